From an optimization exercise on the open Yosys and OpenROAD flow, aimed at small area, a short achievable clock period and few clock cycles; shortcuts taken in it are not production practice.
RTL that was checked went through simulation tests only; none was proved equivalent to the original.
The runs stand in the order in which they began. Some may have run side by side, so a run need not build on the results above it, and the first need not be the original design.
The series may have gaps, and a smaller design here may also do less where the tests do not look.
No functional check of the RTL was part of run 2.

==> flow/constraint.sdc <==
create_clock -name core_clock -period 28.0 [get_ports {clk}]
set_input_delay 5.6000 -clock core_clock [delete_from_list [all_inputs] [get_ports {clk}]]
set_output_delay 5.6000 -clock core_clock [all_outputs]
set_load 0.01 [all_outputs]
==> flow/config.mk <==
export PLATFORM = sky130hd
export DESIGN_NAME = jfxr_noise
export DESIGN_NICKNAME = jfxr_noise
export VERILOG_FILES = /design/flow/design.v
export SDC_FILE = /design/flow/constraint.sdc
export NUM_CORES = 4
export LEC_CHECK = 0
export CAP_MARGIN = 20
export CORE_MARGIN = 2
export CORE_UTILIZATION = 25
export PLACE_DENSITY = 0.35
export SLEW_MARGIN = 20
==> flow/run.sh <==
#!/bin/bash
# synth_recipe.tcl (not shown) runs the flow's synth.tcl, then flattens the netlist and writes it again
# the make line also repeats each setting of config.mk as NAME=value (left out here)
make -C /OpenROAD-flow-scripts/flow DESIGN_CONFIG=/design/flow/config.mk WORK_HOME=/design/flow/orfs CLKGATE_MAP_FILE= SYNTH_SCRIPT=/design/flow/synth_recipe.tcl finish
==> flow/design.v <==
module jfxr_fp64_mul (
    input  wire [63:0] a,
    input  wire [63:0] b,
    output reg  [63:0] y
);
    wire        sa = a[63];
    wire        sb = b[63];
    wire [10:0] ea = a[62:52];
    wire [10:0] eb = b[62:52];
    wire [52:0] ma = {(ea != 11'd0), a[51:0]};
    wire [52:0] mb = {(eb != 11'd0), b[51:0]};
    wire [12:0] ea_u = (ea == 11'd0) ? 13'd1 : {2'b00, ea};
    wire [12:0] eb_u = (eb == 11'd0) ? 13'd1 : {2'b00, eb};
    wire [105:0] prod = ma * mb;
    integer       i;
    reg   [6:0]   lead;        
    reg   [105:0] norm;        
    reg signed [13:0] e_res;   
    reg   [6:0]   rsh;         
    reg   [214:0] wide;        
    reg   [106:0] den;
    reg           sticky;
    reg   [52:0]  mant;
    reg           rnd, stk, up;
    reg   [53:0]  mant_r;
    reg   [62:0]  mag;
    always @* begin
        lead = 7'd0;
        for (i = 0; i < 106; i = i + 1)
            if (prod[i]) lead = i[6:0];
        norm  = prod << (7'd105 - lead);
        e_res = $signed({1'b0, ea_u}) + $signed({1'b0, eb_u})
              + $signed({7'd0, lead}) - 14'sd1127;
        if (e_res < 14'sd1) begin
            if (e_res < -14'sd107) rsh = 7'd108;
            else                   rsh = 7'd1 - e_res[6:0];
        end else begin
            rsh = 7'd0;
        end
        wide   = {norm, 1'b0, 108'd0} >> rsh;
        den    = wide[214:108];
        sticky = |wide[107:0];
        mant   = den[106:54];
        rnd    = den[53];
        stk    = (|den[52:0]) | sticky;
        up     = rnd & (stk | mant[0]);
        mant_r = {1'b0, mant} + {53'd0, up};
        if (e_res < 14'sd1)
            mag = {11'd0, 52'd0} + {9'd0, mant_r};
        else
            mag = {e_res[10:0] - 11'd1, 52'd0} + {9'd0, mant_r};
        if (prod == 106'd0)
            y = {sa ^ sb, 63'd0};
        else
            y = {sa ^ sb, mag};
    end
endmodule
module jfxr_fp64_add (
    input  wire [63:0] a,
    input  wire [63:0] b,
    output reg  [63:0] y
);
    wire        swap = (b[62:0] > a[62:0]);
    wire [63:0] x = swap ? b : a;
    wire [63:0] z = swap ? a : b;
    wire [10:0] ex = (x[62:52] == 11'd0) ? 11'd1 : x[62:52];
    wire [10:0] ez = (z[62:52] == 11'd0) ? 11'd1 : z[62:52];
    wire [52:0] mx = {(x[62:52] != 11'd0), x[51:0]};
    wire [52:0] mz = {(z[62:52] != 11'd0), z[51:0]};
    wire [10:0] d  = ex - ez;
    integer       i;
    reg   [55:0]  ax, az;      
    reg   [111:0] zsh;
    reg   [56:0]  s;
    reg   [10:0]  e;
    reg   [5:0]   lz;
    reg   [5:0]   sh;
    reg   [52:0]  mant;
    reg           rnd, stk, up;
    reg   [53:0]  mant_r;
    reg   [62:0]  mag;
    always @* begin
        ax  = {mx, 3'b000};
        zsh = {mz, 3'b000, 56'd0} >> ((d > 11'd63) ? 7'd63 : d[6:0]);
        az  = {zsh[111:57], zsh[56] | (|zsh[55:0])};
        e   = ex;
        lz  = 6'd0;
        sh  = 6'd0;
        if (x[63] == z[63]) begin
            s = {1'b0, ax} + {1'b0, az};
            if (s[56]) begin
                s = {1'b0, s[56:2], s[1] | s[0]};
                e = e + 11'd1;
            end
        end else begin
            s = {1'b0, ax} - {1'b0, az};
            lz = 6'd56;
            for (i = 0; i < 56; i = i + 1)
                if (s[i]) lz = 6'd55 - i[5:0];
            if ({5'd0, lz} > e - 11'd1) sh = e[5:0] - 6'd1;
            else                        sh = lz;
            s = s << sh;
            e = e - {5'd0, sh};
        end
        mant   = s[55:3];
        rnd    = s[2];
        stk    = s[1] | s[0];
        up     = rnd & (stk | mant[0]);
        mant_r = {1'b0, mant} + {53'd0, up};
        mag    = {e - 11'd1, 52'd0} + {9'd0, mant_r};
        if (s == 57'd0)
            y = {x[63] & z[63], 63'd0};
        else
            y = {x[63], mag};
    end
endmodule
module jfxr_fp64_round (
    input  wire               sign,
    input  wire signed [13:0] e,
    input  wire [63:0]        m,
    input  wire               sticky,
    output reg  [63:0]        y
);
    reg   [6:0]   rsh;
    reg   [127:0] wide;
    reg   [52:0]  mant;
    reg           rnd, stk, up;
    reg   [53:0]  mant_r;
    reg   [62:0]  mag;
    always @* begin
        if (e < 14'sd1) begin
            if (e < -14'sd60) rsh = 7'd62;
            else              rsh = 7'd1 - e[6:0];
        end else begin
            rsh = 7'd0;
        end
        wide   = {m, 64'd0} >> rsh;
        mant   = wide[127:75];
        rnd    = wide[74];
        stk    = (|wide[73:0]) | sticky;
        up     = rnd & (stk | mant[0]);
        mant_r = {1'b0, mant} + {53'd0, up};
        if (e < 14'sd1)
            mag = {9'd0, mant_r};
        else
            mag = {e[10:0] - 11'd1, 52'd0} + {9'd0, mant_r};
        y = {sign, mag};
    end
endmodule
module jfxr_noise (
    input  wire        clk,
    input  wire        rst,
    input  wire        start,
    input  wire [1:0]  op,
    input  wire [63:0] w,
    output wire        ready,
    output reg         done,
    output reg  [63:0] sample
);
    localparam [1:0] OP_WHITE = 2'd0, OP_PINK = 2'd1, OP_BROWN = 2'd2, OP_INIT = 2'd3;
    localparam [63:0] C0 = 64'h3feff6a93f290abb;    
    localparam [63:0] K0 = 64'h3fac6cd799af690f;    
    localparam [63:0] C1 = 64'h3fefc947064ece9a;    
    localparam [63:0] K1 = 64'h3fb3382c9737bf8a;    
    localparam [63:0] C2 = 64'h3fef020c49ba5e35;    
    localparam [63:0] K2 = 64'h3fc3b16c1e364bec;    
    localparam [63:0] C3 = 64'h3febba5e353f7cee;    
    localparam [63:0] K3 = 64'h3fd3defefe784083;    
    localparam [63:0] C4 = 64'h3fe199999999999a;    
    localparam [63:0] K4 = 64'h3fe10df1c5aa999c;    
    localparam [63:0] C5 = 64'hbfe85f06f6944674;    
    localparam [63:0] K5 = 64'h3f914db59578a2a9;    
    localparam [63:0] KD = 64'h3fe1288ce703afb8;    
    localparam [63:0] K6 = 64'h3fbdad538ac18f82;    
    localparam [63:0] CB = 64'h3fb999999999999a;    
    localparam [63:0] ONE = 64'h3ff0000000000000;
    reg        busy;
    reg [4:0]  step;
    reg [1:0]  op_q;
    reg [63:0] w_q;
    reg [63:0] p0, p1, p2, p3, p4, p5, p6;
    reg [63:0] brown;
    reg [63:0] t1, t2, acc;
    assign ready = ~busy;
    reg  [63:0] mul_a, mul_b, add_a, add_b;
    wire [63:0] mul_y, add_y;
    jfxr_fp64_mul u_mul (.a(mul_a), .b(mul_b), .y(mul_y));
    jfxr_fp64_add u_add (.a(add_a), .b(add_b), .y(add_y));
    always @* begin
        mul_a = w_q;
        mul_b = CB;
        add_a = acc;
        add_b = t1;
        if (op_q == OP_PINK) begin
            case (step)
                5'd0:  begin mul_a = C0;  mul_b = p0; end
                5'd1:  begin mul_a = w_q; mul_b = K0; end
                5'd2:  begin add_a = t1;  add_b = t2; end
                5'd3:  begin mul_a = C1;  mul_b = p1; end
                5'd4:  begin mul_a = w_q; mul_b = K1; end
                5'd5:  begin add_a = t1;  add_b = t2; end
                5'd6:  begin mul_a = C2;  mul_b = p2; end
                5'd7:  begin mul_a = w_q; mul_b = K2; end
                5'd8:  begin add_a = t1;  add_b = t2; end
                5'd9:  begin mul_a = C3;  mul_b = p3; end
                5'd10: begin mul_a = w_q; mul_b = K3; end
                5'd11: begin add_a = t1;  add_b = t2; end
                5'd12: begin mul_a = C4;  mul_b = p4; end
                5'd13: begin mul_a = w_q; mul_b = K4; end
                5'd14: begin add_a = t1;  add_b = t2; end
                5'd15: begin mul_a = C5;  mul_b = p5; end
                5'd16: begin mul_a = w_q; mul_b = K5; end
                5'd17: begin add_a = t1;  add_b = t2; end
                5'd18: begin add_a = p0;  add_b = p1; end
                5'd19: begin add_a = acc; add_b = p2; end
                5'd20: begin add_a = acc; add_b = p3; end
                5'd21: begin add_a = acc; add_b = p4; end
                5'd22: begin add_a = acc; add_b = p5; end
                5'd23: begin add_a = acc; add_b = p6; end
                5'd24: begin mul_a = w_q; mul_b = KD; end
                5'd25: begin add_a = acc; add_b = t1; end
                5'd26: begin mul_a = w_q; mul_b = K6; end
                default: ;
            endcase
        end else begin
            mul_a = CB;
            mul_b = w_q;
            add_a = brown;
            add_b = t1;
        end
    end
    wire        brown_big = (add_y[62:0] > ONE[62:0]);
    wire [63:0] brown_new = brown_big ? {add_y[63], ONE[62:0]} : add_y;
    reg               d_sign;
    reg               d_zero;
    reg signed [13:0] d_exp;
    reg [63:0]        d_num;      
    reg [63:0]        d_quo;
    reg [2:0]         d_rem;
    integer     k, j;
    reg [5:0]   acc_lz;
    reg [52:0]  acc_m;
    reg [52:0]  acc_mn;
    reg signed [13:0] acc_e;
    always @* begin
        acc_m  = {(acc[62:52] != 11'd0), acc[51:0]};
        acc_lz = 6'd0;
        for (k = 0; k < 53; k = k + 1)
            if (acc_m[k]) acc_lz = 6'd52 - k[5:0];
        acc_mn = acc_m << acc_lz;
        acc_e  = ((acc[62:52] == 11'd0) ? 14'sd1 : $signed({3'b000, acc[62:52]}))
               - $signed({8'd0, acc_lz});
    end
    reg [2:0]  ds_rem;
    reg [15:0] ds_quo;
    reg [3:0]  ds_part;
    always @* begin
        ds_rem = d_rem;
        for (j = 15; j >= 0; j = j - 1) begin
            ds_part = {ds_rem, d_num[48 + j]};
            if (ds_part >= 4'd7) begin
                ds_quo[j] = 1'b1;
                ds_rem    = ds_part[2:0] - 3'd7;
            end else begin
                ds_quo[j] = 1'b0;
                ds_rem    = ds_part[2:0];
            end
        end
    end
    wire              q_hi   = d_quo[56];
    wire [63:0]       q_norm = q_hi ? (d_quo << 7) : (d_quo << 8);
    wire signed [13:0] q_exp = q_hi ? (d_exp - 14'sd2) : (d_exp - 14'sd3);
    wire [63:0]       div_y;
    jfxr_fp64_round u_round (
        .sign(d_sign), .e(q_exp), .m(q_norm), .sticky(d_rem != 3'd0), .y(div_y)
    );
    always @(posedge clk) begin
        if (rst) begin
            busy   <= 1'b0;
            done   <= 1'b0;
            step   <= 5'd0;
            sample <= 64'd0;
            p0 <= 64'd0; p1 <= 64'd0; p2 <= 64'd0; p3 <= 64'd0;
            p4 <= 64'd0; p5 <= 64'd0; p6 <= 64'd0;
            brown  <= 64'd0;
        end else begin
            done <= 1'b0;
            if (!busy) begin
                if (start) begin
                    busy <= 1'b1;
                    step <= 5'd0;
                    op_q <= op;
                    w_q  <= w;
                end
            end else begin
                step <= step + 5'd1;
                case (op_q)
                    OP_WHITE: begin
                        sample <= w_q;
                        done   <= 1'b1;
                        busy   <= 1'b0;
                    end
                    OP_INIT: begin
                        p0 <= 64'd0; p1 <= 64'd0; p2 <= 64'd0; p3 <= 64'd0;
                        p4 <= 64'd0; p5 <= 64'd0; p6 <= 64'd0;
                        brown  <= 64'd0;
                        sample <= 64'd0;
                        done   <= 1'b1;
                        busy   <= 1'b0;
                    end
                    OP_BROWN: begin
                        if (step == 5'd0) begin
                            t1 <= mul_y;
                        end else begin
                            brown  <= brown_new;
                            sample <= brown_new;
                            done   <= 1'b1;
                            busy   <= 1'b0;
                        end
                    end
                    default: begin  
                        case (step)
                            5'd0, 5'd3, 5'd6, 5'd9, 5'd12, 5'd15: t1 <= mul_y;
                            5'd1, 5'd4, 5'd7, 5'd10, 5'd13:      t2 <= mul_y;
                            5'd16: t2 <= {~mul_y[63], mul_y[62:0]};
                            5'd2:  p0 <= add_y;
                            5'd5:  p1 <= add_y;
                            5'd8:  p2 <= add_y;
                            5'd11: p3 <= add_y;
                            5'd14: p4 <= add_y;
                            5'd17: p5 <= add_y;
                            5'd18, 5'd19, 5'd20, 5'd21, 5'd22, 5'd23, 5'd25: acc <= add_y;
                            5'd24: t1 <= mul_y;
                            5'd26: begin
                                p6     <= mul_y;
                                d_sign <= acc[63];
                                d_zero <= (acc[62:0] == 63'd0);
                                d_exp  <= acc_e;
                                d_num  <= {5'd0, acc_mn, 6'd0};
                                d_quo  <= 64'd0;
                                d_rem  <= 3'd0;
                            end
                            5'd27, 5'd28, 5'd29, 5'd30: begin
                                d_num <= d_num << 16;
                                d_quo <= {d_quo[47:0], ds_quo};
                                d_rem <= ds_rem;
                            end
                            default: begin  
                                sample <= d_zero ? {d_sign, 63'd0} : div_y;
                                done   <= 1'b1;
                                busy   <= 1'b0;
                            end
                        endcase
                    end
                endcase
            end
        end
    end
endmodule
==> results of run 1 <==
[cell usage in the layout, fill, tap and decap left out, types with 145 or more instances in the layout]
cell type | synthesis | routed
nand2_1 | 3562 | 3549
inv_1 | 2741 | 2738
fa_1 | 2615 | 2615
nor2_1 | 2528 | 2476
buf_4 | 35 | 1881
a21oi_1 | 1239 | 1201
ha_1 | 755 | 750
mux2i_1 | 686 | 683
o21ai_0 | 690 | 658
dfxtp_1 | 583 | 582
nand3_1 | 516 | 512
nor3_1 | 438 | 428
edfxtp_1 | 390 | 390
a211oi_1 | 320 | 315
xnor2_1 | 328 | 309
a22oi_1 | 308 | 308
a21o_1 | 241 | 223
o22ai_1 | 205 | 201
o211ai_1 | 197 | 197
nand4_1 | 193 | 193
and2_1 | 197 | 192
nor4_1 | 182 | 176
nand2b_1 | 164 | 160
xor2_1 | 154 | 150
a221oi_1 | 150 | 146
mux2_2 | 145 | 145
[per-stage QoR]
stage / TNS, ns / hold slack, ns / cells / util, % / cell area [um^2]
2_1_floorplan: 0 / 0.422 / 23569 / - / 188000
3_3_place_gp: 0 / 0.433 / 33904 / 28.3 / 212000
3_5_place_dp: 0 / 0.439 / 33920 / 28.3 / 212000
4_1_cts: 0 / 0.448 / 34138 / 28.9 / 216000
5_1_grt: -0.129 / 0.464 / 34154 / 28.9 / 217000
6_report: 0 / 0.447 / 34202 / 28.9 / 217000
[routing by layer]
metal / GRT usage (%) / vias up
met2: 44.7 / 9349
met1: 44.5 / 99881
met5: 0 / -
met4: 11.7 / 48
li1: - / 80949
met3: 8.08 / 1542
[worst min-delay path, delay by kind of cell (launching register included)]
family / cells / cell delay, ns
AO/OA/AOI/OAI: 1 / 0.05
AND/OR/NAND/NOR: 1 / 0.05
flip-flops: 1 / 0.30
[worst max path at each step]
stage             from          to  slack [ns]  cells after the start
2_1_floorplan  step[2]      p6[62]        2.17                    111
3_3_place_gp   step[0]  sample[20]        0.07                     93
3_5_place_dp   step[0]  sample[20]        0.44                     97
4_1_cts        step[0]  sample[20]        0.32                     97
5_1_grt        step[0]  sample[20]       -0.05                     99
6_report       step[0]   brown[39]        0.94                     98
[cells in the mapped netlist, types with 63 or more instances]
cell type and number:
o31ai_1 68, o22ai_1 205, clkbuf_1 1235, nor3_1 438
nand2b_1 164, a211o_1 82, nor2b_1 68, ha_1 755
and2_1 197, o221ai_1 65, o2111ai_1 65, o21bai_1 94
mux2_2 145, fa_1 2615, xnor2_1 328, a221oi_1 150
mux2i_1 686, a22o_1 110, nor2_1 2528, o21a_1 116
o21ai_1 121, buf_2 172, edfxtp_1 390, nand2_1 3562
a221o_1 63, a21o_1 241, a21oi_1 1239, a211oi_1 320
dfxtp_1 583, a222oi_1 85, mux4_2 70, nand3_1 516
nor4_1 182, xor2_1 154, or3_1 75, o211ai_1 197
and3_1 138, nand4_1 193, buf_1 193, or2_2 92
inv_1 2741, a31oi_1 142, o21ai_0 690, a22oi_1 308
[cells by family (layout without fill, tap and decap cells)]
logic type               Yosys count  after routing  share of synthesized area, %
buffers and inverters           4411           5070                          9.08
AND/OR/NAND/NOR                 8461           8463                          19.9
other                              1             53                       0.00200
adder cells (fa/ha/maj)         3371           3371                          32.9
AO/OA/AOI/OAI                   4969           4969                          18.1
flip-flops                       973            973                          12.4
XOR/XNOR                         482            482                          2.25
multiplexers                     901            901                          5.36
[repair_timing]
item                                    4_1_cts  5_1_grt
endpoints found under the setup margin        0      160
hold buffers                                  0        0
gates resized for setup                       0       25
hold endpoints to repair                      0        0
setup buffers                                 0        5
[cell type report]
type	instances	area, um^2
inverter	2754	10300
timing repair buffer	2098	17100
clock buffer	168	3270
sequential	973	23400
clock inverter	50	611
fill	81719	533000
antenna	52	130
multi-input combinational	18187	149000
tap	9920	12400
==> impl_metrics.yaml, run 1 <==
status:
  status: "no timing/DRC/antenna violations"
logic_synthesis:
  synthArstFlopShare_pct: 0
  yosys_warnings: 4
  synth_top_area_cell: "fa_1"
  ys_seq_elements: 973
  ys_types: 134
  postSynthCellCount: 23569
  syn-mean-instance-area_um2: 7.97
  synth_ff_type: "dfxtp_1"
  synthesis.area_mm2: 0.188
  synth_top_area_share_pct: 27.9
  synth_area_leaders: "fa_1 28%, nand2_1 7.1%, edfxtp_1 6.2%"
  synth-seq-area-share_pct: 12.4
  synth_edf_count: 390
floorplanning:
  dieArea_mm2: 0.758
  die_h_um: 871
  die_w_um: 871
  initial_utilization_pct: 25.1
  io_pins: 135
  rows: 318
  core-area_mm2: 0.749
clocking:
  cts.sinks: 973
  cts_root_buffer: "clkbuf_16"
  cts.clk_slew.worst_paths_ns: 0.07
  cts_htree_levels: 3
  cts_buffer_depth: 3
  cts_made_buffers: 115
  insertion_delay_ns: 0.83
  cts_tree: "built"
place:
  port_buffers: 134
  place_ws_ns: 0.444
  gp_congestion: 0.994
  hpwl_um: 1000000
drt:
  wl_met1_um: 550000
  routed_wl_um: 1230000
  first_pass_iters: 8
  via_per_inst: 5.61
  ant_nets: 0
  highest_layer: "met5"
  drt_iter0_drc: 24214
  wl_met2_um: 502000
  drcViolationCount: 0
  wl_met3_um: 117000
  detail_route.wl_per_cell_um: 35.8
  vias: 191769
setup_path:
  path_max_fanout: 61
  worstPathRequired_ns: 28.64
  path_common_cell: "buf_4"
  crit_path_start_kind: "flop"
  cp_slowest_stage_delay_ns: 0.99
  r2r-end: "brown[39]"
  rr_worst_depth: 98
  end_kind: "flop"
  r2r-start: "step[0]"
  r2r_slack_ns: 0.94
  worstSetupPathType: "flop to flop"
  cp_slowest_cell: "a2111oi_2"
  critPathBufInv: 20
  critPathTopFamily: "compound AO/OA/AOI/OAI gates"
  cp.arrival_ns: 27.69
timing:
  period_share_pct: 96.6
  tightest_slew_ns: 1.36
  finalMaxSlewViolations: 0
  fin_ws_ns: 0.945
  period_needed_ns: 27.06
  final_hold_viol_count: 0
  relSlewSlack_pct: 9.34
  fmax_ghz: 0.0370
  finClkSkew_ns: 0.0985
  setup-violations-final: 0
final_layout:
  area_growth_pct: 15.3
  drive_gt1_share_pct: 12.2
  fin_nets: 27568
global_routing:
  grt_pass1_wl_um: 1660000
  grt_pass1_vias: 186555
  antenna_found_initial: 130
  overflow: 0
  globalRouteTotalUtil_pct: 31.1
  grt_max_degree: 110
worst_hold_path:
  min_path_type: "flop to flop"
  min_from: "brown[12]"
  min_to: "brown[12]"
  hold_path_depth: 2
job:
  maxCapViolations: 0
Testbench counts, summed over its fixed seeds: cycles 34,297.
Power of run 1 is left out: the tool's default activity adds up to more than one toggle a clock period on the data nets, which glitch-free logic cannot reach.
--- run 2: outline of the changes from run 1 ---
flow/design.v: 359 -> 3387 lines; modules unchanged: 0
  jfxr_fp64_mul: edited, 57 -> 3007 lines, shown in part
  jfxr_fp64_add: edited, 59 -> 94 lines
  jfxr_fp64_div7: new, 135 lines
  jfxr_noise: edited, 210 -> 151 lines
  removed: jfxr_fp64_round
==> module jfxr_fp64_mul, changes in run 2, first 54 of 3060 lines <==
@@ -1,57 +1,3007 @@
 module jfxr_fp64_mul (
-    input  wire [63:0] a,
-    input  wire [63:0] b,
-    output reg  [63:0] y
+    input  wire        clk,
+    input  wire [63:0] x,
+    input  wire [3:0]  sel,
+    output wire [63:0] y
 );
-    wire        sa = a[63];
-    wire        sb = b[63];
-    wire [10:0] ea = a[62:52];
-    wire [10:0] eb = b[62:52];
-    wire [52:0] ma = {(ea != 11'd0), a[51:0]};
-    wire [52:0] mb = {(eb != 11'd0), b[51:0]};
-    wire [12:0] ea_u = (ea == 11'd0) ? 13'd1 : {2'b00, ea};
-    wire [12:0] eb_u = (eb == 11'd0) ? 13'd1 : {2'b00, eb};
-    wire [105:0] prod = ma * mb;
-    integer       i;
-    reg   [6:0]   lead;        
-    reg   [105:0] norm;        
-    reg signed [13:0] e_res;   
-    reg   [6:0]   rsh;         
-    reg   [214:0] wide;        
-    reg   [106:0] den;
-    reg           sticky;
-    reg   [52:0]  mant;
-    reg           rnd, stk, up;
-    reg   [53:0]  mant_r;
-    reg   [62:0]  mag;
+    reg [26:0] one, two, neg;
+    reg [105:0] corr;
+    reg        ks;          
+    reg [11:0] rc;          
     always @* begin
-        lead = 7'd0;
-        for (i = 0; i < 106; i = i + 1)
-            if (prod[i]) lead = i[6:0];
-        norm  = prod << (7'd105 - lead);
-        e_res = $signed({1'b0, ea_u}) + $signed({1'b0, eb_u})
-              + $signed({7'd0, lead}) - 14'sd1127;
-        if (e_res < 14'sd1) begin
-            if (e_res < -14'sd107) rsh = 7'd108;
-            else                   rsh = 7'd1 - e_res[6:0];
-        end else begin
-            rsh = 7'd0;
-        end
-        wide   = {norm, 1'b0, 108'd0} >> rsh;
-        den    = wide[214:108];
-        sticky = |wide[107:0];
-        mant   = den[106:54];
-        rnd    = den[53];
-        stk    = (|den[52:0]) | sticky;
==> module jfxr_fp64_add as of run 2 <==
module jfxr_fp64_add (
    input  wire        clk,
    input  wire [63:0] a,
    input  wire [63:0] b,
    output wire [63:0] y
);
    wire        sa = a[63];
    wire        sb = b[63];
    wire [10:0] ea = (a[62:52] == 11'd0) ? 11'd1 : a[62:52];
    wire [10:0] eb = (b[62:52] == 11'd0) ? 11'd1 : b[62:52];
    wire [52:0] ma = {(a[62:52] != 11'd0), a[51:0]};
    wire [52:0] mb = {(b[62:52] != 11'd0), b[51:0]};
    wire        esub = sa ^ sb;
    wire [11:0] dab = {1'b0, ea} - {1'b0, eb};
    wire [11:0] dba = {1'b0, eb} - {1'b0, ea};
    wire        a_ge = ~dab[11];                  
    wire [10:0] d    = a_ge ? dab[10:0] : dba[10:0];
    wire        d0   = (d == 11'd0);
    wire        d1   = (d == 11'd1);
    wire        sx = a_ge ? sa : sb;
    wire [10:0] ex_1 = a_ge ? ea : eb;
    wire [52:0] mx = a_ge ? ma : mb;
    wire [52:0] mz = a_ge ? mb : ma;
    wire [5:0]  dc = (d > 11'd63) ? 6'd63 : d[5:0];
    wire [55:0] zf = {mz, 3'b000};
    wire [55:0] zs = zf >> dc;
    wire [55:0] zmask = (56'd1 << dc) - 56'd1;
    wire        zstk = |(zf & zmask) | (d > 11'd63 && mz != 53'd0);
    wire [55:0] az_1 = {zs[55:1], zs[0] | zstk};
    wire [54:0] n_ab = {1'b0, ma, 1'b0} - {1'b0, mb, 1'b0};    
    wire [54:0] n_ba = {1'b0, mb, 1'b0} - {1'b0, ma, 1'b0};
    wire [54:0] n_a1 = {1'b0, ma, 1'b0} - {2'b00, mb};         
    wire [54:0] n_b1 = {1'b0, mb, 1'b0} - {2'b00, ma};         
    wire        e_eq = (ea == eb);
    wire        n_bneg = e_eq ? n_ab[54] : ~a_ge;              
    wire [53:0] nd_1 = e_eq ? (n_ab[54] ? n_ba[53:0] : n_ab[53:0]) :
                       a_ge ? n_a1[53:0] : n_b1[53:0];
    wire        ns_1 = n_bneg ? sb : sa;
    reg         esub2, sx2, ns2, d0_2, d1_2;
    reg  [10:0] ex2;
    reg  [52:0] mx2;
    reg  [55:0] az2;
    reg  [53:0] nd2;
    always @(posedge clk) begin
        esub2 <= esub;
        sx2   <= sx;
        ns2   <= ns_1;
        d0_2  <= d0;
        d1_2  <= d1;
        ex2   <= ex_1;
        mx2   <= mx;
        az2   <= az_1;
        nd2   <= nd_1;
    end
    wire [55:0] ax = {mx2, 3'b000};
    wire [56:0] fs = esub2 ? ({1'b0, ax} - {1'b0, az2}) : ({1'b0, ax} + {1'b0, az2});
    reg  [52:0] f_mant;
    reg         f_rnd, f_stk;
    always @* begin
        if (fs[56]) begin
            f_mant = fs[56:4]; f_rnd = fs[3]; f_stk = |fs[2:0];
        end else if (fs[55] | ~esub2) begin
            f_mant = fs[55:3]; f_rnd = fs[2]; f_stk = |fs[1:0];
        end else begin
            f_mant = fs[54:2]; f_rnd = fs[1]; f_stk = fs[0];
        end
    end
    wire        f_up   = f_rnd & (f_stk | f_mant[0]);
    wire [51:0] f_inc  = f_mant[51:0] + 52'd1;
    wire        f_cy   = f_up & (&f_mant[51:0]);
    wire [51:0] f_frac = f_up ? f_inc : f_mant[51:0];
    wire [10:0] ex    = ex2;
    wire [10:0] ex_m1 = ex - 11'd1;
    wire [10:0] ex_p1 = ex + 11'd1;
    wire [10:0] ex_p2 = ex + 11'd2;
    wire [10:0] f_exp = fs[56] ? (f_cy ? ex_p2 : ex_p1) :
                        fs[55] ? (f_cy ? ex_p1 : ex)    :
                                 (f_cy ? ex    : ex_m1);
    wire [62:0] f_mag = {f_exp, f_frac};
    integer     i;
    reg  [5:0]  nlz;
    always @* begin
        nlz = 6'd54;
        for (i = 0; i < 54; i = i + 1)
            if (nd2[i]) nlz = 6'd53 - i[5:0];
    end
    wire [10:0] nlim = ex - 11'd1;                 
    wire [5:0]  nsh  = ({5'd0, nlz} > nlim) ? nlim[5:0] : nlz;
    wire [53:0] nn   = nd2 << nsh;
    wire [62:0] n_mag = {ex - {5'd0, nsh} - 11'd1 + {10'd0, nn[53]}, nn[52:1]};
    wire        nzero = (nd2 == 54'd0);
    wire use_near = esub2 & (d0_2 | (d1_2 & ~nd2[53]));
    assign y = use_near ? (nzero ? 64'd0 : {ns2, n_mag}) : {sx2, f_mag};
endmodule
==> module jfxr_fp64_div7 as of run 2 <==
module jfxr_fp64_div7 (
    input  wire        clk,
    input  wire [63:0] s,
    output wire [63:0] y
);
    wire [10:0] e_eff = (s[62:52] == 11'd0) ? 11'd1 : s[62:52];
    wire [59:0] x = {2'b00, (s[62:52] != 11'd0), s[51:0], 5'd0};
    function [2:0] add7;
        input [2:0] a, b;
        reg   [2:0] s, k;
        reg         c0, c1, c2;
        begin
            s[0] = a[0] ^ b[0];         c0 = a[0] & b[0];
            s[1] = a[1] ^ b[1] ^ c0;    c1 = (a[1] & b[1]) | (c0 & (a[1] | b[1]));
            s[2] = a[2] ^ b[2] ^ c1;    c2 = (a[2] & b[2]) | (c1 & (a[2] | b[2]));
            add7[0] = s[0] ^ c2;        k[0] = s[0] & c2;
            add7[1] = s[1] ^ k[0];      k[1] = s[1] & k[0];
            add7[2] = s[2] ^ k[1];
        end
    endfunction
    function [2:0] qdig;
        input [2:0] r, d;
        begin
            case ({r, d})
                6'o00: qdig = 3'd0;
                6'o01: qdig = 3'd0;
                6'o02: qdig = 3'd0;
                6'o03: qdig = 3'd0;
                6'o04: qdig = 3'd0;
                6'o05: qdig = 3'd0;
                6'o06: qdig = 3'd0;
                6'o07: qdig = 3'd1;
                6'o10: qdig = 3'd1;
                6'o11: qdig = 3'd1;
                6'o12: qdig = 3'd1;
                6'o13: qdig = 3'd1;
                6'o14: qdig = 3'd1;
                6'o15: qdig = 3'd1;
                6'o16: qdig = 3'd2;
                6'o17: qdig = 3'd2;
                6'o20: qdig = 3'd2;
                6'o21: qdig = 3'd2;
                6'o22: qdig = 3'd2;
                6'o23: qdig = 3'd2;
                6'o24: qdig = 3'd2;
                6'o25: qdig = 3'd3;
                6'o26: qdig = 3'd3;
                6'o27: qdig = 3'd3;
                6'o30: qdig = 3'd3;
                6'o31: qdig = 3'd3;
                6'o32: qdig = 3'd3;
                6'o33: qdig = 3'd3;
                6'o34: qdig = 3'd4;
                6'o35: qdig = 3'd4;
                6'o36: qdig = 3'd4;
                6'o37: qdig = 3'd4;
                6'o40: qdig = 3'd4;
                6'o41: qdig = 3'd4;
                6'o42: qdig = 3'd4;
                6'o43: qdig = 3'd5;
                6'o44: qdig = 3'd5;
                6'o45: qdig = 3'd5;
                6'o46: qdig = 3'd5;
                6'o47: qdig = 3'd5;
                6'o50: qdig = 3'd5;
                6'o51: qdig = 3'd5;
                6'o52: qdig = 3'd6;
                6'o53: qdig = 3'd6;
                6'o54: qdig = 3'd6;
                6'o55: qdig = 3'd6;
                6'o56: qdig = 3'd6;
                6'o57: qdig = 3'd6;
                6'o60: qdig = 3'd6;
                6'o61: qdig = 3'd7;
                6'o62: qdig = 3'd7;
                6'o63: qdig = 3'd7;
                6'o64: qdig = 3'd7;
                6'o65: qdig = 3'd7;
                6'o66: qdig = 3'd7;
                6'o67: qdig = 3'd7;
                6'o70: qdig = 3'd0;
                6'o71: qdig = 3'd0;
                6'o72: qdig = 3'd0;
                6'o73: qdig = 3'd0;
                6'o74: qdig = 3'd0;
                6'o75: qdig = 3'd0;
                6'o76: qdig = 3'd0;
                6'o77: qdig = 3'd1;
            endcase
        end
    endfunction
    integer u, l;
    reg [2:0] p [0:19];
    reg [59:0] q;
    reg [2:0] dig, rr;
    always @* begin
        for (u = 0; u < 20; u = u + 1)
            p[u] = x[59 - 3*u -: 3];
        for (l = 0; l < 5; l = l + 1)
            for (u = 0; u < 20; u = u + 1)
                if ((u >> l) & 1)
                    p[u] = add7(p[u], p[((u >> l) << l) - 1]);
        for (u = 0; u < 20; u = u + 1) begin
            rr   = (u == 0) ? 3'd0 : p[u-1];
            dig  = x[59 - 3*u -: 3];
            q[59 - 3*u -: 3] = qdig(rr, dig);
        end
    end
    reg  [55:0] q2;
    reg  [2:0]  rem;
    reg  [10:0] e2;
    reg         s2;
    always @(posedge clk) begin
        q2  <= q[55:0];
        rem <= p[19];
        e2  <= e_eff;
        s2  <= s[63];
    end
    wire        h  = q2[55];
    wire [2:0]  ts = (e2 >= 11'd6) ? 3'd0 : (3'd6 - e2[2:0]);
    wire [2:0]  sh = (ts > {2'b01, h}) ? ts : {2'b01, h};
    wire [55:0] qs   = q2 >> sh;
    wire [52:0] mant = qs[52:0];
    wire [4:0]  lowm = (5'd1 << sh) - 5'd1;       
    wire [4:0]  low  = q2[4:0] & lowm;
    wire        rnd  = |(low & ~(lowm >> 1));     
    wire        stk  = |(low & (lowm >> 1)) | (rem != 3'd0 && rem != 3'd7);
    wire        up   = rnd & (stk | mant[0]);
    wire signed [12:0] ef_s = $signed({2'b00, e2}) + (h ? 13'sd55 : 13'sd54) - 13'sd58;
    wire [10:0] ef   = ef_s[12] ? 11'd0 : ef_s[10:0];
    wire        cy   = up & (&mant[51:0]);
    wire [51:0] frac = up ? (mant[51:0] + 52'd1) : mant[51:0];
    wire [62:0] mag  = {ef + {10'd0, mant[52]} + {10'd0, cy}, frac};
    assign y = {s2, mag};
endmodule
==> module jfxr_noise as of run 2 <==
module jfxr_noise (
    input  wire        clk,
    input  wire        rst,
    input  wire        start,
    input  wire [1:0]  op,
    input  wire [63:0] w,
    output wire        ready,
    output reg         done,
    output wire [63:0] sample
);
    localparam [1:0] OP_WHITE = 2'd0, OP_PINK = 2'd1, OP_BROWN = 2'd2, OP_INIT = 2'd3;
    localparam [63:0] ONE = 64'h3ff0000000000000;
    localparam [63:0] NZERO = 64'h8000000000000000;
    localparam [3:0] SK0 = 4'd0, SK1 = 4'd1, SK2 = 4'd2, SK3 = 4'd3, SK4 = 4'd4,
                     SK5N = 4'd5, SKD = 4'd6, SK6 = 4'd7, SC0 = 4'd8, SC1 = 4'd9,
                     SC2 = 4'd10, SC3 = 4'd11, SC4 = 4'd12, SC5 = 4'd13, SCB = 4'd14;
    reg        busy;
    reg        pink;            
    reg [4:0]  step;
    reg        bpend;           
    reg [63:0] wq;
    reg [63:0] q0, q1, q2, q3, q4, q5, p6;
    reg [63:0] brown;
    reg [63:0] M, A, S;
    wire        a_big     = (A[62:0] > ONE[62:0]);
    wire [63:0] brown_new = a_big ? {A[63], ONE[62:0]} : A;
    assign ready  = ~busy;
    assign sample = bpend ? brown_new : wq;
    localparam NC = 32;
    function [NC-1:0] ctl;
        input       pk;
        input [4:0] st;
        reg [3:0] ms; reg ma, mss, wm, bm, lst; reg [5:0] wqs; reg wp; reg [9:0] as;
        begin
            ms = SCB; ma = 1'b0; mss = 1'b0; wm = 1'b0; wqs = 6'd0; wp = 1'b0;
            as = 10'd0; bm = 1'b0; lst = 1'b0;
            if (pk) begin
                case (st)
                    5'd1:  begin ms = SK0; end
                    5'd2:  begin ms = SK1; wm = 1'b1; end
                    5'd3:  begin ms = SK2; wm = 1'b1; as[0] = 1'b1; bm = 1'b1; end
                    5'd4:  begin ms = SK3; wm = 1'b1; as[1] = 1'b1; bm = 1'b1; end
                    5'd5:  begin ms = SC0; ma = 1'b1; wm = 1'b1; as[2] = 1'b1; bm = 1'b1; end
                    5'd6:  begin ms = SC1; ma = 1'b1; wqs[0] = 1'b1; as[6] = 1'b1; end
                    5'd7:  begin ms = SK4; wqs[1] = 1'b1; as[3] = 1'b1; bm = 1'b1; end
                    5'd8:  begin ms = SC2; mss = 1'b1; wm = 1'b1; as[6] = 1'b1; end
                    5'd9:  begin ms = SK5N; wqs[2] = 1'b1; as[4] = 1'b1; bm = 1'b1; end
                    5'd10: begin ms = SC3; mss = 1'b1; wm = 1'b1; as[6] = 1'b1; end
                    5'd11: begin ms = SC4; ma = 1'b1; wqs[3] = 1'b1; as[5] = 1'b1; bm = 1'b1; end
                    5'd12: begin wqs[4] = 1'b1; as[6] = 1'b1; end
                    5'd13: begin ms = SC5; ma = 1'b1; end
                    5'd14: begin ms = SKD; wqs[5] = 1'b1; as[6] = 1'b1; end
                    5'd15: begin ms = SK6; wm = 1'b1; end
                    5'd16: begin wp = 1'b1; as[7] = 1'b1; end
                    5'd18: begin as[8] = 1'b1; end
                    5'd21: lst = 1'b1;
                    default: ;
                endcase
            end else begin
                case (st)
                    5'd1: begin ms = SCB; end
                    5'd2: begin wm = 1'b1; end
                    5'd3: begin as[9] = 1'b1; bm = 1'b1; end
                    5'd4: lst = 1'b1;
                    default: ;
                endcase
            end
            ctl = {6'd0, lst, bm, as, wp, wqs, wm, mss, ma, ms};
        end
    endfunction
    reg [NC-1:0] c;
    wire [3:0] msel = c[3:0];
    wire       m_a  = c[4];
    wire       m_s  = c[5];
    wire       c_wm = c[6];
    wire [5:0] c_wq = c[12:7];
    wire       c_wp6 = c[13];
    wire [9:0] c_a  = c[23:14];
    wire       c_bm = c[24];
    wire       last = c[25];
    wire accept = start & ~busy;
    wire go     = accept & (op == OP_PINK || op == OP_BROWN);
    wire [NC-1:0] c_next = go ? ctl(op == OP_PINK, 5'd1) :
                           (busy & ~last) ? ctl(pink, step + 5'd1) : {NC{1'b0}};
    wire [63:0] add_a = ({64{c_a[0]}} & q0) | ({64{c_a[1]}} & q1) | ({64{c_a[2]}} & q2) |
                        ({64{c_a[3]}} & q3) | ({64{c_a[4]}} & q4) | ({64{c_a[5]}} & q5) |
                        ({64{c_a[6]}} & S)  | ({64{c_a[7]}} & p6) | ({64{c_a[8]}} & M)  |
                        ({64{c_a[9]}} & brown);
    wire [63:0] add_b = c_bm ? M : A;
    wire [63:0] mul_y, add_y, div_y;
    jfxr_fp64_mul  u_mul (.clk(clk), .x(m_a ? A : m_s ? S : wq), .sel(msel), .y(mul_y));
    jfxr_fp64_add  u_add (.clk(clk), .a(add_a), .b(add_b), .y(add_y));
    jfxr_fp64_div7 u_div (.clk(clk), .s(A), .y(div_y));
    always @(posedge clk) begin
        S <= A;
        A <= add_y;
        if (c_wm) M <= mul_y;
        if (rst) begin
            busy  <= 1'b0;
            done  <= 1'b0;
            bpend <= 1'b0;
            c     <= {NC{1'b0}};
            q0 <= 64'd0; q1 <= 64'd0; q2 <= 64'd0; q3 <= 64'd0; q4 <= 64'd0;
            q5 <= NZERO; p6 <= 64'd0;
            brown <= 64'd0;
        end else begin
            c     <= c_next;
            done  <= 1'b0;
            bpend <= 1'b0;
            if (bpend) brown <= brown_new;
            if (c_wq[0]) q0 <= mul_y;
            if (c_wq[1]) q1 <= mul_y;
            if (c_wq[2]) q2 <= mul_y;
            if (c_wq[3]) q3 <= mul_y;
            if (c_wq[4]) q4 <= mul_y;
            if (c_wq[5]) q5 <= mul_y;
            if (c_wp6)   p6 <= mul_y;
            if (!busy) begin
                if (start) begin
                    case (op)
                        OP_WHITE: begin
                            wq   <= w;
                            done <= 1'b1;
                        end
                        OP_INIT: begin
                            q0 <= 64'd0; q1 <= 64'd0; q2 <= 64'd0; q3 <= 64'd0; q4 <= 64'd0;
                            q5 <= NZERO; p6 <= 64'd0;
                            brown <= 64'd0;
                            wq    <= 64'd0;
                            done  <= 1'b1;
                        end
                        default: begin
                            wq   <= w;
                            busy <= 1'b1;
                            pink <= (op == OP_PINK);
                            step <= 5'd1;
                        end
                    endcase
                end
            end else begin
                step <= step + 5'd1;
                if (last) begin
                    if (pink) wq <= div_y;
                    else      bpend <= 1'b1;
                    done <= 1'b1;
                    busy <= 1'b0;
                end
            end
        end
    end
endmodule
--- a/flow/config.mk
+++ b/flow/config.mk
@@ -7,6 +7,6 @@
 export LEC_CHECK = 0
 export CAP_MARGIN = 20
 export CORE_MARGIN = 2
-export CORE_UTILIZATION = 25
-export PLACE_DENSITY = 0.35
+export CORE_UTILIZATION = 45
+export PLACE_DENSITY = 0.6
 export SLEW_MARGIN = 20
==> run 2 against run 1 <==
Net effect: sequential share of layout area rose by 5.4 points; global-route usage rose by 11 points; final area fell by 22%; clock skew rose by 0.034 ns; sequential cell count rose by 310; synthesized area fell by 17%; fmax rose by 140%; hold slack got worse by 0.012 ns; register-to-register slack improved by 17 ns; worst setup slack improved by 16 ns; synthesized cell count fell by 21%.
==> impl_metrics.yaml, run 2 <==
drt:
  vias: 151874
  first_pass_iters: 14
  routed_wl_um: 762000
  drcViolationCount: 0
  ant_nets: 0
  drt_iter0_drc: 20369
  detail_route.wl_per_cell_um: 33.4
  via_per_inst: 6.67
final_layout:
  final_util_pct: 48.8
  final_cell_mix: "1617 x inv_1, 1516 x a22oi_1, 1392 x fa_1"
  final_cells: 22784
  fill_cells: 33809
  drive_gt1_share_pct: 6.96
  area_growth_pct: 7.89
  layout_commonest_cell: "inv_1"
  fin_nets: 20033
timing:
  final_hold_viol_count: 0
  period_share_pct: 39.9
  final.setup.tns_ns: 0
  period_needed_ns: 11.17
  whs_ns: 0.435
  finalMaxSlewViolations: 0
  fmax_ghz: 0.0895
  rsz0062_at_grt: "false"
  tightest_slew_ns: 1.44
  setup-violations-final: 0
  relSlewSlack_pct: 4.31
  finClkSkew_ns: 0.132
logic_synthesis:
  synth_edf_count: 134
  synth_compound_area_share_pct: 23.2
  postSynthCellCount: 18611
  synth_ff_type: "dfxtp_1"
  synthesis.area_mm2: 0.156
  synth_comb_area_leader: "adder cells"
  netlist_top_cells_count: "1620 x inv_1, 1516 x a22oi_1, 1392 x fa_1"
  yosys.area_share.simple_pct: 11.7
  synthArstFlopShare_pct: 0
  ys_seq_elements: 1283
  synthMuxAreaShare_pct: 5.58
  synthAdderAreaFrac_pct: 23.8
  syn-mean-instance-area_um2: 8.40
  synth_top_area_cell: "fa_1"
  yosysMostFrequentCell: "inv_1"
  synth_top_area_share_pct: 17.8
  synth_xor_area_share_pct: 10.7
  synth_area_leaders: "fa_1 18%, dfxtp_1 15%, a22oi_1 7.3%"
  yosys_warnings: 5
  synth-seq-area-share_pct: 17.3
  ys_types: 127
clocking:
  cts_htree_levels: 4
  cts_hold_buf: 0
  post_cts_buffers: 0
  cts_root_buffer: "clkbuf_16"
  insertion_delay_ns: 0.91
  cts_buffer_depth: 4
  cts_tree: "built"
  cts_resized: 0
  cts.clk_slew.worst_paths_ns: 0.07
  cts.sinks: 1283
  cts_made_buffers: 159
global_routing:
  use_met1_pct: 49.1
  grtUsageMet2_pct: 61.9
  grt_pass1_vias: 145650
  busiest_layer: "met2"
  met3_usage_pct: 12.3
  overflow: 0
  grt_pass1_wl_um: 1070000
  antenna_found_initial: 112
  globalRouteTotalUtil_pct: 42.1
  grt_max_degree: 107
floorplanning:
  core-area_mm2: 0.346
  die_h_um: 593
  rows: 216
  io_pins: 135
  dieArea_mm2: 0.352
  die_w_um: 593
  initial_utilization_pct: 45.2
job:
  maxCapViolations: 0
worst_hold_path:
  hold_path_depth: 0
  min_path_type: "flop to flop"
setup_path:
  rr_worst_depth: 36
  cp.arrival_ns: 5.57
  worstPathRequired_ns: 22.40
  end_kind: "output pin"
  worstSetupPathType: "flop to output pin"
  crit_path_start_kind: "flop"
  path_max_fanout: 68
status:
  status: "no timing/DRC/antenna violations"
place:
  port_buffers: 134
  hpwl_um: 552000
  dpl.cell_count: 22247
  gp_congestion: 1.06
## run 2: final cells by class
| cell class | count | area, um^2 | share of cell area [%] |
|---|---|---|---|
| inverter | 1639 | 6150 | 3.65 |
| antenna | 246 | 616 | 0.365 |
| multi-input combinational | 14149 | 118000 | 70.2 |
| clock buffer | 213 | 4700 | 2.78 |
| tap | 4578 | 5730 | 3.40 |
| sequential | 1283 | 27300 | 16.2 |
| clock inverter | 78 | 852 | 0.505 |
| timing repair buffer | 598 | 4960 | 2.94 |
## run 2: logic make-up (layout without fill, tap and decap cells)
group	count (synthesis)	after routing
xor+xnor	1903	1903
buf+inv	3180	2528
simple gates	3936	3936
mux	825	825
other cells	1	248
flops	1283	1283
fa+ha+maj	2143	2143
compound gates	5340	5340
## run 2: path summary, 6_finish.rpt
check | slack (ns) | to | from
setup / recovery | 16.83 | sample[23] | A[53]
hold / removal | 0.43 | S[53] | A[53]
setup reg to reg | 18.08 | u_div.q2[6] | A[52]
hold reg to reg | 0.43 | S[53] | A[53]
## run 2: layer usage
layer	wire, um	vias to the layer above
met4	84800	32
li1	-	63848
met3	89200	3371
met5	479	-
met2	320000	10758
met1	268000	73865
## run 2: metrics by stage
stage,worst slack (ns),instance area (um^2)
after floorplan,18.92,156000
after global placement,17.83,162000
after detailed placement,17.83,162000
after CTS,16.92,168000
after global routing,16.87,169000
final,16.83,169000
## run 2: worst max-delay path, cell delays in order (launching register included)
cell	delay, ns
dfxtp_1	0.42
inv_1	0.35
or4_1	0.61
nor3_1	0.89
nand2_1	0.15
o21ai_0	0.15
and2_4	0.82
nand2_1	0.16
o21ai_0	0.36
clkdlybuf4s50_1	0.75
Power of run 2 is left out for the same reason.
==> run 3, diff against run 2 <==
--- a/flow/design.v
+++ b/flow/design.v
@@ -3084,17 +3084,18 @@
                         fs[55] ? (f_cy ? ex_p1 : ex)    :
                                  (f_cy ? ex    : ex_m1);
     wire [62:0] f_mag = {f_exp, f_frac};
+    wire [53:0] nlim = (ex > 11'd54) ? 54'd0 : ({1'b1, 53'd0} >> (ex - 11'd1));
+    wire [53:0] nlzin = nd2 | nlim;
     integer     i;
-    reg  [5:0]  nlz;
+    reg  [5:0]  nsh;
     always @* begin
-        nlz = 6'd54;
+        nsh = 6'd54;
         for (i = 0; i < 54; i = i + 1)
-            if (nd2[i]) nlz = 6'd53 - i[5:0];
+            if (nlzin[i]) nsh = 6'd53 - i[5:0];
     end
-    wire [10:0] nlim = ex - 11'd1;                 
-    wire [5:0]  nsh  = ({5'd0, nlz} > nlim) ? nlim[5:0] : nlz;
     wire [53:0] nn   = nd2 << nsh;
-    wire [62:0] n_mag = {ex - {5'd0, nsh} - 11'd1 + {10'd0, nn[53]}, nn[52:1]};
+    wire [10:0] nexp = ex - {5'd0, nsh};
+    wire [62:0] n_mag = {nexp & {11{nn[53]}}, nn[52:1]};
     wire        nzero = (nd2 == 54'd0);
     wire use_near = esub2 & (d0_2 | (d1_2 & ~nd2[53]));
     assign y = use_near ? (nzero ? 64'd0 : {ns2, n_mag}) : {sx2, f_mag};
@@ -3254,6 +3255,7 @@
     reg        pink;            
     reg [4:0]  step;
     reg        bpend;           
+    reg        ipend;           
     reg [63:0] wq;
     reg [63:0] q0, q1, q2, q3, q4, q5, p6;
     reg [63:0] brown;
@@ -3335,6 +3337,7 @@
             busy  <= 1'b0;
             done  <= 1'b0;
             bpend <= 1'b0;
+            ipend <= 1'b0;
             c     <= {NC{1'b0}};
             q0 <= 64'd0; q1 <= 64'd0; q2 <= 64'd0; q3 <= 64'd0; q4 <= 64'd0;
             q5 <= NZERO; p6 <= 64'd0;
@@ -3343,7 +3346,13 @@
             c     <= c_next;
             done  <= 1'b0;
             bpend <= 1'b0;
+            ipend <= 1'b0;
             if (bpend) brown <= brown_new;
+            if (ipend) begin
+                q0 <= 64'd0; q1 <= 64'd0; q2 <= 64'd0; q3 <= 64'd0; q4 <= 64'd0;
+                q5 <= NZERO; p6 <= 64'd0;
+                brown <= 64'd0;
+            end
             if (c_wq[0]) q0 <= mul_y;
             if (c_wq[1]) q1 <= mul_y;
             if (c_wq[2]) q2 <= mul_y;
@@ -3359,9 +3368,7 @@
                             done <= 1'b1;
                         end
                         OP_INIT: begin
-                            q0 <= 64'd0; q1 <= 64'd0; q2 <= 64'd0; q3 <= 64'd0; q4 <= 64'd0;
-                            q5 <= NZERO; p6 <= 64'd0;
-                            brown <= 64'd0;
+                            ipend <= 1'b1;
                             wq    <= 64'd0;
                             done  <= 1'b1;
                         end
--- a/flow/config.mk
+++ b/flow/config.mk
@@ -5,8 +5,8 @@
 export SDC_FILE = /design/flow/constraint.sdc
 export NUM_CORES = 4
 export LEC_CHECK = 0
-export CAP_MARGIN = 20
+export CAP_MARGIN = 30
 export CORE_MARGIN = 2
 export CORE_UTILIZATION = 45
 export PLACE_DENSITY = 0.6
-export SLEW_MARGIN = 20
+export SLEW_MARGIN = 30
==> run 3 against run 2 <==
Net effect: non-clock buffer count rose by 57; die area rose by 0.34%; final cell count barely moved; hold slack got worse by 0.025 ns; first-iteration DRC count rose by 14%; count of clock-buffer cells in the layout fell by 6; highest routed layer unchanged; synthesized area rose by 0.34%; final area rose by 0.17%; fmax fell by 3.7%; global-route usage barely moved; clock skew fell by 0.014 ns; synthesized cell count rose by 0.87%.
==> impl_metrics.yaml, run 3 <==
status:
  status: "no timing/DRC/antenna violations"
final_layout:
  fill_cells: 33563
  drive_gt1_share_pct: 7.53
  stdcell_area_mm2: 0.169
  final_cell_mix: "1547 x inv_1, 1527 x a22oi_1, 1391 x fa_1"
  multiInputGateArea_mm2: 0.119
  area_growth_pct: 7.71
  seq_area_mm2: 0.0273
  layout_commonest_cell: "inv_1"
  fin_nets: 20170
timing:
  final.setup.tns_ns: 0
  rsz0062_at_grt: "false"
  final_hold_viol_count: 0
  finClkSkew_ns: 0.118
  period_needed_ns: 11.60
  whs_ns: 0.410
  setup-violations-final: 0
  period_share_pct: 41.4
  relSlewSlack_pct: 17.9
  fmax_ghz: 0.0862
  tightest_slew_ns: 1.23
  finalMaxSlewViolations: 0
logic_synthesis:
  synth_comb_area_leader: "adder cells"
  syn-mean-instance-area_um2: 8.36
  yosysMostFrequentCell: "inv_1"
  yosys.area_share.simple_pct: 12.9
  postSynthCellCount: 18772
  synth_ff_type: "dfxtp_1"
  synth_compound_area_share_pct: 23.2
  synth_top_area_share_pct: 17.8
  synthAdderAreaFrac_pct: 23.7
  synthArstFlopShare_pct: 0
  synth_xor_area_share_pct: 10.9
  netlist_top_cells_count: "1549 x inv_1, 1527 x a22oi_1, 1391 x fa_1"
  ys_seq_elements: 1284
  synth_area_leaders: "fa_1 18%, dfxtp_1 15%, a22oi_1 7.3%"
  yosys_warnings: 5
  synth_top_area_cell: "fa_1"
  synthMuxAreaShare_pct: 4.35
  ys_types: 127
  synthesis.area_mm2: 0.157
  synth-seq-area-share_pct: 17.2
  synth_edf_count: 134
global_routing:
  grt_max_degree: 164
  grt_pass1_wl_um: 1080000
  antenna_found_initial: 69
  globalRouteTotalUtil_pct: 42.1
  overflow: 0
  grt_pass1_vias: 145906
worst_hold_path:
  min_to: "S[51]"
  min_path_type: "flop to flop"
  hold_path_depth: 0
  min_from: "A[51]"
clocking:
  cts_hold_buf: 0
  cts_htree_levels: 4
  post_cts_buffers: 0
  cts_resized: 0
  cts.clk_slew.worst_paths_ns: 0.07
  cts_made_buffers: 157
  cts_buffer_depth: 4
  cts.sinks: 1284
  cts_tree: "built"
  insertion_delay_ns: 0.92
  cts_root_buffer: "clkbuf_16"
floorplanning:
  dieArea_mm2: 0.353
  core-area_mm2: 0.346
  io_pins: 135
  initial_utilization_pct: 45.3
  rows: 216
  die_w_um: 594
  die_h_um: 594
setup_path:
  r2r-start: "c[4]"
  r2r_slack_ns: 17.99
  cp.arrival_ns: 6.00
  crit_path_start_kind: "flop"
  rr_worst_depth: 25
  worstSetupPathType: "flop to output pin"
  path_max_fanout: 65
  worstPathRequired_ns: 22.40
  r2r-end: "u_mul.zlo"
  end_kind: "output pin"
place:
  placed_area_mm2: 0.163
  gp_congestion: 1.03
  port_buffers: 134
  hpwl_um: 558000
drt:
  ant_nets: 0
  routed_wl_um: 771000
  detail_route.wl_per_cell_um: 33.9
  first_pass_iters: 10
  drt_iter0_drc: 23175
  via_per_inst: 6.77
  vias: 154232
  drcViolationCount: 0
job:
  maxCapViolations: 0
==> run 3: cell types whose count changed in the layout (fill, tap and decap cells not counted), sizes merged, moves of 118 or more <==
cell,delta
a211oi,-203
diode,-152
nor2,-118
nor3b,+286
a21oi,+172
mux2i,-221
==> run 3: kinds of logic after synthesis <==
family / count (synthesis)
AO/OA/AOI/OAI: 5427
XOR/XNOR: 1947
adder cells (fa/ha/maj): 2132
buffers and inverters: 3182
flip-flops: 1284
multiplexers: 622
other: 1
AND/OR/NAND/NOR: 4177
==> run 3: worst max path at each step <==
stage | endpoint | depth (start not counted) | startpoint | slack, ns
floorplan | wq[0] | 4 | rst | 18.17
global placement | sample[38] | 10 | A[41] | 17.47
detailed placement | u_mul.one[23] | 14 | op[1] | 17.81
CTS | sample[38] | 10 | A[41] | 16.84
global route | sample[16] | 10 | A[41] | 16.52
finish | sample[16] | 10 | A[41] | 16.40
==> run 3: area by class of cell <==
cell class | count | share of cell area [%]
well taps | 4578 | 3.39
repair buffers | 655 | 3.19
clock buffers | 207 | 2.60
inverters | 1567 | 3.48
multi-input cells | 14307 | 70.5
diodes | 94 | 0.139
clock inverters | 78 | 0.564
flip-flops and latches | 1284 | 16.1
==> run 3: per-layer routing <==
layer  track usage (%)  part of all wire, %  up-vias  routed length [um]
met5             0.419                0.079        -                 610
met1              54.8                   38    75325              291000
met3              15.8                   15     2702              115000
met2              57.9                   39    11980              303000
li1                  -                    -    64187                   -
met4              27.2                  8.0       38               61300
==> run 3: critical path: stages (launching register included) <==
cell             delay, ns
dfxtp_1               0.46
nor4_1                0.82
nand4_1               0.29
nor4_2                0.78
nand2_1               0.12
o21ai_0               0.12
and2_2                0.21
buf_4                 0.70
nand2_1               0.18
o21ai_1               0.58
clkdlybuf4s50_1       0.70
==> run 3: per-stage QoR <==
stage	utilization, %	std cells	setup slack [ns]
6_report	48.8	22770	16.40
5_1_grt	48.7	22720	16.52
4_1_cts	48.7	22674	16.84
3_5_place_dp	47.1	22389	17.81
3_3_place_gp	47.0	22388	17.47
2_1_floorplan	-	18773	18.17
Testbench counts for the RTL of run 3, summed over its fixed seeds: cycles 25,641.
Power of run 3 is left out for the same reason.
==> run 4, diff against run 3 <==
--- a/flow/design.v
+++ b/flow/design.v
@@ -2991,7 +2991,8 @@
         eb  <= eb_1;
         sg  <= x[63] ^ ks;
     end
-    wire [54:0]  ph   = ha + hb + {54'd0, c51};      
+    wire [55:0]  phc  = {ha, 1'b1} + {hb, c51};       
+    wire [54:0]  ph   = phc[55:1];                    
     wire [54:0]  q    = ph >> t0;
     wire [6:0]   m7   = (7'd1 << t0) - 7'd1;
     wire         hq   = q[54];
@@ -3009,7 +3010,8 @@
     input  wire        clk,
     input  wire [63:0] a,
     input  wire [63:0] b,
-    output wire [63:0] y
+    output wire [63:0] y,
+    output wire        gt1       
 );
     wire        sa = a[63];
     wire        sb = b[63];
@@ -3084,6 +3086,16 @@
                         fs[55] ? (f_cy ? ex_p1 : ex)    :
                                  (f_cy ? ex    : ex_m1);
     wire [62:0] f_mag = {f_exp, f_frac};
+    wire        f_fnz = f_up ? ~(&f_mant[51:0]) : (|f_mant[51:0]);
+    function [1:0] cmp1;       
+        input [10:0] e;
+        cmp1 = {e > 11'h3ff, e == 11'h3ff};
+    endfunction
+    wire [1:0]  c_p2 = cmp1(ex_p2), c_p1 = cmp1(ex_p1), c_0 = cmp1(ex), c_m1 = cmp1(ex_m1);
+    wire [1:0]  f_c  = fs[56] ? (f_cy ? c_p2 : c_p1) :
+                       fs[55] ? (f_cy ? c_p1 : c_0)  :
+                                (f_cy ? c_0  : c_m1);
+    wire        f_gt1 = f_c[1] | (f_c[0] & f_fnz);
     wire [53:0] nlim = (ex > 11'd54) ? 54'd0 : ({1'b1, 53'd0} >> (ex - 11'd1));
     wire [53:0] nlzin = nd2 | nlim;
     integer     i;
@@ -3098,7 +3110,9 @@
     wire [62:0] n_mag = {nexp & {11{nn[53]}}, nn[52:1]};
     wire        nzero = (nd2 == 54'd0);
     wire use_near = esub2 & (d0_2 | (d1_2 & ~nd2[53]));
-    assign y = use_near ? (nzero ? 64'd0 : {ns2, n_mag}) : {sx2, f_mag};
+    wire        n_gt1 = ~nzero & (n_mag[62:0] > 63'h3ff0000000000000);
+    assign y   = use_near ? (nzero ? 64'd0 : {ns2, n_mag}) : {sx2, f_mag};
+    assign gt1 = use_near ? n_gt1 : f_gt1;
 endmodule
 module jfxr_fp64_div7 (
     input  wire        clk,
@@ -3193,8 +3207,7 @@
     endfunction
     integer u, l;
     reg [2:0] p [0:19];
-    reg [59:0] q;
-    reg [2:0] dig, rr;
+    reg [59:0] pr;             
     always @* begin
         for (u = 0; u < 20; u = u + 1)
             p[u] = x[59 - 3*u -: 3];
@@ -3202,22 +3215,27 @@
             for (u = 0; u < 20; u = u + 1)
                 if ((u >> l) & 1)
                     p[u] = add7(p[u], p[((u >> l) << l) - 1]);
-        for (u = 0; u < 20; u = u + 1) begin
-            rr   = (u == 0) ? 3'd0 : p[u-1];
-            dig  = x[59 - 3*u -: 3];
-            q[59 - 3*u -: 3] = qdig(rr, dig);
-        end
+        for (u = 0; u < 20; u = u + 1)
+            pr[59 - 3*u -: 3] = (u == 0) ? 3'd0 : p[u-1];
     end
-    reg  [55:0] q2;
+    reg  [56:0] x2;            
+    reg  [59:0] pr2;
     reg  [2:0]  rem;
     reg  [10:0] e2;
     reg         s2;
     always @(posedge clk) begin
-        q2  <= q[55:0];
+        x2  <= x[59:3];
+        pr2 <= pr;
         rem <= p[19];
         e2  <= e_eff;
         s2  <= s[63];
     end
+    reg [59:0] q;
+    always @* begin
+        for (u = 0; u < 20; u = u + 1)
+            q[59 - 3*u -: 3] = qdig(pr2[59 - 3*u -: 3], (u == 19) ? 3'd0 : x2[56 - 3*u -: 3]);
+    end
+    wire [55:0] q2 = q[55:0];
     wire        h  = q2[55];
     wire [2:0]  ts = (e2 >= 11'd6) ? 3'd0 : (3'd6 - e2[2:0]);
     wire [2:0]  sh = (ts > {2'b01, h}) ? ts : {2'b01, h};
@@ -3260,7 +3278,7 @@
     reg [63:0] q0, q1, q2, q3, q4, q5, p6;
     reg [63:0] brown;
     reg [63:0] M, A, S;
-    wire        a_big     = (A[62:0] > ONE[62:0]);
+    reg         a_big;
     wire [63:0] brown_new = a_big ? {A[63], ONE[62:0]} : A;
     assign ready  = ~busy;
     assign sample = bpend ? brown_new : wq;
@@ -3326,12 +3344,14 @@
                         ({64{c_a[9]}} & brown);
     wire [63:0] add_b = c_bm ? M : A;
     wire [63:0] mul_y, add_y, div_y;
+    wire        add_gt1;
     jfxr_fp64_mul  u_mul (.clk(clk), .x(m_a ? A : m_s ? S : wq), .sel(msel), .y(mul_y));
-    jfxr_fp64_add  u_add (.clk(clk), .a(add_a), .b(add_b), .y(add_y));
+    jfxr_fp64_add  u_add (.clk(clk), .a(add_a), .b(add_b), .y(add_y), .gt1(add_gt1));
     jfxr_fp64_div7 u_div (.clk(clk), .s(A), .y(div_y));
     always @(posedge clk) begin
         S <= A;
         A <= add_y;
+        a_big <= add_gt1;
         if (c_wm) M <= mul_y;
         if (rst) begin
             busy  <= 1'b0;
--- a/flow/config.mk
+++ b/flow/config.mk
@@ -7,6 +7,6 @@
 export LEC_CHECK = 0
 export CAP_MARGIN = 30
 export CORE_MARGIN = 2
-export CORE_UTILIZATION = 45
-export PLACE_DENSITY = 0.6
+export CORE_UTILIZATION = 35
+export PLACE_DENSITY = 0.5
 export SLEW_MARGIN = 30
==> run 4 against run 3 <==
Net effect: still clean; worst setup slack better by 1.6 ns; fmax increased by 16%; synthesized cell count down 0.38%; largest cell class unchanged.
==> impl_metrics.yaml, run 4 <==
setup_path:
  worstSetupPathType: "flop to flop"
  crit_path_start_kind: "flop"
  path_max_fanout: 10
  cp_slowest_stage_delay_ns: 0.91
  worstPathRequired_ns: 28.85
  path_common_cell: "ha_1"
  end_kind: "flop"
  cp.arrival_ns: 10.82
  cp_slowest_cell: "a2111oi_1"
floorplanning:
  initial_utilization_pct: 35.2
  rows: 245
  io_pins: 135
  die_h_um: 673
  die_w_um: 673
  dieArea_mm2: 0.453
  core-area_mm2: 0.446
clocking:
  cts.sinks: 1282
  insertion_delay_ns: 0.94
  cts_resized: 0
  cts_hold_buf: 0
  cts_tree: "built"
  cts_htree_levels: 4
  cts.clk_slew.worst_paths_ns: 0.06
  cts_root_buffer: "clkbuf_16"
  cts_buffer_depth: 4
  cts_made_buffers: 161
  post_cts_buffers: 0
timing:
  finClkSkew_ns: 0.126
  tightest_slew_ns: 1.16
  finalMaxSlewViolations: 0
  rsz0062_at_grt: "false"
  fmax_ghz: 0.100
  final_hold_viol_count: 0
  fin_ws_ns: 18.03
  setup-violations-final: 0
  relSlewSlack_pct: 22.7
  period_needed_ns: 9.97
  final.setup.tns_ns: 0
  period_share_pct: 35.6
global_routing:
  grt_pass1_wl_um: 1140000
  globalRouteTotalUtil_pct: 34.8
  grt_max_degree: 112
  overflow: 0
  antenna_found_initial: 46
  grt_pass1_vias: 147445
logic_synthesis:
  yosys_warnings: 5
  synth_area_leaders: "fa_1 18%, dfxtp_1 15%, a22oi_1 7.5%"
  ys_types: 110
  yosysMostFrequentCell: "a22oi_1"
  synth-seq-area-share_pct: 17.2
  synth_ff_type: "dfxtp_1"
  synthesis.area_mm2: 0.157
  synth_edf_count: 134
  synth_top_area_cell: "fa_1"
  postSynthCellCount: 18701
  synthArstFlopShare_pct: 0
  synth_top_area_share_pct: 17.7
  netlist_top_cells_count: "1561 x a22oi_1, 1538 x inv_1, 1390 x fa_1"
  syn-mean-instance-area_um2: 8.39
  ys_seq_elements: 1282
final_layout:
  drive_gt1_share_pct: 7.25
  multiInputGateArea_mm2: 0.119
  layout_commonest_cell: "a22oi_1"
  final_cell_mix: "1561 x a22oi_1, 1534 x inv_1, 1390 x fa_1"
  area_growth_pct: 8.76
  seq_area_mm2: 0.0272
  fill_cells: 45924
  fin_nets: 20144
drt:
  detail_route.wl_per_cell_um: 34.0
  routed_wl_um: 816000
  drt_iter0_drc: 19452
  ant_nets: 0
  first_pass_iters: 7
  vias: 152156
  drcViolationCount: 0
  via_per_inst: 6.33
status:
  status: "no timing/DRC/antenna violations"
worst_hold_path:
  min_path_type: "flop to flop"
place:
  hpwl_um: 588000
  port_buffers: 134
  place_ws_ns: 17.74
  gp_congestion: 1.03
job:
  maxCapViolations: 0
-- run 4: cell count changes in the layout (fill, tap and decap cells not counted), moves of 34 or more --
cell and delta:
nor3b_1 -62, diode_2 -74, a21oi_1 -90, nand2_1 +51
nor2_1 -38, a22o_1 +88, a21o_1 +39, o21ai_0 -43
a22oi_1 +34, o21a_1 +35, nand3_1 -54
-- run 4: final timing paths --
check / start / to / slack [ns] / cells after the start
min reg2reg: q3[47] / q3[47] / 0.45 / 2
max: u_mul.hb[1] / q5[62] / 18.03 / 34
min: q3[47] / q3[47] / 0.45 / 2
max reg2reg: u_mul.hb[1] / q5[62] / 18.03 / 34
-- run 4: kinds of logic after synthesis --
logic type      share of synthesized area [%]
simple gates                             12.6
other cells                           0.00239
flops                                    17.2
compound gates                           23.9
xor+xnor                                 11.0
mux                                      4.01
buf+inv                                  7.49
fa+ha+maj                                23.7
-- run 4: final cells by class --
| type | count | area share [%] |
|---|---|---|
| antenna | 20 | 0.0293 |
| multi-input combinational | 14307 | 69.9 |
| timing repair buffer | 639 | 3.08 |
| clock buffer | 222 | 2.75 |
| inverter | 1551 | 3.41 |
| tap | 5928 | 4.35 |
| clock inverter | 72 | 0.512 |
| sequential | 1282 | 16.0 |
-- run 4: per-stage QoR --
stage / utilization (%) / hold WS [ns] / cells / cell area, um^2
after floorplan: - / 0.364 / 18702 / 157000
after global placement: 37.0 / 0.433 / 23704 / 165000
after detailed placement: 37.0 / 0.443 / 23705 / 165000
after CTS: 38.2 / 0.456 / 23999 / 170000
after global routing: 38.3 / 0.477 / 24003 / 171000
final: 38.3 / 0.454 / 24021 / 171000
-- run 4: metal layers --
layer | routed length (um) | vias to the layer above | share of wire [%] | global-route usage [%]
li1 | - | 64226 | - | -
met1 | 319000 | 75895 | 39 | 44.6
met2 | 347000 | 9677 | 42 | 52.2
met3 | 87100 | 2344 | 11 | 8.67
met4 | 63100 | 14 | 7.7 | 22.1
met5 | 313 | - | 0.038 | 0.0957
-- run 4: worst max-delay path: cells and delay by family, from the launching register on --
family | cells | cell delay [ns]
adder cells (fa/ha/maj) | 4 | 1.53
multiplexers | 2 | 0.71
AND/OR/NAND/NOR | 14 | 3.07
XOR/XNOR | 1 | 0.68
AO/OA/AOI/OAI | 11 | 3.34
buffers and inverters | 2 | 0.34
flip-flops | 1 | 0.30
Testbench counts for the RTL of run 4, summed over its fixed seeds: cycles 25,641.
Power of run 4 is left out for the same reason.
==> run 5, diff against run 4 <==
--- a/flow/config.mk
+++ b/flow/config.mk
@@ -7,6 +7,6 @@
 export LEC_CHECK = 0
 export CAP_MARGIN = 30
 export CORE_MARGIN = 2
-export CORE_UTILIZATION = 35
-export PLACE_DENSITY = 0.5
+export CORE_UTILIZATION = 25
+export PLACE_DENSITY = 0.35
 export SLEW_MARGIN = 30
==> run 5 against run 4 <==
Net effect: still clean; worst setup slack lost 0.79 ns; core utilization shrank 10 points; count of clock-buffer cells in the layout grew 16; non-clock buffer count grew 115; register-to-register slack lost 0.79 ns; synthesized area is the same; critical path type unchanged.
==> impl_metrics.yaml, run 5 <==
drt:
  ant_nets: 0
  via_per_inst: 5.62
  vias: 149801
  drcViolationCount: 0
  routed_wl_um: 934000
  first_pass_iters: 8
  detail_route.wl_per_cell_um: 35.1
  drt_iter0_drc: 16810
clocking:
  cts_tree: "built"
  cts_made_buffers: 168
  cts.clk_slew.worst_paths_ns: 0.09
  cts.sinks: 1282
  cts_hold_buf: 0
  cts_buffer_depth: 4
  cts_root_buffer: "clkbuf_16"
  cts_resized: 0
  post_cts_buffers: 0
  insertion_delay_ns: 0.96
  cts_htree_levels: 4
timing:
  rsz0062_at_grt: "false"
  final.setup.tns_ns: 0
  finalMaxSlewViolations: 0
  fmax_ghz: 0.0929
  final_hold_viol_count: 0
  relSlewSlack_pct: 14.5
  tightest_slew_ns: 1.27
  whs_ns: 0.459
  period_needed_ns: 10.77
  finClkSkew_ns: 0.125
  period_share_pct: 38.4
  setup-violations-final: 0
setup_path:
  path_max_fanout: 53
  r2r_slack_ns: 17.23
  worstSetupPathType: "flop to flop"
  cp.arrival_ns: 11.62
  cp_slowest_stage_delay_ns: 0.93
  critPathBufInv: 8
  path_common_cell: "fa_1"
  worstSetupEndpoint: "u_mul.zlo"
  r2r-end: "u_mul.zlo"
  worstPathRequired_ns: 28.85
  critPathTopFamily: "adder cells"
  crit_path_start_kind: "flop"
  end_kind: "flop"
  crit_start: "c[4]"
  rr_worst_depth: 25
  cp_slowest_cell: "dfxtp_4"
  cp.depth: 25
  r2r-start: "c[4]"
floorplanning:
  initial_utilization_pct: 25.1
  rows: 290
  die_w_um: 796
  core-area_mm2: 0.624
  dieArea_mm2: 0.634
  io_pins: 135
  die_h_um: 796
logic_synthesis:
  synth_edf_count: 134
  synthAdderAreaFrac_pct: 23.7
  yosys_warnings: 5
  synth_ff_type: "dfxtp_1"
  netlist_top_cells_count: "1561 x a22oi_1, 1538 x inv_1, 1390 x fa_1"
  synth_compound_area_share_pct: 23.9
  synth-seq-area-share_pct: 17.2
  ys_seq_elements: 1282
  synth_top_area_share_pct: 17.7
  synth_top_area_cell: "fa_1"
  postSynthCellCount: 18701
  yosys.area_share.simple_pct: 12.6
  synth_area_leaders: "fa_1 18%, dfxtp_1 15%, a22oi_1 7.5%"
  synthMuxAreaShare_pct: 4.01
  syn-mean-instance-area_um2: 8.39
  synthesis.area_mm2: 0.157
  ys_types: 110
  yosysMostFrequentCell: "a22oi_1"
  synth_comb_area_leader: "compound AO/OA/AOI/OAI gates"
  synth_xor_area_share_pct: 11.0
  synthArstFlopShare_pct: 0
final_layout:
  drive_gt1_share_pct: 8.02
  layout_commonest_cell: "a22oi_1"
  area_growth_pct: 11.8
  fin_nets: 20266
  final_cell_mix: "1561 x a22oi_1, 1533 x inv_1, 1390 x fa_1"
global_routing:
  grt_max_degree: 120
  globalRouteTotalUtil_pct: 28.3
  overflow: 0
  grt_pass1_vias: 148325
  grt_pass1_wl_um: 1280000
  antenna_found_initial: 92
worst_hold_path:
  min_path_type: "flop to flop"
  min_from: "q0[45]"
place:
  gp_congestion: 0.936
  port_buffers: 134
  hpwl_um: 689000
job:
  maxCapViolations: 0
status:
  status: "no timing/DRC/antenna violations"
==> run 5: cell counts after synthesis <==
No cell type changed its count.
==> run 5: final cells by class <==
type | count | area [um^2]
Clock inverter | 68 | 827
Multi-Input combinational cell | 14307 | 119000
Sequential cell | 1282 | 27200
Inverter | 1551 | 5820
Clock buffer | 238 | 4870
Fill cell | 67248 | 449000
Tap cell | 8322 | 10400
Antenna cell | 115 | 288
Timing Repair Buffer | 754 | 6420
==> run 5: per-layer routing <==
layer / part of all wire (%) / vias up / routed length (um) / global-route usage [%]
met3: 6.5 / 1696 / 61100 / 4.24
li1: - / 64561 / - / -
met1: 42 / 76692 / 393000 / 37.0
met4: 5.8 / 26 / 53900 / 13.6
met5: 0.017 / - / 162 / 0
met2: 46 / 6826 / 426000 / 45.9
==> run 5: kinds of logic (layout without fill, tap and decap cells) <==
logic type      after synthesis  in the layout
other cells                   1            117
buf+inv                    3113           2611
mux                         578            578
compound gates             5511           5511
flops                      1282           1282
xor+xnor                   1976           1976
simple gates               4098           4098
fa+ha+maj                  2142           2142
==> run 5: stage by stage <==
| step | setup WS, ns | area [um^2] | utilization (%) | cells |
|---|---|---|---|---|
| global route | 16.77 | 175000 | 28.1 | 26606 |
| finish | 17.23 | 175000 | 28.1 | 26637 |
| CTS | 17.17 | 175000 | 28.0 | 26517 |
| floorplan | 18.37 | 157000 | - | 18702 |
| detailed placement | 17.21 | 169000 | 27.1 | 26211 |
| global placement | 16.69 | 169000 | 27.0 | 26196 |
==> run 5: worst min-delay path by stage <==
| stage | to | cells past startpoint | slack (ns) |
|---|---|---|---|
| 3_3_place_gp | q4[41] | 2 | 0.43 |
| 6_report | q0[45] | 2 | 0.46 |
| 5_1_grt | p6[22] | 2 | 0.48 |
| 4_1_cts | q1[36] | 2 | 0.46 |
| 2_1_floorplan | u_div.s2 | 0 | 0.36 |
| 3_5_place_dp | q1[51] | 2 | 0.44 |
==> run 5: worst reg2reg max path, delay by kind of cell, from the launching register on <==
family | cells | cell delay (ns)
fa+ha+maj | 8 | 3.94
flops | 1 | 0.93
xor+xnor | 2 | 0.89
compound gates | 2 | 0.26
buf+inv | 8 | 2.97
simple gates | 5 | 1.72
Power of run 5 is left out for the same reason.
==> run 6, diff against run 5 <==
--- a/flow/config.mk
+++ b/flow/config.mk
@@ -7,6 +7,6 @@
 export LEC_CHECK = 0
 export CAP_MARGIN = 30
 export CORE_MARGIN = 2
-export CORE_UTILIZATION = 25
-export PLACE_DENSITY = 0.35
+export CORE_UTILIZATION = 40
+export PLACE_DENSITY = 0.55
 export SLEW_MARGIN = 30
==> run 6 against run 5 <==
Net effect: sequential cell count unchanged; non-clock buffer count decreased by 142; first-iteration DRC count increased by 25%; fmax about the same; final area decreased by 3.5%; wire length decreased by 15%; clock skew decreased by 0.013 ns; synthesized cell count unchanged; global-route usage increased by 10 points; final cell count decreased by 13%; via count increased by 2.4%; hold slack got worse by 0.0044 ns; critical path type unchanged; critical endpoint is now q1[62].
==> impl_metrics.yaml, run 6 <==
worst_hold_path:
  min_to: "A[63]"
  min_from: "u_add.ns2"
  min_path_type: "flop to flop"
  hold_path_depth: 1
floorplanning:
  dieArea_mm2: 0.397
  die_h_um: 630
  initial_utilization_pct: 40.2
  io_pins: 135
  rows: 229
  core-area_mm2: 0.390
  die_w_um: 630
logic_synthesis:
  postSynthCellCount: 18701
  yosys_warnings: 5
  synth_top_area_share_pct: 17.7
  synth_edf_count: 134
  synth-seq-area-share_pct: 17.2
  synth_ff_type: "dfxtp_1"
  synth_top_area_cell: "fa_1"
  synth_area_leaders: "fa_1 18%, dfxtp_1 15%, a22oi_1 7.5%"
  ys_types: 110
  yosysMostFrequentCell: "a22oi_1"
  netlist_top_cells_count: "1561 x a22oi_1, 1538 x inv_1, 1390 x fa_1"
  syn-mean-instance-area_um2: 8.39
  synthArstFlopShare_pct: 0
  synthesis.area_mm2: 0.157
  ys_seq_elements: 1282
drt:
  drcViolationCount: 0
  ant_nets: 0
  via_per_inst: 6.59
  detail_route.wl_per_cell_um: 34.1
  vias: 153459
  routed_wl_um: 793000
  first_pass_iters: 8
  drt_iter0_drc: 20985
setup_path:
  r2r-end: "q1[62]"
  worstSetupPathType: "flop to flop"
  r2r_slack_ns: 17.24
  crit_path_start_kind: "flop"
  end_kind: "flop"
  cp_slowest_cell: "fa_1"
  r2r-start: "u_mul.hb[0]"
  path_max_fanout: 47
  rr_worst_depth: 36
  cp_slowest_stage_delay_ns: 0.80
  worstPathRequired_ns: 28.89
  cp.arrival_ns: 11.65
timing:
  period_share_pct: 38.4
  final_hold_viol_count: 0
  period_needed_ns: 10.76
  finalMaxSlewViolations: 0
  finClkSkew_ns: 0.112
  final.setup.tns_ns: 0
  fmax_ghz: 0.0929
  setup-violations-final: 0
  relSlewSlack_pct: 20.3
  tightest_slew_ns: 1.20
  rsz0062_at_grt: "false"
job:
  maxCapViolations: 0
clocking:
  cts_tree: "built"
  post_cts_buffers: 0
  cts_made_buffers: 160
  insertion_delay_ns: 0.95
  cts_hold_buf: 0
  cts.clk_slew.worst_paths_ns: 0.06
  cts_buffer_depth: 4
  cts_resized: 0
  cts_htree_levels: 4
  cts_root_buffer: "clkbuf_16"
  cts.sinks: 1282
global_routing:
  antenna_found_initial: 61
  grt_pass1_wl_um: 1110000
  grt_max_degree: 104
  grt_pass1_vias: 147879
  overflow: 0
  globalRouteTotalUtil_pct: 38.6
final_layout:
  fin_nets: 20116
  area_growth_pct: 7.91
  drive_gt1_share_pct: 6.99
  layout_commonest_cell: "a22oi_1"
  final_cell_mix: "1561 x a22oi_1, 1533 x inv_1, 1390 x fa_1"
status:
  status: "no timing/DRC/antenna violations"
place:
  hpwl_um: 565000
  gp_congestion: 1.04
  port_buffers: 134
## run 6: cell counts after synthesis
Identical to the previous run, type by type.
## run 6: kinds of logic after synthesis
kind of cell	share of synthesized area, %
mux	4.01
flops	17.2
fa+ha+maj	23.7
compound gates	23.9
buf+inv	7.49
xor+xnor	11.0
simple gates	12.6
other cells	0.00239
## run 6: layer usage
metal | GRT usage [%] | share of wire, % | wire length, um
met3 | 12.3 | 12 | 97400
met1 | 48.2 | 38 | 302000
met4 | 26.9 | 8.7 | 68600
met5 | 0.362 | 0.056 | 447
met2 | 56.2 | 41 | 325000
## run 6: worst max-delay path by stage
stage	cells after the start	slack, ns	start	endpoint
CTS	36	17.54	u_mul.hb[0]	q0[61]
floorplan	3	18.37	rst	wq[0]
finish	36	17.24	u_mul.hb[0]	q1[62]
global route	36	16.40	u_mul.hb[0]	q3[61]
detailed placement	36	17.55	u_mul.hb[0]	q0[61]
global placement	36	17.64	u_mul.hb[0]	q4[61]
## run 6: worst max-delay path: cells and delay by family, from the launching register on
family | cells | cell delay, ns
AND/OR/NAND/NOR | 15 | 3.23
multiplexers | 2 | 0.58
AO/OA/AOI/OAI | 11 | 3.28
XOR/XNOR | 1 | 0.64
flip-flops | 1 | 0.32
adder cells (fa/ha/maj) | 4 | 1.60
buffers and inverters | 3 | 1.08
## run 6: final cells by class
cell class              instances  area, um^2
repair buffers                612        5050
clock inverters                72         802
fillers                     39136      220000
inverters                    1551        5820
well taps                    5197        6500
multi-input cells           14307      119000
clock buffers                 219        4520
diodes                         32        80.1
flip-flops and latches       1282       27200
## run 6: per-stage QoR
step	cell area, um^2	instances	setup WS (ns)	hold slack (ns)	utilization, %
after detailed placement	164000	22944	17.55	0.437	42.0
after global routing	169000	23245	16.40	0.469	43.4
final	169000	23272	17.24	0.455	43.4
after floorplan	157000	18702	18.37	0.364	-
after global placement	163000	22941	17.64	0.426	42.0
after CTS	169000	23235	17.54	0.454	43.4
Power of run 6 is left out for the same reason.

==> separate check: timing with driven ports <==
Ports are ideal in the flow. The routed layouts listed here were re-timed in OpenROAD. Step 1: set_driving_cell puts a clkbuf_16 on clk and a buf_2 on each other input, an assumption about the parent block. Step 2 times the ports against the registers' clock, not the clock port: input delays grow and output delays shrink by t, the midpoint of the rising clock arrivals with the driver on. Slacks: ideal ports / drivers / drivers and shift; pairs: ideal ports / drivers.
run | t (ns) | slack for setup (ns) | worst setup path after step 2
run 1 | 0.891 | 0.945 / 0.945 / 0.945 | register to register
run 2 | 0.935 | 16.830 / 16.737 / 17.673 | register to output
run 3 | 0.982 | 16.402 / 16.277 / 17.259 | register to output
run 4 | 1.008 | 18.026 / 18.026 / 17.578 | input to register
run 5 | 1.063 | 17.235 / 17.235 / 17.235 | register to register
run 6 | 1.028 | 17.238 / 17.238 / 17.238 | register to register
After both steps setup and hold are still met in every run listed. For run 4, which loses most, drivers alone change the setup slack by 0.000 ns; drivers and shift together by -0.448 ns.
